Context: an optimization exercise on an open-source flow, tuned for small area. The choices shown serve that exercise and are no tape-out recipe. Only simulation tests tie the RTL to the original design; equivalence was not proved. The runs stand in the order in which they began. Some may have run side by side, so a run need not build on the results above it, and the first need not be the original design. Not every run is shown, and edits may drop behaviour that the tests do not exercise. No activity file was given, so power comes from the tool's default toggle rates. The flow treats the clock pin as an ideal source, which a real chip does not have.

--- design/flow/run.sh ---
#!/bin/bash
# synth_recipe.tcl (not shown) runs the flow's synth.tcl, then flattens the netlist and writes it again
# the make line also repeats each setting of config.mk as NAME=value (left out here)
make -C /OpenROAD-flow-scripts/flow DESIGN_CONFIG=/design/flow/config.mk WORK_HOME=/design/flow/orfs CLKGATE_MAP_FILE= SYNTH_SCRIPT=/design/flow/synth_recipe.tcl finish
--- design/flow/config.mk ---
export PLATFORM = sky130hd
export DESIGN_NAME = vwi_modem
export DESIGN_NICKNAME = vwi_modem
export VERILOG_FILES = /design/flow/design.v
export SDC_FILE = /design/flow/constraint.sdc
export NUM_CORES = 4
export LEC_CHECK = 0
export CAP_MARGIN = 20
export CORE_MARGIN = 2
export CORE_UTILIZATION = 40
export PLACE_DENSITY = 0.6
export SLEW_MARGIN = 20
--- design/flow/constraint.sdc ---
create_clock -name core_clock -period 30.0 [get_ports {clk}]
set_input_delay 6.0000 -clock core_clock [delete_from_list [all_inputs] [get_ports {clk}]]
set_output_delay 6.0000 -clock core_clock [all_outputs]
set_load 0.01 [all_outputs]
--- design/flow/design.v ---
module vwi_modem (
    input  logic        clk,
    input  logic        rst,
    input  logic        tick,
    input  logic        rx_in,
    input  logic        cmd_valid,
    input  logic [31:0] cmd_word,
    output logic        cmd_ready,
    output logic        rsp_valid,
    output logic [31:0] rsp_word,
    output logic        tx_out,
    output logic        tx_drive,
    output logic        rx_ready,
    output logic        tx_busy,
    output logic [3:0]  cfg_prescaler_out,
    output logic [15:0] cfg_ticks_out,
    output logic        cfg_ok_out
);
  localparam logic [15:0] CRC_RESIDUE = 16'hF0B8;
  localparam logic [3:0] R_OK     = 4'd0;
  localparam logic [3:0] R_NODATA = 4'd1;
  localparam logic [3:0] R_REJ    = 4'd2;
  localparam logic [3:0] R_CFGF   = 4'd3;
  localparam logic [3:0] R_RANGE  = 4'd4;
  localparam logic [3:0] R_CFG    = 4'd5;
  localparam logic [3:0] R_TX0    = 4'd6;
  localparam logic [3:0] R_TX1    = 4'd7;
  localparam logic [3:0] R_RECV   = 4'd8;
  localparam logic [3:0] R_RXR    = 4'd9;
  localparam logic [3:0] R_RX0    = 4'd10;
  localparam logic [3:0] R_RX1    = 4'd11;
  localparam logic [3:0] R_RX2    = 4'd12;
  localparam logic [3:0] R_RX3    = 4'd13;
  localparam logic [3:0] R_ILL    = 4'd15;
  function automatic logic [5:0] enc4(input logic [3:0] n);
    case (n)
      4'd0:  enc4 = 6'h0D;
      4'd1:  enc4 = 6'h0E;
      4'd2:  enc4 = 6'h13;
      4'd3:  enc4 = 6'h15;
      4'd4:  enc4 = 6'h16;
      4'd5:  enc4 = 6'h19;
      4'd6:  enc4 = 6'h1A;
      4'd7:  enc4 = 6'h1C;
      4'd8:  enc4 = 6'h23;
      4'd9:  enc4 = 6'h25;
      4'd10: enc4 = 6'h26;
      4'd11: enc4 = 6'h29;
      4'd12: enc4 = 6'h2A;
      4'd13: enc4 = 6'h2C;
      4'd14: enc4 = 6'h32;
      default: enc4 = 6'h34;
    endcase
  endfunction
  function automatic logic [3:0] dec6(input logic [5:0] c);
    case (c)
      6'h0D: dec6 = 4'd0;
      6'h0E: dec6 = 4'd1;
      6'h13: dec6 = 4'd2;
      6'h15: dec6 = 4'd3;
      6'h16: dec6 = 4'd4;
      6'h19: dec6 = 4'd5;
      6'h1A: dec6 = 4'd6;
      6'h1C: dec6 = 4'd7;
      6'h23: dec6 = 4'd8;
      6'h25: dec6 = 4'd9;
      6'h26: dec6 = 4'd10;
      6'h29: dec6 = 4'd11;
      6'h2A: dec6 = 4'd12;
      6'h2C: dec6 = 4'd13;
      6'h32: dec6 = 4'd14;
      6'h34: dec6 = 4'd15;
      default: dec6 = 4'd0;
    endcase
  endfunction
  function automatic logic [15:0] crc16(input logic [15:0] crc, input logic [7:0] b);
    logic [15:0] c;
    c = crc ^ {8'h00, b};
    for (int i = 0; i < 8; i++) begin
      if (c[0]) c = (c >> 1) ^ 16'h8408;
      else      c = c >> 1;
    end
    crc16 = c;
  endfunction
  logic        cfg_ok;
  logic [3:0]  cfg_prescaler;
  logic [15:0] cfg_ticks;
  logic [4:0]  div_cnt;        
  logic [1:0]  div_id;
  logic [15:0] div_den, div_rem, div_quo;
  logic        tx_enabled, tx_line;
  logic [5:0]  tx_half;        
  logic [6:0]  tx_index;
  logic [2:0]  tx_bit, tx_sample;
  logic [7:0]  tx_sent;
  logic [15:0] tx_crc;
  logic        rx_enabled, rx_sample, rx_last;
  logic [7:0]  rx_ramp;
  logic [3:0]  rx_integ;
  logic [11:0] rx_bits;
  logic [3:0]  rx_bit_count;
  logic        rx_active, rx_done;
  logic [4:0]  rx_len;
  logic [7:0]  rx_count;
  logic [15:0] rx_crc;
  logic [7:0]  rx_good, rx_bad;
  logic [26:0][7:0] stage;
  logic [26:0][7:0] frame;
  logic [26:0][7:0] rxbuf;     
  logic [26:0][7:0] outbuf;
  logic [4:0]  out_m;          
  logic [4:0]  out_base;       
  logic        rsp_valid_q;
  logic [3:0]  rsp_code;
  logic [4:0]  rsp_idx;
  logic [3:0]  op;
  logic [7:0]  f_idx, f_data;
  logic [15:0] f_rate;
  logic        fmt_n_ok, fmt_c_ok, fmt_b_ok, fmt_l_ok, fmt_i_ok;
  assign op     = cmd_word[31:28];
  assign f_idx  = cmd_word[23:16];
  assign f_data = cmd_word[7:0];
  assign f_rate = cmd_word[15:0];
  assign fmt_n_ok = (cmd_word[27:0] == 28'd0);
  assign fmt_c_ok = (cmd_word[27:16] == 12'd0);
  assign fmt_b_ok = (cmd_word[27:24] == 4'd0) && (cmd_word[15:8] == 8'd0);
  assign fmt_l_ok = (cmd_word[27:8] == 20'd0);
  assign fmt_i_ok = (cmd_word[27:24] == 4'd0) && (cmd_word[15:0] == 16'd0);
  logic is_send_ok;
  assign is_send_ok = (op == 4'h3) && fmt_l_ok && (f_data <= 8'd27);
  assign cmd_ready  = !(is_send_ok && tx_enabled);
  logic cmd_fire;
  assign cmd_fire = cmd_valid && cmd_ready;
  logic [6:0] tx_len;
  logic [7:0] tx_count;
  logic [7:0] tx_pbyte;
  logic [3:0] tx_nib;
  logic [5:0] tx_sym;
  logic       tx_is_pre, tx_is_cnt, tx_is_fcs;
  logic [1:0] fcs_k;
  assign tx_len    = {tx_half, 1'b0};
  assign tx_count  = {2'b00, tx_half} - 8'd4;
  assign tx_is_pre = (tx_index[6:3] == 4'd0);
  assign tx_is_cnt = (tx_index[6:1] == 6'd4);
  assign tx_is_fcs = (tx_index >= tx_len - 7'd4);
  assign fcs_k     = {tx_index[1] ^ tx_half[0], tx_index[0]};
  assign tx_pbyte  = frame[5'(tx_index[5:1] - 5'd5)];
  always_comb begin
    if (tx_is_cnt)      tx_nib = tx_index[0] ? tx_count[7:4] : tx_count[3:0];
    else if (tx_is_fcs) tx_nib = ~tx_crc[4*fcs_k +: 4];
    else                tx_nib = tx_index[0] ? tx_pbyte[7:4] : tx_pbyte[3:0];
    if (tx_is_pre) begin
      case (tx_index[2:0])
        3'd6:    tx_sym = 6'h38;
        3'd7:    tx_sym = 6'h2C;
        default: tx_sym = 6'h2A;
      endcase
    end else begin
      tx_sym = enc4(tx_nib);
    end
  end
  logic        n_cfg_ok;
  logic [3:0]  n_cfg_prescaler;
  logic [15:0] n_cfg_ticks;
  logic [4:0]  n_div_cnt;
  logic [1:0]  n_div_id;
  logic [15:0] n_div_den, n_div_rem, n_div_quo;
  logic        n_tx_enabled, n_tx_line;
  logic [5:0]  n_tx_half;
  logic [6:0]  n_tx_index;
  logic [2:0]  n_tx_bit, n_tx_sample;
  logic [7:0]  n_tx_sent;
  logic [15:0] n_tx_crc;
  logic        n_rx_enabled, n_rx_sample, n_rx_last;
  logic [7:0]  n_rx_ramp;
  logic [3:0]  n_rx_integ;
  logic [11:0] n_rx_bits;
  logic [3:0]  n_rx_bit_count;
  logic        n_rx_active, n_rx_done;
  logic [4:0]  n_rx_len;
  logic [7:0]  n_rx_count;
  logic [15:0] n_rx_crc;
  logic [7:0]  n_rx_good, n_rx_bad;
  logic        rx_push;
  logic [7:0]  rx_byte;
  logic        stage_we;
  logic        frame_load;
  logic        out_load;
  logic [4:0]  n_out_m, n_out_base;
  logic        n_rsp_valid;
  logic [3:0]  n_rsp_code;
  logic [4:0]  n_rsp_idx;
  always_comb begin
    logic [8:0]  ramp1;
    logic [3:0]  integ1;
    logic        d;
    logic [7:0]  b;
    logic        fb;
    logic [16:0] sh;
    logic [16:0] diff;
    logic        qbit;
    logic [7:0]  avail;
    logic [7:0]  m;
    ramp1 = 9'd0;
    integ1 = 4'd0;
    d = 1'b0;
    b = 8'd0;
    fb = 1'b0;
    sh = 17'd0;
    diff = 17'd0;
    qbit = 1'b0;
    avail = 8'd0;
    m = 8'd0;
    n_cfg_ok        = cfg_ok;
    n_cfg_prescaler = cfg_prescaler;
    n_cfg_ticks     = cfg_ticks;
    n_div_cnt       = div_cnt;
    n_div_id        = div_id;
    n_div_den       = div_den;
    n_div_rem       = div_rem;
    n_div_quo       = div_quo;
    n_tx_enabled    = tx_enabled;
    n_tx_line       = tx_line;
    n_tx_half       = tx_half;
    n_tx_index      = tx_index;
    n_tx_bit        = tx_bit;
    n_tx_sample     = tx_sample;
    n_tx_sent       = tx_sent;
    n_tx_crc        = tx_crc;
    n_rx_enabled    = rx_enabled;
    n_rx_sample     = rx_sample;
    n_rx_last       = rx_last;
    n_rx_ramp       = rx_ramp;
    n_rx_integ      = rx_integ;
    n_rx_bits       = rx_bits;
    n_rx_bit_count  = rx_bit_count;
    n_rx_active     = rx_active;
    n_rx_done       = rx_done;
    n_rx_len        = rx_len;
    n_rx_count      = rx_count;
    n_rx_crc        = rx_crc;
    n_rx_good       = rx_good;
    n_rx_bad        = rx_bad;
    rx_push         = 1'b0;
    rx_byte         = 8'd0;
    stage_we        = 1'b0;
    frame_load      = 1'b0;
    out_load        = 1'b0;
    n_out_m         = out_m;
    n_out_base      = out_base;
    n_rsp_valid     = 1'b0;
    n_rsp_code      = rsp_code;
    n_rsp_idx       = rsp_idx;
    if (tick) begin
      if (rx_enabled && !tx_enabled) n_rx_sample = rx_in;
      if (tx_enabled) begin
        if (tx_sample == 3'd0) begin
          if (tx_index >= tx_len) begin
            n_tx_enabled = 1'b0;
            n_tx_sent    = tx_sent + 8'd1;
            n_tx_line    = 1'b0;
          end else begin
            n_tx_line = tx_sym[tx_bit];
            if (!tx_is_pre && !tx_is_fcs && !tx_bit[2]) begin
              fb = tx_crc[0] ^ tx_nib[tx_bit[1:0]];
              n_tx_crc = {fb, tx_crc[15:1]} ^ {1'b0, 4'b0, fb, 6'b0, fb, 3'b0};
            end
            if (tx_bit == 3'd5) begin
              n_tx_bit   = 3'd0;
              n_tx_index = tx_index + 7'd1;
            end else begin
              n_tx_bit = tx_bit + 3'd1;
            end
          end
        end
        n_tx_sample = tx_sample + 3'd1;
      end
      if (rx_enabled && !n_tx_enabled) begin
        integ1 = rx_integ + {3'd0, n_rx_sample};
        if (n_rx_sample != rx_last) begin
          ramp1 = {1'b0, rx_ramp} + ((rx_ramp < 8'd80) ? 9'd11 : 9'd29);
          n_rx_last = n_rx_sample;
        end else begin
          ramp1 = {1'b0, rx_ramp} + 9'd20;
        end
        n_rx_integ = integ1;
        n_rx_ramp  = ramp1[7:0];
        if (ramp1 >= 9'd160) begin
          n_rx_ramp  = 8'(ramp1 - 9'd160);
          d          = (integ1 >= 4'd5);
          n_rx_bits  = {d, rx_bits[11:1]};
          n_rx_integ = 4'd0;
          if (rx_active) begin
            n_rx_bit_count = rx_bit_count + 4'd1;
            if (rx_bit_count == 4'd11) begin
              n_rx_bit_count = 4'd0;
              b = {dec6(n_rx_bits[11:6]), dec6(n_rx_bits[5:0])};
              if (rx_len == 5'd0) n_rx_count = b;
              if (rx_len == 5'd0 && (b < 8'd4 || b > 8'd30)) begin
                n_rx_active = 1'b0;
                n_rx_bad    = rx_bad + 8'd1;
              end else begin
                rx_byte  = b;
                rx_push  = (rx_len != 5'd0) && (rx_len <= 5'd27);
                n_rx_len = rx_len + 5'd1;
                n_rx_crc = crc16(rx_crc, b);
                if ((rx_len != 5'd0) && (n_rx_len == rx_count[4:0])) begin
                  n_rx_active = 1'b0;
                  n_rx_good   = rx_good + 8'd1;
                  n_rx_done   = 1'b1;
                end
              end
            end
          end else if (n_rx_bits == 12'hB38) begin
            n_rx_active    = 1'b1;
            n_rx_bit_count = 4'd0;
            n_rx_len       = 5'd0;
            n_rx_done      = 1'b0;
            n_rx_crc       = 16'hFFFF;
          end
        end
      end
    end
    if (div_cnt != 5'd0) begin
      sh   = {div_rem, div_quo[15]};
      diff = sh - {1'b0, div_den};
      qbit = !diff[16];
      n_div_rem = qbit ? diff[15:0] : sh[15:0];
      n_div_quo = {div_quo[14:0], qbit};
      n_div_cnt = div_cnt - 5'd1;
      if (div_cnt == 5'd1) begin
        n_cfg_ok        = 1'b1;
        n_cfg_prescaler = {2'b00, div_id};
        n_cfg_ticks     = n_div_quo;
        n_rsp_valid     = 1'b1;
        n_rsp_code      = R_CFG;
      end
    end
    if (cmd_fire) begin
      n_rsp_valid = 1'b1;
      n_rsp_code  = R_OK;
      case (op)
        4'h0: if (!fmt_n_ok) n_rsp_code = R_ILL;
        4'h1: begin
          if (!fmt_c_ok) n_rsp_code = R_ILL;
          else if (f_rate == 16'd0) begin
            n_cfg_ok        = 1'b0;
            n_cfg_prescaler = 4'd0;
            n_cfg_ticks     = 16'd0;
            n_rsp_code      = R_CFGF;
          end else begin
            n_rsp_valid = 1'b0;
            n_div_cnt   = 5'd16;
            n_div_rem   = 16'd30;        
            n_div_quo   = 16'h8480;      
            if (f_rate >= 16'd31) begin
              n_div_id  = 2'd1;
              n_div_den = f_rate;
            end else if (f_rate >= 16'd4) begin
              n_div_id  = 2'd2;
              n_div_den = {f_rate[12:0], 3'b000};
            end else begin
              n_div_id  = 2'd3;
              n_div_den = {f_rate[9:0], 6'b000000};
            end
          end
        end
        4'h2: begin
          if (!fmt_b_ok) n_rsp_code = R_ILL;
          else if (f_idx >= 8'd27) n_rsp_code = R_RANGE;
          else stage_we = 1'b1;
        end
        4'h3: begin
          if (!fmt_l_ok) n_rsp_code = R_ILL;
          else if (f_data > 8'd27) n_rsp_code = R_REJ;
          else begin
            frame_load   = 1'b1;
            n_tx_half    = 6'(f_data) + 6'd7;
            n_tx_index   = 7'd0;
            n_tx_bit     = 3'd0;
            n_tx_sample  = 3'd0;
            n_tx_enabled = 1'b1;
            n_tx_crc     = 16'hFFFF;
          end
        end
        4'h4: begin
          if (!fmt_i_ok) n_rsp_code = R_ILL;
          else if (f_idx == 8'd0) n_rsp_code = R_TX0;
          else if (f_idx == 8'd1) n_rsp_code = R_TX1;
          else n_rsp_code = R_RANGE;
        end
        4'h5: begin
          if (!fmt_n_ok) n_rsp_code = R_ILL;
          else if (!n_rx_enabled) begin
            n_rx_enabled = 1'b1;
            n_rx_active  = 1'b0;
          end
        end
        4'h6: begin
          if (!fmt_n_ok) n_rsp_code = R_ILL;
          else n_rx_enabled = 1'b0;
        end
        4'h7: begin
          if (!fmt_l_ok) n_rsp_code = R_ILL;
          else if (!n_rx_done) n_rsp_code = R_NODATA;
          else begin
            avail = {3'd0, n_rx_len} - 8'd3;
            m = (f_data < avail) ? f_data : avail;
            out_load   = 1'b1;
            n_out_m    = m[4:0];
            n_out_base = (rx_len >= 5'd28) ? 5'd26 : rx_len - 5'd2;
            n_rx_done  = 1'b0;
            n_rsp_code = R_RECV;
          end
        end
        4'h8: begin
          if (!fmt_i_ok) n_rsp_code = R_ILL;
          else if (f_idx >= 8'd27) n_rsp_code = R_RANGE;
          else if (f_idx[4:0] < out_m) begin
            n_rsp_code = R_RXR;
            n_rsp_idx  = out_base - f_idx[4:0];
          end
        end
        4'h9: begin
          if (!fmt_i_ok) n_rsp_code = R_ILL;
          else if (f_idx == 8'd0) n_rsp_code = R_RX0;
          else if (f_idx == 8'd1) n_rsp_code = R_RX1;
          else if (f_idx == 8'd2) n_rsp_code = R_RX2;
          else if (f_idx == 8'd3) n_rsp_code = R_RX3;
          else n_rsp_code = R_RANGE;
        end
        4'hA: begin
          if (!fmt_n_ok) n_rsp_code = R_ILL;
          else n_rsp_code = R_CFG;
        end
        default: n_rsp_code = R_ILL;
      endcase
    end
  end
  always_ff @(posedge clk) begin
    if (rst) begin
      cfg_ok        <= 1'b0;
      cfg_prescaler <= 4'd0;
      cfg_ticks     <= 16'd0;
      div_cnt       <= 5'd0;
      tx_enabled    <= 1'b0;
      tx_line       <= 1'b0;
      tx_half       <= 6'd0;
      tx_index      <= 7'd0;
      tx_bit        <= 3'd0;
      tx_sample     <= 3'd0;
      tx_sent       <= 8'd0;
      rx_enabled    <= 1'b0;
      rx_sample     <= 1'b0;
      rx_last       <= 1'b0;
      rx_ramp       <= 8'd0;
      rx_integ      <= 4'd0;
      rx_bits       <= 12'd0;
      rx_bit_count  <= 4'd0;
      rx_active     <= 1'b0;
      rx_done       <= 1'b0;
      rx_len        <= 5'd0;
      rx_count      <= 8'd0;
      rx_crc        <= 16'hFFFF;
      rx_good       <= 8'd0;
      rx_bad        <= 8'd0;
      out_m         <= 5'd0;
      rsp_valid_q   <= 1'b0;
    end else begin
      cfg_ok        <= n_cfg_ok;
      cfg_prescaler <= n_cfg_prescaler;
      cfg_ticks     <= n_cfg_ticks;
      div_cnt       <= n_div_cnt;
      tx_enabled    <= n_tx_enabled;
      tx_line       <= n_tx_line;
      tx_half       <= n_tx_half;
      tx_index      <= n_tx_index;
      tx_bit        <= n_tx_bit;
      tx_sample     <= n_tx_sample;
      tx_sent       <= n_tx_sent;
      rx_enabled    <= n_rx_enabled;
      rx_sample     <= n_rx_sample;
      rx_last       <= n_rx_last;
      rx_ramp       <= n_rx_ramp;
      rx_integ      <= n_rx_integ;
      rx_bits       <= n_rx_bits;
      rx_bit_count  <= n_rx_bit_count;
      rx_active     <= n_rx_active;
      rx_done       <= n_rx_done;
      rx_len        <= n_rx_len;
      rx_count      <= n_rx_count;
      rx_crc        <= n_rx_crc;
      rx_good       <= n_rx_good;
      rx_bad        <= n_rx_bad;
      out_m         <= n_out_m;
      rsp_valid_q   <= n_rsp_valid;
    end
  end
  always_ff @(posedge clk) begin
    div_id   <= n_div_id;
    div_den  <= n_div_den;
    div_rem  <= n_div_rem;
    div_quo  <= n_div_quo;
    tx_crc   <= n_tx_crc;
    out_base <= n_out_base;
    rsp_code <= n_rsp_code;
    rsp_idx  <= n_rsp_idx;
  end
  always_ff @(posedge clk) begin
    for (int k = 0; k < 27; k++) begin
      if (rst || (stage_we && f_idx[4:0] == 5'(k)))
        stage[k] <= rst ? 8'd0 : f_data;
    end
  end
  always_ff @(posedge clk) begin
    if (frame_load) frame <= stage;
  end
  always_ff @(posedge clk) begin
    if (rx_push) rxbuf <= {rxbuf[25:0], rx_byte};
    if (out_load) outbuf <= rxbuf;
  end
  logic [27:0] rsp_data;
  always_comb begin
    case (rsp_code)
      R_CFG:  rsp_data = {7'd0, cfg_ok, cfg_prescaler, cfg_ticks};
      R_TX0:  rsp_data = {5'd0, tx_index, tx_sent, tx_sample, tx_bit, tx_line, tx_enabled};
      R_TX1:  rsp_data = {21'd0, tx_len};
      R_RECV: rsp_data = {19'd0, (rx_crc == CRC_RESIDUE), 3'd0, out_m};
      R_RXR:  rsp_data = {20'd0, outbuf[rsp_idx]};
      R_RX0:  rsp_data = {4'd0, rx_bad, rx_good, 5'd0, rx_done, rx_active, rx_enabled};
      R_RX1:  rsp_data = {rx_bits, 4'd0, rx_integ, rx_ramp};
      R_RX2:  rsp_data = {6'd0, rx_sample, rx_last, rx_bit_count, rx_count, 3'd0, rx_len};
      R_RX3:  rsp_data = {11'd0, (rx_crc == CRC_RESIDUE), rx_crc};
      default: rsp_data = 28'd0;
    endcase
  end
  assign rsp_valid         = rsp_valid_q;
  assign rsp_word          = {(rsp_code <= R_RANGE || rsp_code == R_ILL) ? rsp_code : 4'h0, rsp_data};
  assign tx_out            = tx_line;
  assign tx_drive          = tx_enabled;
  assign rx_ready          = rx_done;
  assign tx_busy           = tx_enabled;
  assign cfg_prescaler_out = cfg_prescaler;
  assign cfg_ticks_out     = cfg_ticks;
  assign cfg_ok_out        = cfg_ok;
endmodule
==> impl_metrics.csv, run 1 <==
group,metric,value,unit
clock_tree,cts_sinks,1087,
clock_tree,ctsLongestPathBuffers,3,
worst_setup_path,cp_slowest_stage_delay,0.64,ns
floorplan,num_rows,121,
synth,synth-xor-area-share,2.15,%
placement,post-dp-hpwl,62.1,mm
grt,grt_pass1_wl,148,mm
synth,syn_inst,2964,
clock_tree,cts_hold_buf,0,
grt,grt_usage,17.2,%
placement,numPortBuffers,95,
synth,netlist_area,0.0439,sq mm
cells_and_area,drive_gt1_share,12.5,%
worst_setup_path,cpLargestDelayFamily,"simple AND/OR/NAND/NOR gates",
run,max_cap_viol_count,0,
cells_and_area,final_cell_mix,"edfxtp_1, nand2_1, dfxtp_1",
floorplan,die_area,0.112,sq mm
clock_tree,post_cts_buffers,0,
grt,grt_overflow_total,0,
timing,tns,0,ns
min_path,holdPathEnd,"frame[106]",
worst_setup_path,critPathSlowestCell,"or4_1",
timing,rsz0062_at_grt,"false",
placement,gp_congestion,0.899,
route,ant_nets,0,
synth,synth-edff-count,896,
route,firstDrtPassIters,6,
clock_tree,clock_latency,0.71,ns
grt,gr-max-usage-layer,"met2",
cells_and_area,fill_cells,9408,
clock_tree,cts_buffers,107,
grt,antenna_found_initial,1,
timing,slew_violations,0,
min_path,worstHoldStart,"stage[106]",
worst_setup_path,rr_startpoint,"tx_index[1]",
synth,synth-simple-area-share,8.33,%
cells_and_area,diodes,0,
worst_setup_path,start_kind,"input port",
worst_setup_path,critical_path_buf_inv_count,2,
synth,synth_async_sr_flop_share,0,%
clock_tree,postCtsResizedCells,0,
synth,synth_comb_area_leader,"simple AND/OR/NAND/NOR gates",
worst_setup_path,timing.rr.end,"outbuf[122]",
worst_setup_path,worstPathMaxFanout,4,
route,drt_wl_total,97.5,mm
floorplan,die_h,335,microns
worst_setup_path,end_kind,"output port",
min_path,hold_depth,0,
worst_setup_path,worstPathRequired,24.00,ns
timing,skew,0.0643,ns
cells_and_area,layout_commonest_cell,"edfxtp_1",
synth,synth_mux_area_share,7.51,%
synth,synth_compound_area_share,7.08,%
synth,ys.flop_type,"edfxtp_1",
clock_tree,cts_tree,"built",
clock_tree,clk_pin_slew,0.06,ns
floorplan,fp.dieW,335,microns
worst_setup_path,crit_arrival,8.92,ns
clock_tree,htree_levels,3,
grt,use_met3,2.59,%
floorplan,start_util,40.3,%
worst_setup_path,worstSetupPathType,"in -> out",
timing,clock.fmax,67.0,MHz
timing,finalHoldViolCount,0,
timing,worst_pin_slew,1.12,ns
route,drt_iter0_drc,2359,
synth,avgSynthCellArea,14.8,sq um
worst_setup_path,ff2ff_setup_slack,23.03,ns
timing,setup_viol,0,
power_and_ir_drop,peakVddDrop,0.0498,mV
cells_and_area,nets,3201,
synth,synth-seq-cells,1087,
grt,grt_pass1_vias,24147,
synth,synth_nets,3092,
timing,fin_crit_sh,49.7,%
power_and_ir_drop,power_density,67.7,mW/mm^2
synth,synth_cell_type_count,90,
worst_setup_path,reg2regPathDepth,16,
route,vias,24706,
floorplan,io_pins,96,
synth,yosys_warnings,1,
status,status,"timing/DRC/antenna clean",
floorplan,core_area,0.109,sq mm
timing,fin_hold_ws,0.387,ns
timing,finalCriticalPeriod,14.92,ns
synth,ys_seq_area_share,70.0,%
worst_setup_path,path_cells,"clkdlybuf4s50_1 > or4_1 > or3_1 > nor4_2 > nand3_1 > nor2b_1 > nand2_1 > clkdlybuf4s50_1",
timing,relSlewSlack,24.5,%
grt,grt_max_degree,93,
route,drc,0,
power_and_ir_drop,leakage,15.2,nW
worst_setup_path,path_common_cell,"clkdlybuf4s50_1",
synth,synthAdderAreaFrac,2.67,%
min_path,hp-class,"reg -> reg",
cells_and_area,synthToLayoutAreaGrowth,14.6,%
grt,use_met1,24.0,%
route,via_per_inst,5.40,
route,post_drt_wl_per_cell,21.3,microns
grt,use_met2,27.6,%
clock_tree,cts_root_buf,"clkbuf_16",
metal layers:
| metal | routed length [microns] | share of wire (%) | vias to the layer above |
|---|---|---|---|
| met2 | 46100 | 47 | 664 |
| met5 | 9 | 0.0092 | - |
| met1 | 44100 | 45 | 12405 |
| met3 | 4950 | 5.1 | 146 |
| li1 | - | - | 11489 |
| met4 | 2390 | 2.5 | 2 |
kinds of logic after synthesis:
logic type | Yosys count
AO/OA/AOI/OAI | 466
XOR/XNOR | 106
adder cells (fa/ha/maj) | 92
buffers and inverters | 249
flip-flops | 1087
multiplexers | 179
AND/OR/NAND/NOR | 785
stage by stage:
| stage | setup WS (ns) | std cells | power, W | util [%] | cell area [sq um] |
|---|---|---|---|---|---|
| after floorplan | 0.128 | 2964 | 0.00193 | - | 43900 |
| after global placement | 15.16 | 4377 | 0.00201 | 42.7 | 46500 |
| after detailed placement | 15.13 | 4378 | 0.00201 | 42.7 | 46500 |
| after CTS | 15.12 | 4575 | 0.00344 | 46.2 | 50300 |
| after global routing | 14.84 | 4575 | 0.00354 | 46.2 | 50300 |
| final | 15.08 | 4575 | 0.00341 | 46.2 | 50300 |
cells in the mapped netlist (51+ instances only):
cell / instances / area (sq um)
nand3_1: 81 / 405
dfxtp_1: 191 / 3820
nor3_1: 56 / 280
o21ai_0: 93 / 465
xor2_1: 51 / 447
xnor2_1: 53 / 464
nor2_1: 175 / 657
mux4_2: 119 / 2680
a21oi_1: 113 / 566
nand2_1: 295 / 1110
edfxtp_1: 896 / 26900
ha_1: 88 / 1100
inv_1: 96 / 360
clkbuf_1: 124 / 465
power by group:
part	internal [W]	leakage (nW)	switching (W)	total, W
Sequential	0.00168	8.28	0.0000302	0.00171
Combinational	0.000111	5.13	0.000160	0.000271
Clock	0.000843	1.83	0.000584	0.00143
Total	0.00263	15.2	0.000774	0.00341
worst max path at each step:
stage,endpoint,depth (start not counted),from
2_1_floorplan,rxbuf[0],12,rx_in
3_3_place_gp,cmd_ready,8,cmd_word[25]
3_5_place_dp,cmd_ready,8,cmd_word[25]
4_1_cts,cmd_ready,8,cmd_word[25]
5_1_grt,cmd_ready,8,cmd_word[20]
6_report,cmd_ready,8,cmd_word[25]
area by class of cell:
cell class / instances / area [sq um] / area share (%)
Tap cell: 1414 / 1770 / 3.52
Inverter: 100 / 383 / 0.761
Multi-Input combinational cell: 1628 / 12300 / 24.4
Timing Repair Buffer: 149 / 1370 / 2.71
Sequential cell: 1087 / 30700 / 61.1
Clock buffer: 129 / 2800 / 5.57
Clock inverter: 68 / 981 / 1.95
sequential cells by signal, indices dropped and copies added, names as in the netlist, 12 cells and up, named ones only:
| signal | cells |
|---|---|
| rxbuf | 216 |
| cfg_ticks | 16 |
| div_quo | 16 |
| stage | 216 |
| rx_crc | 16 |
| rx_bits | 12 |
| frame | 216 |
| div_rem | 16 |
| tx_crc | 16 |
| outbuf | 216 |
| div_den | 16 |
==> inputs of run 2 (changes only) <==
--- a/design/flow/design.v
+++ b/design/flow/design.v
@@ -32,46 +32,17 @@
   localparam logic [3:0] R_RX2    = 4'd12;
   localparam logic [3:0] R_RX3    = 4'd13;
   localparam logic [3:0] R_ILL    = 4'd15;
+  localparam logic [95:0] ENC_TAB = {
+    6'h34, 6'h32, 6'h2C, 6'h2A, 6'h29, 6'h26, 6'h25, 6'h23,
+    6'h1C, 6'h1A, 6'h19, 6'h16, 6'h15, 6'h13, 6'h0E, 6'h0D
+  };
   function automatic logic [5:0] enc4(input logic [3:0] n);
-    case (n)
-      4'd0:  enc4 = 6'h0D;
-      4'd1:  enc4 = 6'h0E;
-      4'd2:  enc4 = 6'h13;
-      4'd3:  enc4 = 6'h15;
-      4'd4:  enc4 = 6'h16;
-      4'd5:  enc4 = 6'h19;
-      4'd6:  enc4 = 6'h1A;
-      4'd7:  enc4 = 6'h1C;
-      4'd8:  enc4 = 6'h23;
-      4'd9:  enc4 = 6'h25;
-      4'd10: enc4 = 6'h26;
-      4'd11: enc4 = 6'h29;
-      4'd12: enc4 = 6'h2A;
-      4'd13: enc4 = 6'h2C;
-      4'd14: enc4 = 6'h32;
-      default: enc4 = 6'h34;
-    endcase
+    enc4 = ENC_TAB[6*n +: 6];
   endfunction
   function automatic logic [3:0] dec6(input logic [5:0] c);
-    case (c)
-      6'h0D: dec6 = 4'd0;
-      6'h0E: dec6 = 4'd1;
-      6'h13: dec6 = 4'd2;
-      6'h15: dec6 = 4'd3;
-      6'h16: dec6 = 4'd4;
-      6'h19: dec6 = 4'd5;
-      6'h1A: dec6 = 4'd6;
-      6'h1C: dec6 = 4'd7;
-      6'h23: dec6 = 4'd8;
-      6'h25: dec6 = 4'd9;
-      6'h26: dec6 = 4'd10;
-      6'h29: dec6 = 4'd11;
-      6'h2A: dec6 = 4'd12;
-      6'h2C: dec6 = 4'd13;
-      6'h32: dec6 = 4'd14;
-      6'h34: dec6 = 4'd15;
-      default: dec6 = 4'd0;
-    endcase
+    dec6 = 4'd0;
+    for (int k = 0; k < 16; k++)
+      dec6 = dec6 | ((c == ENC_TAB[6*k +: 6]) ? 4'(k) : 4'd0);
   endfunction
   function automatic logic [15:0] crc16(input logic [15:0] crc, input logic [7:0] b);
     logic [15:0] c;
@@ -86,7 +57,6 @@
   logic [3:0]  cfg_prescaler;
   logic [15:0] cfg_ticks;
   logic [4:0]  div_cnt;        
-  logic [1:0]  div_id;
   logic [15:0] div_den, div_rem, div_quo;
   logic        tx_enabled, tx_line;
   logic [5:0]  tx_half;        
@@ -105,11 +75,16 @@
   logic [15:0] rx_crc;
   logic [7:0]  rx_good, rx_bad;
   logic [26:0][7:0] stage;
-  logic [26:0][7:0] frame;
-  logic [26:0][7:0] rxbuf;     
+  logic [26:0][7:0] txring;    
+  logic [4:0]  tx_q;
+  logic [7:0]  tx_nb;          
+  logic [3:0]  tx_cn;          
+  logic [26:0][7:0] rxring;    
+  logic [4:0]  ring_ph;
+  logic [7:0]  rx_pend;        
   logic [26:0][7:0] outbuf;
   logic [4:0]  out_m;          
-  logic [4:0]  out_base;       
+  logic [4:0]  out_ph;         
   logic        rsp_valid_q;
   logic [3:0]  rsp_code;
   logic [4:0]  rsp_idx;
@@ -133,22 +108,23 @@
   assign cmd_fire = cmd_valid && cmd_ready;
   logic [6:0] tx_len;
   logic [7:0] tx_count;
-  logic [7:0] tx_pbyte;
-  logic [3:0] tx_nib;
   logic [5:0] tx_sym;
-  logic       tx_is_pre, tx_is_cnt, tx_is_fcs;
+  logic       tx_is_pre, tx_is_data;
+  logic [6:0] tx_next;         
+  logic [3:0] tx_next_nib;     
   logic [1:0] fcs_k;
-  assign tx_len    = {tx_half, 1'b0};
-  assign tx_count  = {2'b00, tx_half} - 8'd4;
-  assign tx_is_pre = (tx_index[6:3] == 4'd0);
-  assign tx_is_cnt = (tx_index[6:1] == 6'd4);
-  assign tx_is_fcs = (tx_index >= tx_len - 7'd4);
-  assign fcs_k     = {tx_index[1] ^ tx_half[0], tx_index[0]};
-  assign tx_pbyte  = frame[5'(tx_index[5:1] - 5'd5)];
+  logic [4:0] tx_nb_idx;       
+  assign tx_len     = {tx_half, 1'b0};
+  assign tx_count   = {2'b00, tx_half} - 8'd4;
+  assign tx_is_pre  = (tx_index[6:3] == 4'd0);
+  assign tx_is_data = !tx_is_pre && (tx_index < tx_len - 7'd4);
+  assign tx_next    = tx_index + 7'd1;
+  assign fcs_k      = {tx_next[1] ^ tx_half[0], tx_next[0]};
+  assign tx_nb_idx  = tx_next[5:1] - 5'd5;
   always_comb begin
-    if (tx_is_cnt)      tx_nib = tx_index[0] ? tx_count[7:4] : tx_count[3:0];
-    else if (tx_is_fcs) tx_nib = ~tx_crc[4*fcs_k +: 4];
-    else                tx_nib = tx_index[0] ? tx_pbyte[7:4] : tx_pbyte[3:0];
+    if (tx_next[6:1] == 6'd4)         tx_next_nib = tx_next[0] ? tx_count[7:4] : tx_count[3:0];
+    else if (tx_next >= tx_len - 7'd4) tx_next_nib = ~tx_crc[4*fcs_k +: 4];
+    else                              tx_next_nib = tx_next[0] ? tx_nb[7:4] : tx_nb[3:0];
     if (tx_is_pre) begin
       case (tx_index[2:0])
         3'd6:    tx_sym = 6'h38;
@@ -156,14 +132,13 @@
         default: tx_sym = 6'h2A;
       endcase
     end else begin
-      tx_sym = enc4(tx_nib);
+      tx_sym = enc4(tx_cn);
     end
   end
   logic        n_cfg_ok;
   logic [3:0]  n_cfg_prescaler;
   logic [15:0] n_cfg_ticks;
   logic [4:0]  n_div_cnt;
-  logic [1:0]  n_div_id;
   logic [15:0] n_div_den, n_div_rem, n_div_quo;
   logic        n_tx_enabled, n_tx_line;
   logic [5:0]  n_tx_half;
@@ -185,8 +160,10 @@
   logic [7:0]  rx_byte;
   logic        stage_we;
   logic        frame_load;
+  logic        tx_cn_load;
   logic        out_load;
-  logic [4:0]  n_out_m, n_out_base;
+  logic [4:0]  n_out_m, n_out_ph;
+  logic [5:0]  rxr_pos;
   logic        n_rsp_valid;
   logic [3:0]  n_rsp_code;
   logic [4:0]  n_rsp_idx;
@@ -215,7 +192,6 @@
     n_cfg_prescaler = cfg_prescaler;
     n_cfg_ticks     = cfg_ticks;
     n_div_cnt       = div_cnt;
-    n_div_id        = div_id;
     n_div_den       = div_den;
     n_div_rem       = div_rem;
     n_div_quo       = div_quo;
@@ -245,9 +221,11 @@
     rx_byte         = 8'd0;
     stage_we        = 1'b0;
     frame_load      = 1'b0;
+    tx_cn_load      = 1'b0;
     out_load        = 1'b0;
     n_out_m         = out_m;
-    n_out_base      = out_base;
+    n_out_ph        = out_ph;
+    rxr_pos         = 6'd0;
     n_rsp_valid     = 1'b0;
     n_rsp_code      = rsp_code;
     n_rsp_idx       = rsp_idx;
@@ -261,13 +239,14 @@
             n_tx_line    = 1'b0;
           end else begin
             n_tx_line = tx_sym[tx_bit];
-            if (!tx_is_pre && !tx_is_fcs && !tx_bit[2]) begin
-              fb = tx_crc[0] ^ tx_nib[tx_bit[1:0]];
+            if (tx_is_data && !tx_bit[2]) begin
+              fb = tx_crc[0] ^ tx_cn[tx_bit[1:0]];
               n_tx_crc = {fb, tx_crc[15:1]} ^ {1'b0, 4'b0, fb, 6'b0, fb, 3'b0};
             end
             if (tx_bit == 3'd5) begin
               n_tx_bit   = 3'd0;
-              n_tx_index = tx_index + 7'd1;
+              n_tx_index = tx_next;
+              tx_cn_load = 1'b1;
             end else begin
               n_tx_bit = tx_bit + 3'd1;
             end
@@ -301,7 +280,7 @@
                 n_rx_bad    = rx_bad + 8'd1;
               end else begin
                 rx_byte  = b;
-                rx_push  = (rx_len != 5'd0) && (rx_len <= 5'd27);
+                rx_push  = 1'b1;
                 n_rx_len = rx_len + 5'd1;
                 n_rx_crc = crc16(rx_crc, b);
                 if ((rx_len != 5'd0) && (n_rx_len == rx_count[4:0])) begin
@@ -330,7 +309,7 @@
       n_div_cnt = div_cnt - 5'd1;
       if (div_cnt == 5'd1) begin
         n_cfg_ok        = 1'b1;
-        n_cfg_prescaler = {2'b00, div_id};
+        n_cfg_prescaler = (div_den >= 16'd31) ? 4'd1 : (div_den >= 16'd4) ? 4'd2 : 4'd3;
         n_cfg_ticks     = n_div_quo;
         n_rsp_valid     = 1'b1;
         n_rsp_code      = R_CFG;
@@ -351,17 +330,16 @@
           end else begin
             n_rsp_valid = 1'b0;
             n_div_cnt   = 5'd16;
-            n_div_rem   = 16'd30;        
-            n_div_quo   = 16'h8480;      
+            n_div_den   = f_rate;
             if (f_rate >= 16'd31) begin
-              n_div_id  = 2'd1;
-              n_div_den = f_rate;
+              n_div_rem = 16'd30;        
+              n_div_quo = 16'h8480;
             end else if (f_rate >= 16'd4) begin
-              n_div_id  = 2'd2;
-              n_div_den = {f_rate[12:0], 3'b000};
+              n_div_rem = 16'd3;         
+              n_div_quo = 16'hD090;
             end else begin
-              n_div_id  = 2'd3;
-              n_div_den = {f_rate[9:0], 6'b000000};
+              n_div_rem = 16'd0;         
+              n_div_quo = 16'h7A12;
             end
           end
         end
@@ -408,7 +386,7 @@
             m = (f_data < avail) ? f_data : avail;
             out_load   = 1'b1;
             n_out_m    = m[4:0];
-            n_out_base = (rx_len >= 5'd28) ? 5'd26 : rx_len - 5'd2;
+            n_out_ph   = ring_ph;
             n_rx_done  = 1'b0;
             n_rsp_code = R_RECV;
           end
@@ -418,7 +396,8 @@
           else if (f_idx >= 8'd27) n_rsp_code = R_RANGE;
           else if (f_idx[4:0] < out_m) begin
             n_rsp_code = R_RXR;
-            n_rsp_idx  = out_base - f_idx[4:0];
+            rxr_pos    = {1'b0, f_idx[4:0]} + {1'b0, out_ph};
+            n_rsp_idx  = (rxr_pos >= 6'd27) ? 5'(rxr_pos - 6'd27) : rxr_pos[4:0];
           end
         end
         4'h9: begin
@@ -466,6 +445,7 @@
       rx_bad        <= 8'd0;
       out_m         <= 5'd0;
       rsp_valid_q   <= 1'b0;
+      ring_ph       <= 5'd0;
     end else begin
       cfg_ok        <= n_cfg_ok;
       cfg_prescaler <= n_cfg_prescaler;
@@ -494,15 +474,15 @@
       rx_bad        <= n_rx_bad;
       out_m         <= n_out_m;
       rsp_valid_q   <= n_rsp_valid;
+      ring_ph       <= (ring_ph == 5'd26) ? 5'd0 : ring_ph + 5'd1;
     end
   end
   always_ff @(posedge clk) begin
-    div_id   <= n_div_id;
     div_den  <= n_div_den;
     div_rem  <= n_div_rem;
     div_quo  <= n_div_quo;
     tx_crc   <= n_tx_crc;
-    out_base <= n_out_base;
+    out_ph   <= n_out_ph;
     rsp_code <= n_rsp_code;
     rsp_idx  <= n_rsp_idx;
   end
@@ -513,11 +493,22 @@
     end
   end
   always_ff @(posedge clk) begin
-    if (frame_load) frame <= stage;
+    if (frame_load) begin
+      txring <= stage;
+      tx_q   <= 5'd26;
+    end else begin
+      txring <= {txring[25:0], txring[26]};
+      tx_q   <= (tx_q == 5'd0) ? 5'd26 : tx_q - 5'd1;
+    end
+    if (tx_q == tx_nb_idx) tx_nb <= txring[26];
+    if (tx_cn_load) tx_cn <= tx_next_nib;
   end
+  logic rx_commit;
+  assign rx_commit = ({1'b0, rx_len} + {1'b0, ring_ph}) == 6'd28;
   always_ff @(posedge clk) begin
-    if (rx_push) rxbuf <= {rxbuf[25:0], rx_byte};
-    if (out_load) outbuf <= rxbuf;
+    if (rx_push) rx_pend <= rx_byte;
+    rxring <= {rxring[25:0], rx_commit ? rx_pend : rxring[26]};
+    if (out_load) outbuf <= rxring;
   end
   logic [27:0] rsp_data;
   always_comb begin
--- a/design/flow/config.mk
+++ b/design/flow/config.mk
@@ -7,6 +7,9 @@
 export LEC_CHECK = 0
 export CAP_MARGIN = 20
 export CORE_MARGIN = 2
-export CORE_UTILIZATION = 40
-export PLACE_DENSITY = 0.6
+export CORE_UTILIZATION = 60
+export CTS_BUF_LIST = sky130_fd_sc_hd__clkbuf_16
+export CTS_CLUSTER_DIAMETER = 100
+export CTS_CLUSTER_SIZE = 25
+export PLACE_DENSITY = 0.7
 export SLEW_MARGIN = 20
==> impl_metrics.csv, run 2 <==
group,metric,value,unit
synth,synthTopCellsByCount,"nand2_1, dfxtp_1, edfxtp_1",
route,drc,0,
clock_tree,htree_levels,2,
cells_and_area,drive_gt1_share,6.55,%
min_path,hp-class,"reg -> reg",
worst_setup_path,critPathSlowestCell,"nor4_2",
clock_tree,cts_hold_buf,0,
route,vias,26552,
grt,grt_pass1_wl,146,mm
synth,synth-edff-count,482,
worst_setup_path,end_kind,"output port",
timing,tns,0,ns
clock_tree,cts_tree,"built",
clock_tree,cts_sinks,1111,
worst_setup_path,path_cells,"clkdlybuf4s50_1 > nor4_1 > nand2_1 > nor4_2 > nand2_1 > nor2_1 > nand3_1 > clkdlybuf4s50_1",
timing,relSlewSlack,18.1,%
route,ant_nets,0,
worst_setup_path,worstSetupPathType,"in -> out",
clock_tree,cts_root_buf,"clkbuf_16",
power_and_ir_drop,power_density,60.2,mW/mm^2
placement,post-dp-hpwl,64.1,mm
synth,synth_cell_type_count,92,
grt,grt_overflow_total,0,
status,status,"timing/DRC/antenna clean",
route,firstDrtPassIters,9,
placement,placed_cells,4513,
power_and_ir_drop,peakVddDrop,0.111,mV
timing,setup_viol,0,
clock_tree,post_cts_buffers,0,
synth,synth_mux_area_share,5.02,%
placement,gp_congestion,0.919,
timing,finalCriticalPeriod,15.35,ns
synth,syn_inst,3615,
route,drt_wl_total,94.1,mm
cells_and_area,final_cell_count_no_fill,4609,
worst_setup_path,cp_slowest_stage_delay,0.79,ns
floorplan,die_h,268,microns
power_and_ir_drop,leakage,17.3,nW
cells_and_area,nets,3770,
timing,rsz0062_at_grt,"false",
cells_and_area,diodes,0,
timing,skew,0.0322,ns
placement,place_area,0.0437,sq mm
synth,synth-xor-area-share,2.62,%
synth,avgSynthCellArea,11.6,sq um
floorplan,start_util,60.8,%
worst_setup_path,crit_arrival,9.35,ns
synth,synth-seq-cells,1111,
grt,antenna_found_initial,1,
floorplan,die_area,0.0719,sq mm
synth,synth_comb_area_leader,"simple AND/OR/NAND/NOR gates",
synth,yosys_warnings,1,
clock_tree,postCtsResizedCells,0,
synth,synth_top_area_share,34.6,%
worst_setup_path,start_kind,"input port",
grt,grt_pass1_vias,25931,
synth,synthTopCellsByArea,"edfxtp_1, dfxtp_1, nand2_1",
clock_tree,ctsLongestPathBuffers,3,
cells_and_area,design_area,0.0453,sq mm
synth,synth-simple-area-share,14.5,%
synth,netlist_area,0.0418,sq mm
cells_and_area,final_cell_mix,"nand2_1, dfxtp_1, edfxtp_1",
clock_tree,cts_buffers,51,
floorplan,fp.dieW,268,microns
timing,finalHoldViolCount,0,
synth,ys.flop_type,"dfxtp_1",
route,via_per_inst,5.76,
timing,clock.fmax,65.2,MHz
synth,synth.most_common_cell,"nand2_1",
clock_tree,clock_latency,0.65,ns
synth,synth_nets,3750,
timing,worst_pin_slew,1.23,ns
synth,synth_top_cell_by_area,"edfxtp_1",
cells_and_area,synthToLayoutAreaGrowth,8.22,%
synth,ys_seq_area_share,64.7,%
cells_and_area,layout_commonest_cell,"nand2_1",
power_and_ir_drop,p_total,0.00273,W
timing,fin_crit_sh,51.2,%
worst_setup_path,worstPathRequired,24.00,ns
route,post_drt_wl_per_cell,20.4,microns
floorplan,num_rows,96,
clock_tree,clk_pin_slew,0.09,ns
cells_and_area,final_util,65.8,%
run,max_cap_viol_count,0,
synth,synth_async_sr_flop_share,0,%
floorplan,io_pins,96,
timing,slew_violations,0,
floorplan,core_area,0.0688,sq mm
grt,grt_usage,26.2,%
worst_setup_path,worstPathMaxFanout,8,
synth,synth_compound_area_share,7.68,%
placement,numPortBuffers,95,
route,drt_iter0_drc,2394,
synth,synthAdderAreaFrac,3.00,%
grt,grt_max_degree,243,
## run 2: cell types whose count changed after synthesis, moves of 15 or more
cell	delta
edfxtp_1	-414
xnor2_1	+15
nand3_1	-18
nand2_1	+605
clkbuf_1	+31
mux4_2	-58
o21ai_0	+39
dfxtp_1	+438
## run 2: path summary, 6_finish.rpt
| path | endpoint | depth (start not counted) | slack [ns] | from |
|---|---|---|---|---|
| worst max-delay path | cmd_ready | 8 | 14.65 | cmd_word[8] |
| worst min register to register | rxring[129] | 0 | 0.34 | rxring[121] |
| worst max register to register | out_m[1] | 23 | 22.55 | rx_enabled |
| worst min-delay path | rxring[129] | 0 | 0.34 | rxring[121] |
## run 2: metal layers
layer / GRT usage [%] / share of wire, % / up-vias
met4: 8.52 / 3.2 / 0
met5: 0 / 0 / -
met3: 3.10 / 5.5 / 156
met2: 42.9 / 47 / 758
met1: 36.6 / 44 / 12982
li1: - / - / 12656
## run 2: critical path: cells and delay by family
| kind | cells | cell delay (ns) |
|---|---|---|
| buffers and inverters | 2 | 0.99 |
| and+or+nand+nor | 6 | 2.34 |
## run 2: power breakdown
part           internal (W)  switching [W]
sequential          0.00163      0.0000309
clock              0.000323       0.000459
combinational      0.000117       0.000169
## run 2: final cells by class
cell class                      instances  area (sq um)
Sequential cell                      1111         27100
Clock buffer                           52          1300
Tap cell                              931          1160
Inverter                               85           319
Fill cell                            5256         23600
Multi-Input combinational cell       2237         13800
Clock inverter                         44           241
Timing Repair Buffer                  149          1370
## run 2: per-stage QoR
| stage | setup slack (ns) | hold WS (ns) |
|---|---|---|
| after floorplan | 6.48 | 0.327 |
| after global placement | 14.47 | 0.329 |
| after detailed placement | 14.75 | 0.333 |
| after CTS | 14.74 | 0.337 |
| after global routing | 14.34 | 0.356 |
| final | 14.65 | 0.343 |
## run 2: cell families (layout without fill, tap and decap cells)
logic type	count (synthesis)	after routing
buf+inv	267	330
xor+xnor	125	125
mux	132	132
flops	1111	1111
fa+ha+maj	98	98
compound gates	490	490
simple gates	1392	1392
==> inputs of run 3 (changes only) <==
==> design/flow/flow/run.sh (new file) <==
#!/bin/bash
# Own layout flow: the standard flow (standard.sh) with three changes.
#  1. Synthesis: the standard synthesis script, except that ABC maps the
#     logic with an area-oriented script (flow/abc_area.script) instead of
#     ORFS's delay-oriented one. Registers are mapped before ABC runs, so they
#     are the standard synthesis's; this script checks that against a run of
#     the standard synthesis (flow/same_regs.py) and falls back to the
#     standard netlist on any difference.
#  2. Port buffers are sky130_fd_sc_hd__buf_1 (every port still gets one).
#  3. CTS: clkbuf_16 on clusters of up to 25 sinks, without dummy loads.
# Each tool's output goes to its own log file in the work folder.
set -uo pipefail
W=$PWD
RES=$W/orfs/results/sky130hd/vwi_modem/base

# 1a. standard synthesis, kept for reference
bash $W/standard.sh synth > $W/synth_standard.log 2>&1 || exit 1
cp $RES/1_2_yosys.v $W/std_netlist.v
mkdir -p $W/std_results
cp $RES/1_* $W/std_results/

# 1b. synthesis with the area-oriented ABC script
sed "s|^source \$::env(SCRIPTS_DIR)/synth_preamble.tcl|source \$::env(SCRIPTS_DIR)/synth_preamble.tcl\nset abc_args [lreplace \$abc_args 1 1 $W/flow/abc_area.script]|" \
  $FLOW_HOME/scripts/synth.tcl > $W/synth_area_core.tcl
sed "s|source \$::env(SCRIPTS_DIR)/synth.tcl|source $W/synth_area_core.tcl|" \
  $W/synth_recipe.tcl > $W/synth_area.tcl
rm -f $RES/1_2_yosys.v $RES/1_2_yosys.sdc $RES/1_synth.odb $RES/1_synth.sdc
if bash $W/standard.sh SYNTH_SCRIPT=$W/synth_area.tcl synth > $W/synth_area.log 2>&1 \
   && python3 $W/flow/same_regs.py $W/std_netlist.v $RES/1_2_yosys.v > $W/same_regs.log 2>&1; then
  echo "area synthesis used"
else
  echo "area synthesis not used; standard synthesis restored"
  cp $W/std_results/1_* $RES/
fi

# 2, 3. the rest of the standard flow
bash $W/standard.sh \
  "BUFFER_PORTS_ARGS=-buffer_cell sky130_fd_sc_hd__buf_1" \
  "CTS_ARGS=-sink_clustering_enable -repair_clock_nets -buf_list sky130_fd_sc_hd__clkbuf_16 -sink_clustering_size 25 -sink_clustering_max_diameter 100 -dont_use_dummy_load" \
  finish > $W/layout.log 2>&1 || exit 1
test -f $W/out/final.def
==> design/flow/flow/abc_area.script (new file) <==
strash
dc2
dch -f
amap
strash
dc2
dch -f
amap
==> design/flow/flow/same_regs.py (new file) <==
# Exit 0 if two flat netlists have the same flip-flops: instance names and
# cell types (drive strength aside).
import re, sys

def regs(path):
    text = open(path).read()
    out = {}
    for cell, inst in re.findall(r'^\s*(sky130_fd_sc_hd__\w+)\s+(\S+)\s*\(', text, re.M):
        base = re.sub(r'_\d+$', '', cell[len('sky130_fd_sc_hd__'):])
        if re.match(r'(e|s)?df|dl', base):
            out[inst] = base
    return out

a, b = regs(sys.argv[1]), regs(sys.argv[2])
print(len(a), "registers in the standard netlist,", len(b), "in the area netlist")
if a != b:
    print("differ:", sorted(set(a.items()) ^ set(b.items()))[:20])
    sys.exit(1)
print("same registers")
==> design/flow/standard.sh (new file) <==
#!/bin/bash
# synth_recipe.tcl (not shown) runs the flow's synth.tcl, then flattens the netlist and writes it again
# the make line also repeats each setting of config.mk as NAME=value (left out here)
make -C /OpenROAD-flow-scripts/flow DESIGN_CONFIG=/design/flow/config.mk WORK_HOME=/design/flow/orfs CLKGATE_MAP_FILE= SYNTH_SCRIPT=/design/flow/synth_recipe.tcl "${@:-finish}"
--- a/design/flow/config.mk
+++ b/design/flow/config.mk
@@ -8,8 +8,5 @@
 export CAP_MARGIN = 20
 export CORE_MARGIN = 2
 export CORE_UTILIZATION = 60
-export CTS_BUF_LIST = sky130_fd_sc_hd__clkbuf_16
-export CTS_CLUSTER_DIAMETER = 100
-export CTS_CLUSTER_SIZE = 25
 export PLACE_DENSITY = 0.7
 export SLEW_MARGIN = 20
removed: design/flow/run.sh
==> impl_metrics.csv, run 3 <==
group,metric,value,unit
timing,rsz0062_at_grt,"false",
floorplan,io_pins,96,
clock_tree,cts_buffers,51,
synth,synth.most_common_cell,"dfxtp_1",
min_path,hp-class,"reg -> reg",
timing,fin_hold_ws,0.296,ns
timing,setup_viol,0,
route,via_per_inst,6.33,
cells_and_area,drive_gt1_share,4.07,%
synth,ys.flop_type,"dfxtp_1",
route,post_drt_wl_per_cell,22.6,microns
grt,grt_usage,27.6,%
floorplan,die_area,0.0671,sq mm
timing,finalCriticalPeriod,14.93,ns
placement,numPortBuffers,95,
clock_tree,ctsLongestPathBuffers,3,
timing,skew,0.0908,ns
route,ant_nets,0,
cells_and_area,synthToLayoutAreaGrowth,8.41,%
floorplan,core_area,0.0643,sq mm
grt,antenna_found_initial,1,
clock_tree,cts_sinks,1111,
grt,grt_max_degree,217,
clock_tree,cts_tree,"built",
route,vias,26140,
power_and_ir_drop,power_density,63.6,mW/mm^2
placement,post-dp-hpwl,61.7,mm
timing,finalHoldViolCount,0,
floorplan,start_util,60.7,%
worst_setup_path,worstPathRequired,30.55,ns
synth,ys_seq_area_share,69.3,%
grt,grt_pass1_vias,25037,
timing,fin_crit_sh,49.8,%
timing,tns,0,ns
status,status,"timing/DRC/antenna clean",
clock_tree,cts_hold_buf,0,
power_and_ir_drop,peakVddDrop,0.0835,mV
grt,grt_pass1_wl,144,mm
timing,clock.fmax,67.0,MHz
clock_tree,postCtsResizedCells,0,
floorplan,num_rows,93,
worst_setup_path,worstSetupPathType,"in -> reg",
route,drc,0,
synth,synth-seq-cells,1111,
worst_setup_path,worstPathMaxFanout,28,
clock_tree,clock_latency,0.65,ns
worst_setup_path,critPathSlowestCell,"clkinv_1",
grt,grt_overflow_total,0,
worst_setup_path,path_common_cell,"clkinv_1",
synth,avgSynthCellArea,12.7,sq um
clock_tree,clk_pin_slew,0.10,ns
route,drt_iter0_drc,2564,
worst_setup_path,crit_arrival,15.49,ns
worst_setup_path,start_kind,"input port",
worst_setup_path,cp_slowest_stage_delay,0.99,ns
synth,synthTopCellsByCount,"dfxtp_1, edfxtp_1, nor2_1",
synth,syn_inst,3070,
synth,synth-edff-count,482,
synth,yosys_warnings,1,
synth,netlist_area,0.0390,sq mm
clock_tree,htree_levels,2,
placement,gp_congestion,0.974,
synth,synth_top_cell_by_area,"edfxtp_1",
floorplan,die_h,259,microns
cells_and_area,final_cell_mix,"dfxtp_1, edfxtp_1, nor2_1",
cells_and_area,layout_commonest_cell,"dfxtp_1",
clock_tree,cts_root_buf,"clkbuf_16",
worst_setup_path,end_kind,"register",
route,drt_wl_total,93.4,mm
route,firstDrtPassIters,7,
power_and_ir_drop,leakage,14.8,nW
floorplan,fp.dieW,259,microns
cells_and_area,nets,3408,
cells_and_area,final_util,65.8,%
synth,synth_cell_type_count,53,
run,max_cap_viol_count,0,
synth,synthTopCellsByArea,"edfxtp_1, dfxtp_1, a22o_1",
clock_tree,post_cts_buffers,0,
timing,relSlewSlack,28.7,%
synth,synth_nets,3205,
timing,worst_pin_slew,1.07,ns
timing,slew_violations,0,
synth,synth_async_sr_flop_share,0,%
synth,synth_top_area_share,37.1,%
==> run 3: layout make-up <==
cell class / instances / area, sq um
antenna: 1 / 2.50
clock buffer: 51 / 1280
fill: 4724 / 22000
inverter: 258 / 981
multi-input combinational: 1699 / 11100
sequential: 1111 / 27100
tap: 855 / 1070
timing repair buffer: 152 / 826
==> run 3: final timing paths <==
kind,from,end,slack [ns],depth (start not counted)
setup / recovery,rx_in,out_m[1],15.07,34
hold / removal,rxring[164],rxring[172],0.30,0
setup reg to reg,rx_enabled,out_m[1],19.68,35
hold reg to reg,rxring[164],rxring[172],0.30,0
==> run 3: per-stage QoR <==
step	cells	total power, W	setup WS [ns]	instance area [sq um]
detailed placement	4075	0.00199	14.67	41000
global placement	4074	0.00196	15.16	41000
floorplan	3070	0.00188	7.59	39000
finish	4127	0.00269	15.07	42300
global route	4126	0.00279	13.73	42300
CTS	4126	0.00270	15.28	42300
==> run 3: kinds of logic (layout without fill, tap and decap cells) <==
kind of cell             count (synthesis)  in the layout  share of synthesized area [%]
flip-flops                            1111           1111                           69.3
buffers and inverters                  260            461                           2.51
adder cells (fa/ha/maj)                 98             98                           3.22
AND/OR/NAND/NOR                        640            640                           7.10
other                                    0              1                              0
XOR/XNOR                                 2              2                         0.0449
AO/OA/AOI/OAI                          959            959                           17.8
==> run 3: critical path: cells and delay by family <==
kind | cells | cell delay, ns
buffers and inverters | 8 | 2.86
AO/OA/AOI/OAI | 15 | 3.79
adder cells (fa/ha/maj) | 2 | 0.43
AND/OR/NAND/NOR | 9 | 2.39
==> run 3: per-layer routing <==
metal,track usage [%],vias to the layer above,part of all wire (%)
met5,0,-,0
met2,43.4,998,46
li1,-,12103,-
met1,39.6,12840,44
met3,3.68,199,6.8
met4,10.3,0,3.8
==> run 3: where the power goes <==
group / total, W / internal (W) / switching (W)
clock network: 0.000735 / 0.000304 / 0.000431
registers: 0.00167 / 0.00163 / 0.0000409
logic: 0.000281 / 0.000106 / 0.000175
total: 0.00269 / 0.00204 / 0.000647
==> inputs of run 4 (changes only) <==
--- a/design/flow/flow/run.sh
+++ b/design/flow/flow/run.sh
@@ -7,7 +7,7 @@
 #     the standard synthesis (flow/same_regs.py) and falls back to the
 #     standard netlist on any difference.
 #  2. Port buffers are sky130_fd_sc_hd__buf_1 (every port still gets one).
-#  3. CTS: clkbuf_16 on clusters of up to 25 sinks, without dummy loads.
+#  3. CTS: clkbuf_16 on clusters of up to 30 sinks, without dummy loads.
 # Each tool's output goes to its own log file in the work folder.
 set -uo pipefail
 W=$PWD
@@ -36,6 +36,6 @@
 # 2, 3. the rest of the standard flow
 bash $W/standard.sh \
   "BUFFER_PORTS_ARGS=-buffer_cell sky130_fd_sc_hd__buf_1" \
-  "CTS_ARGS=-sink_clustering_enable -repair_clock_nets -buf_list sky130_fd_sc_hd__clkbuf_16 -sink_clustering_size 25 -sink_clustering_max_diameter 100 -dont_use_dummy_load" \
+  "CTS_ARGS=-sink_clustering_enable -repair_clock_nets -buf_list sky130_fd_sc_hd__clkbuf_16 -sink_clustering_size 30 -sink_clustering_max_diameter 100 -dont_use_dummy_load" \
   finish > $W/layout.log 2>&1 || exit 1
 test -f $W/out/final.def
--- a/design/flow/config.mk
+++ b/design/flow/config.mk
@@ -7,6 +7,6 @@
 export LEC_CHECK = 0
 export CAP_MARGIN = 20
 export CORE_MARGIN = 2
-export CORE_UTILIZATION = 60
-export PLACE_DENSITY = 0.7
+export CORE_UTILIZATION = 70
+export PLACE_DENSITY = 0.8
 export SLEW_MARGIN = 20
==> impl_metrics.csv, run 4 <==
group,metric,value,unit
status,status,"timing/DRC/antenna clean",
run,max_cap_viol_count,0,
route,firstDrtPassIters,6,
power_and_ir_drop,p_int,0.00199,W
clock_tree,post_cts_buffers,0,
worst_setup_path,cp_slowest_stage_delay,0.92,ns
min_path,hold_depth,0,
placement,post-dp-hpwl,62.0,mm
floorplan,io_pins,96,
clock_tree,clk_pin_slew,0.10,ns
synth,ys_seq_area_share,69.3,%
route,drc,0,
cells_and_area,nets,3399,
synth,synth_nets,3205,
floorplan,fp.dieW,240,microns
min_path,worstHoldStart,"rxring[67]",
power_and_ir_drop,power_density,62.7,mW/mm^2
synth,synth_async_sr_flop_share,0,%
grt,grt_pass1_vias,24998,
power_and_ir_drop,leakage,14.7,nW
power_and_ir_drop,pwr-share-seq,63.8,%
synth,synth_cell_type_count,53,
synth,avgSynthCellArea,12.7,sq um
placement,placed_cells,3966,
cells_and_area,diodes,0,
grt,grt_usage,32.2,%
worst_setup_path,reg2regPathDepth,35,
timing,worst_pin_slew,1.10,ns
synth,netlist_area,0.0390,sq mm
worst_setup_path,worstSetupPathType,"in -> reg",
floorplan,start_util,70.9,%
min_path,hp-class,"reg -> reg",
synth,synthTopCellsByArea,"edfxtp_1, dfxtp_1, a22o_1",
cells_and_area,register_area,0.0271,sq mm
grt,grt_overflow_total,0,
cells_and_area,final_cell_count_no_fill,4010,
worst_setup_path,crit_arrival,15.53,ns
power_and_ir_drop,p_sw,0.000637,W
worst_setup_path,worstPathRequired,30.49,ns
timing,finalWorstSetupSlack,14.96,ns
placement,gp_congestion,0.980,
cells_and_area,final_cell_mix,"dfxtp_1, edfxtp_1, nor2_1",
timing,fin_hold_ws,0.316,ns
timing,setup_viol,0,
power_and_ir_drop,peakVddDrop,0.0690,mV
worst_setup_path,timing.rr.end,"out_m[0]",
timing,slew_violations,0,
clock_tree,cts_hold_buf,0,
clock_tree,cts_root_buf,"clkbuf_16",
route,ant_nets,0,
min_path,holdPathEnd,"rxring[75]",
timing,relSlewSlack,25.9,%
route,drt_wl_total,93.3,mm
worst_setup_path,worstPathMaxFanout,28,
worst_setup_path,path_common_cell,"clkinv_1",
route,via_per_inst,6.57,
cells_and_area,synthToLayoutAreaGrowth,7.39,%
synth,synth-edff-count,482,
synth,syn_inst,3070,
route,drt_iter0_drc,2993,
grt,grt_max_degree,141,
clock_tree,htree_levels,2,
timing,tns,0,ns
route,post_drt_wl_per_cell,23.3,microns
clock_tree,cts_sinks,1111,
synth,synthTopCellsByCount,"dfxtp_1, edfxtp_1, nor2_1",
cells_and_area,layout_commonest_cell,"dfxtp_1",
power_and_ir_drop,swShare,24.2,%
timing,fin_crit_sh,50.1,%
floorplan,die_h,240,microns
synth,synth-seq-cells,1111,
clock_tree,postCtsResizedCells,0,
worst_setup_path,start_kind,"input port",
synth,ys.flop_type,"dfxtp_1",
timing,clock.fmax,66.5,MHz
cells_and_area,fill_cells,3508,
placement,dp_worst_setup_slack,14.73,ns
worst_setup_path,ff2ff_setup_slack,19.54,ns
worst_setup_path,critPathSlowestCell,"clkinv_1",
clock_tree,ctsLongestPathBuffers,3,
clock_tree,cts_tree,"built",
clock_tree,clock_latency,0.64,ns
clock_tree,cts_buffers,43,
timing,rsz0062_at_grt,"false",
synth,synth_top_area_share,37.1,%
power_and_ir_drop,pwr-share-comb,10.5,%
floorplan,die_area,0.0577,sq mm
cells_and_area,drive_gt1_share,3.71,%
synth,synth_top_cell_by_area,"edfxtp_1",
worst_setup_path,rr_startpoint,"rx_enabled",
route,vias,26357,
timing,finalCriticalPeriod,15.04,ns
synth,synth.most_common_cell,"dfxtp_1",
grt,antenna_found_initial,4,
floorplan,core_area,0.0551,sq mm
grt,grt_pass1_wl,142,mm
placement,numPortBuffers,95,
timing,skew,0.0772,ns
timing,finalHoldViolCount,0,
cells_and_area,multi_input_area,0.0111,sq mm
worst_setup_path,end_kind,"register",
synth,yosys_warnings,1,
power_and_ir_drop,clockPowerShare,25.8,%
floorplan,num_rows,86,
-- run 4: final cells by class --
cell class                      count  share of cell area (%)
Clock buffer                       43                    2.57
Multi-Input combinational cell   1699                    26.5
Tap cell                          748                    2.23
Sequential cell                  1111                    64.5
Timing Repair Buffer              151                    1.85
Inverter                          258                    2.34
-- run 4: cells by family after synthesis --
logic type / count (synthesis) / share of synthesized area [%]
flops: 1111 / 69.3
compound gates: 959 / 17.8
simple gates: 640 / 7.10
buf+inv: 260 / 2.51
fa+ha+maj: 98 / 3.22
xor+xnor: 2 / 0.0449
-- run 4: how the worst max path moves through the flow --
stage               slack [ns]         end         start
floorplan                 7.59  tx_half[2]  cmd_word[21]
detailed placement       14.73    out_m[4]         rx_in
CTS                      15.23   cmd_ready  cmd_word[20]
global placement         15.29    out_m[4]         rx_in
global route             14.23    out_m[2]         rx_in
finish                   14.96    out_m[0]         rx_in
-- run 4: worst max-delay path: cells and delay by family --
family	cells	cell delay, ns
buffers and inverters	8	2.88
AO/OA/AOI/OAI	15	3.94
adder cells (fa/ha/maj)	2	0.43
AND/OR/NAND/NOR	9	2.29
-- run 4: power by group through the flow --
| stage | Combinational, W | Clock [W] | Sequential, W |
|---|---|---|---|
| finish | 0.000276 | 0.000678 | 0.00168 |
| global route | 0.000307 | 0.000734 | 0.00168 |
| CTS | 0.000271 | 0.000685 | 0.00168 |
| detailed placement | 0.000270 | 0 | 0.00171 |
| global placement | 0.000254 | 0 | 0.00171 |
| floorplan | 0.000184 | 0 | 0.00170 |
-- run 4: layer usage --
layer	part of all wire, %	up-vias	global-route usage (%)
li1	-	12111	-
met1	42	12849	46.1
met2	46	1191	50.9
met3	8.2	200	5.01
met4	3.5	6	10.9
met5	0.036	-	0
-- run 4: through the flow --
stage,instance area (sq um),power [W],util [%]
floorplan,39000,0.00188,-
global placement,40800,0.00196,74.1
detailed placement,40800,0.00198,74.1
CTS,41900,0.00263,76.1
global route,41900,0.00272,76.1
finish,41900,0.00263,76.1
==> inputs of run 5 (changes only) <==
--- a/design/flow/design.v
+++ b/design/flow/design.v
@@ -82,9 +82,8 @@
   logic [26:0][7:0] rxring;    
   logic [4:0]  ring_ph;
   logic [7:0]  rx_pend;        
-  logic [26:0][7:0] outbuf;
+  logic [26:0][7:0] outbuf;    
   logic [4:0]  out_m;          
-  logic [4:0]  out_ph;         
   logic        rsp_valid_q;
   logic [3:0]  rsp_code;
   logic [4:0]  rsp_idx;
@@ -162,7 +161,7 @@
   logic        frame_load;
   logic        tx_cn_load;
   logic        out_load;
-  logic [4:0]  n_out_m, n_out_ph;
+  logic [4:0]  n_out_m;
   logic [5:0]  rxr_pos;
   logic        n_rsp_valid;
   logic [3:0]  n_rsp_code;
@@ -193,8 +192,6 @@
     n_cfg_ticks     = cfg_ticks;
     n_div_cnt       = div_cnt;
     n_div_den       = div_den;
-    n_div_rem       = div_rem;
-    n_div_quo       = div_quo;
     n_tx_enabled    = tx_enabled;
     n_tx_line       = tx_line;
     n_tx_half       = tx_half;
@@ -224,11 +221,10 @@
     tx_cn_load      = 1'b0;
     out_load        = 1'b0;
     n_out_m         = out_m;
-    n_out_ph        = out_ph;
-    rxr_pos         = 6'd0;
     n_rsp_valid     = 1'b0;
-    n_rsp_code      = rsp_code;
-    n_rsp_idx       = rsp_idx;
+    n_rsp_code      = R_OK;
+    rxr_pos         = {1'b0, f_idx[4:0]} + {1'b0, ring_ph} + 6'd1;
+    n_rsp_idx       = (rxr_pos >= 6'd27) ? 5'(rxr_pos - 6'd27) : rxr_pos[4:0];
     if (tick) begin
       if (rx_enabled && !tx_enabled) n_rx_sample = rx_in;
       if (tx_enabled) begin
@@ -300,12 +296,12 @@
         end
       end
     end
+    sh   = {div_rem, div_quo[15]};
+    diff = sh - {1'b0, div_den};
+    qbit = !diff[16];
+    n_div_rem = qbit ? diff[15:0] : sh[15:0];
+    n_div_quo = {div_quo[14:0], qbit};
     if (div_cnt != 5'd0) begin
-      sh   = {div_rem, div_quo[15]};
-      diff = sh - {1'b0, div_den};
-      qbit = !diff[16];
-      n_div_rem = qbit ? diff[15:0] : sh[15:0];
-      n_div_quo = {div_quo[14:0], qbit};
       n_div_cnt = div_cnt - 5'd1;
       if (div_cnt == 5'd1) begin
         n_cfg_ok        = 1'b1;
@@ -386,7 +382,6 @@
             m = (f_data < avail) ? f_data : avail;
             out_load   = 1'b1;
             n_out_m    = m[4:0];
-            n_out_ph   = ring_ph;
             n_rx_done  = 1'b0;
             n_rsp_code = R_RECV;
           end
@@ -396,8 +391,6 @@
           else if (f_idx >= 8'd27) n_rsp_code = R_RANGE;
           else if (f_idx[4:0] < out_m) begin
             n_rsp_code = R_RXR;
-            rxr_pos    = {1'b0, f_idx[4:0]} + {1'b0, out_ph};
-            n_rsp_idx  = (rxr_pos >= 6'd27) ? 5'(rxr_pos - 6'd27) : rxr_pos[4:0];
           end
         end
         4'h9: begin
@@ -482,7 +475,6 @@
     div_rem  <= n_div_rem;
     div_quo  <= n_div_quo;
     tx_crc   <= n_tx_crc;
-    out_ph   <= n_out_ph;
     rsp_code <= n_rsp_code;
     rsp_idx  <= n_rsp_idx;
   end
@@ -508,7 +500,7 @@
   always_ff @(posedge clk) begin
     if (rx_push) rx_pend <= rx_byte;
     rxring <= {rxring[25:0], rx_commit ? rx_pend : rxring[26]};
-    if (out_load) outbuf <= rxring;
+    outbuf <= out_load ? {rxring[25:0], rxring[26]} : {outbuf[25:0], outbuf[26]};
   end
   logic [27:0] rsp_data;
   always_comb begin
==> impl_metrics.csv, run 5 <==
group,metric,value,unit
status,status,"timing/DRC/antenna clean",
timing,skew,0.0588,ns
timing,rsz0062_at_grt,"false",
worst_setup_path,rr_startpoint,"tx_index[0]",
cells_and_area,multi_input_area,0.0127,sq mm
synth,avgSynthCellArea,11.5,sq um
worst_setup_path,start_kind,"input port",
grt,grt_pass1_wl,150,mm
grt,antenna_found_initial,3,
floorplan,fp.dieW,239,microns
cells_and_area,final_cell_mix,"dfxtp_1, a22o_1, clkinv_1",
cells_and_area,layout_commonest_cell,"dfxtp_1",
grt,grt_pass1_vias,27023,
cells_and_area,fill_cells,3570,
timing,clock.fmax,69.3,MHz
cells_and_area,drive_gt1_share,3.32,%
floorplan,die_h,239,microns
synth,synth_top_area_share,44.4,%
worst_setup_path,worstPathRequired,24.00,ns
timing,relSlewSlack,21.4,%
route,drc,0,
synth,ys_seq_area_share,64.0,%
timing,finalCriticalPeriod,14.43,ns
route,post_drt_wl_per_cell,23.1,microns
floorplan,core_area,0.0541,sq mm
grt,grt_max_degree,162,
worst_setup_path,end_kind,"output port",
placement,numPortBuffers,95,
power_and_ir_drop,power_density,64.1,mW/mm^2
worst_setup_path,worstSetupPathType,"in -> out",
synth,synth-seq-cells,1106,
placement,placed_cells,4180,
clock_tree,ctsLongestPathBuffers,3,
grt,grt_usage,33.7,%
synth,ys.flop_type,"dfxtp_1",
synth,synth_nets,3478,
worst_setup_path,cpLargestDelayFamily,"buffers and inverters",
synth,synth.most_common_cell,"dfxtp_1",
synth,synth_async_sr_flop_share,0,%
route,drt_iter0_drc,2926,
synth,synth_top_cell_by_area,"dfxtp_1",
floorplan,io_pins,96,
clock_tree,post_cts_buffers,0,
cells_and_area,register_area,0.0247,sq mm
timing,finalHoldViolCount,0,
clock_tree,clock_latency,0.63,ns
timing,setup_viol,0,
worst_setup_path,ff2ff_setup_slack,20.40,ns
route,vias,28163,
power_and_ir_drop,peakVddDrop,0.0557,mV
worst_setup_path,critical_path_buf_inv_count,4,
synth,yosys_warnings,1,
run,max_cap_viol_count,0,
floorplan,num_rows,85,
synth,synth-edff-count,252,
timing,slew_violations,0,
worst_setup_path,worstPathMaxFanout,14,
timing,finalWorstSetupSlack,15.57,ns
synth,synthTopCellsByArea,"dfxtp_1, edfxtp_1, a22o_1",
min_path,hp-class,"reg -> reg",
cells_and_area,final_cell_count_no_fill,4223,
route,ant_nets,0,
cells_and_area,synthToLayoutAreaGrowth,7.18,%
clock_tree,cts_hold_buf,0,
placement,dp_worst_setup_slack,15.77,ns
worst_setup_path,path_cells,"buf_1 > clkinv_1 > nand2_1 > clkinv_1 > nand2_1 > nor4_1 > nand4_1 > or2_0 > buf_1",
route,drt_wl_total,97.3,mm
synth,netlist_area,0.0385,sq mm
worst_setup_path,timing.rr.end,"out_m[1]",
clock_tree,cts_tree,"built",
power_and_ir_drop,leakage,15.1,nW
clock_tree,cts_buffers,43,
timing,fin_crit_sh,48.1,%
floorplan,start_util,71.2,%
clock_tree,cts_sinks,1106,
synth,syn_inst,3343,
clock_tree,clk_pin_slew,0.10,ns
placement,gp_congestion,0.962,
synth,synthTopCellsByCount,"dfxtp_1, a22o_1, clkinv_1",
worst_setup_path,critPathSlowestCell,"buf_1",
route,via_per_inst,6.67,
synth,synth_cell_type_count,52,
clock_tree,postCtsResizedCells,0,
clock_tree,htree_levels,2,
worst_setup_path,reg2regPathDepth,35,
route,firstDrtPassIters,6,
worst_setup_path,cp_slowest_stage_delay,0.55,ns
cells_and_area,nets,3664,
min_path,holdPathEnd,"rxring[12]",
clock_tree,cts_root_buf,"clkbuf_16",
cells_and_area,final_util,76.3,%
cells_and_area,diodes,0,
worst_setup_path,crit_arrival,8.43,ns
timing,tns,0,ns
floorplan,die_area,0.0569,sq mm
min_path,worstHoldStart,"rxring[4]",
timing,worst_pin_slew,1.18,ns
placement,post-dp-hpwl,64.7,mm
min_path,hold_depth,0,
grt,grt_overflow_total,0,
## run 5: worst max path at each step
stage          cells past startpoint    startpoint         end  slack [ns]
4_1_cts                            8  cmd_word[11]   cmd_ready       15.75
5_1_grt                           34         rx_in    out_m[0]       15.34
6_report                           9  cmd_word[20]   cmd_ready       15.57
3_5_place_dp                       8  cmd_word[11]   cmd_ready       15.77
3_3_place_gp                       8  cmd_word[11]   cmd_ready       15.90
2_1_floorplan                      9  cmd_word[11]  tx_half[2]        7.79
## run 5: final cells by class
class                           count  share of cell area (%)
Clock buffer                       43                    2.61
Inverter                          324                    2.97
Multi-Input combinational cell   1912                    30.8
Sequential cell                  1106                    59.7
Tap cell                          696                    2.11
Timing Repair Buffer              142                    1.73
## run 5: kinds of logic after synthesis
kind of cell	count (synthesis)	share of synthesized area [%]
AO/OA/AOI/OAI	1140	22.0
XOR/XNOR	3	0.0682
adder cells (fa/ha/maj)	98	3.26
buffers and inverters	325	3.18
flip-flops	1106	64.0
AND/OR/NAND/NOR	671	7.48
## run 5: metrics by stage
| stage | power (W) | hold slack [ns] | area (sq um) |
|---|---|---|---|
| 2_1_floorplan | 0.00186 | 0.331 | 38500 |
| 3_3_place_gp | 0.00197 | 0.332 | 40200 |
| 3_5_place_dp | 0.00199 | 0.335 | 40200 |
| 4_1_cts | 0.00265 | 0.326 | 41300 |
| 5_1_grt | 0.00274 | 0.328 | 41300 |
| 6_report | 0.00264 | 0.326 | 41300 |
## run 5: where the power goes
part / total [W] / leakage (nW) / switching, W / internal, W
clock: 0.000679 / 0.530 / 0.000420 / 0.000260
combinational: 0.000339 / 5.25 / 0.000221 / 0.000118
sequential: 0.00163 / 9.31 / 0.0000419 / 0.00158
total: 0.00264 / 15.1 / 0.000682 / 0.00196
## run 5: per-layer routing
| metal | up-vias | GRT usage [%] | share of wire (%) |
|---|---|---|---|
| li1 | 12953 | - | - |
| met1 | 13731 | 47.4 | 42 |
| met2 | 1271 | 53.0 | 46 |
| met3 | 202 | 5.66 | 8.7 |
| met4 | 6 | 12.1 | 3.5 |
| met5 | - | 0 | 0.043 |
==> inputs of run 6 (changes only) <==
--- a/design/flow/flow/run.sh
+++ b/design/flow/flow/run.sh
@@ -7,7 +7,7 @@
 #     the standard synthesis (flow/same_regs.py) and falls back to the
 #     standard netlist on any difference.
 #  2. Port buffers are sky130_fd_sc_hd__buf_1 (every port still gets one).
-#  3. CTS: clkbuf_16 on clusters of up to 30 sinks, without dummy loads.
+#  3. CTS: clkbuf_16 on clusters of up to 28 sinks, without dummy loads.
 # Each tool's output goes to its own log file in the work folder.
 set -uo pipefail
 W=$PWD
@@ -36,6 +36,6 @@
 # 2, 3. the rest of the standard flow
 bash $W/standard.sh \
   "BUFFER_PORTS_ARGS=-buffer_cell sky130_fd_sc_hd__buf_1" \
-  "CTS_ARGS=-sink_clustering_enable -repair_clock_nets -buf_list sky130_fd_sc_hd__clkbuf_16 -sink_clustering_size 30 -sink_clustering_max_diameter 100 -dont_use_dummy_load" \
+  "CTS_ARGS=-sink_clustering_enable -repair_clock_nets -buf_list sky130_fd_sc_hd__clkbuf_16 -sink_clustering_size 28 -sink_clustering_max_diameter 100 -dont_use_dummy_load" \
   finish > $W/layout.log 2>&1 || exit 1
 test -f $W/out/final.def
==> design/flow/flow/abc_area.script (replaced) <==
strash
dc2
dch -f
amap -A 5
strash
dc2
dch -f
amap -A 5
==> impl_metrics.csv, run 6 <==
group,metric,value,unit
synth,avgSynthCellArea,11.9,sq um
power_and_ir_drop,pwr-share-seq,61.4,%
synth,synth-edff-count,252,
clock_tree,cts_buffers,45,
route,drc,0,
synth,ys_seq_area_share,64.3,%
grt,grt_max_degree,222,
timing,tns,0,ns
grt,antenna_found_initial,4,
synth,netlist_area,0.0384,sq mm
power_and_ir_drop,swShare,25.6,%
route,drt_iter0_drc,3438,
floorplan,die_area,0.0567,sq mm
clock_tree,postCtsResizedCells,0,
synth,synth_nets,3348,
clock_tree,cts_hold_buf,0,
synth,synthTopCellsByArea,"dfxtp_1, edfxtp_1, a22o_1",
cells_and_area,drive_gt1_share,3.67,%
grt,grt_pass1_vias,26916,
timing,worst_pin_slew,1.27,ns
worst_setup_path,worstPathRequired,24.00,ns
timing,finalHoldViolCount,0,
grt,grt_overflow_total,0,
power_and_ir_drop,pwr-share-comb,12.3,%
timing,slew_violations,0,
cells_and_area,final_cell_count_no_fill,4101,
synth,synthTopCellsByCount,"dfxtp_1, a22o_1, nor2_1",
grt,grt_pass1_wl,150,mm
clock_tree,cts_tree,"built",
power_and_ir_drop,power_density,64.1,mW/mm^2
timing,fin_crit_sh,47.9,%
floorplan,core_area,0.0540,sq mm
grt,grt_usage,33.7,%
floorplan,die_h,238,microns
timing,finalCriticalPeriod,14.38,ns
timing,rsz0062_at_grt,"false",
synth,ys.flop_type,"dfxtp_1",
worst_setup_path,crit_arrival,8.38,ns
clock_tree,cts_root_buf,"clkbuf_16",
placement,gp_congestion,1.00,
power_and_ir_drop,peakVddDrop,0.0550,mV
worst_setup_path,cp_slowest_stage_delay,0.42,ns
min_path,hp-class,"reg -> reg",
route,drt_wl_total,96.3,mm
power_and_ir_drop,clockPowerShare,26.3,%
worst_setup_path,worstPathMaxFanout,15,
run,max_cap_viol_count,0,
route,post_drt_wl_per_cell,23.5,microns
placement,numPortBuffers,95,
synth,synth.most_common_cell,"dfxtp_1",
route,firstDrtPassIters,6,
worst_setup_path,end_kind,"output port",
cells_and_area,nets,3540,
synth,synth_async_sr_flop_share,0,%
power_and_ir_drop,p_sw,0.000676,W
cells_and_area,synthToLayoutAreaGrowth,7.53,%
timing,setup_viol,0,
route,via_per_inst,6.79,
synth,syn_inst,3213,
power_and_ir_drop,leakage,15.0,nW
clock_tree,cts_sinks,1106,
floorplan,num_rows,85,
synth,synth_top_cell_by_area,"dfxtp_1",
worst_setup_path,critPathSlowestCell,"nor4_1",
timing,clock.fmax,69.5,MHz
placement,post-dp-hpwl,62.7,mm
clock_tree,clk_pin_slew,0.10,ns
clock_tree,htree_levels,2,
route,ant_nets,0,
worst_setup_path,start_kind,"input port",
synth,synth_top_area_share,44.6,%
floorplan,start_util,71.0,%
placement,place_area,0.0401,sq mm
clock_tree,clock_latency,0.62,ns
synth,synth_cell_type_count,53,
synth,synth-seq-cells,1106,
clock_tree,post_cts_buffers,0,
worst_setup_path,worstSetupPathType,"in -> out",
power_and_ir_drop,p_int,0.00197,W
timing,skew,0.0437,ns
cells_and_area,final_cell_mix,"dfxtp_1, a22o_1, nor2_1",
floorplan,fp.dieW,238,microns
cells_and_area,layout_commonest_cell,"dfxtp_1",
floorplan,io_pins,96,
placement,placed_cells,4054,
cells_and_area,design_area,0.0412,sq mm
synth,yosys_warnings,1,
clock_tree,ctsLongestPathBuffers,3,
route,vias,27830,
worst_setup_path,path_cells,"buf_1 > clkinv_1 > nand2_1 > nor2_1 > clkinv_1 > nor4_1 > nand4_1 > or2_0 > buf_1",
status,status,"timing/DRC/antenna clean",
timing,relSlewSlack,14.1,%
run 6: cell count changes in the layout (fill, tap and decap cells not counted), moves of 6 or more:
| cell | before | now |
|---|---|---|
| a22o_1 | 371 | 447 |
| or3_1 | 14 | 20 |
| clkinv_1 | 321 | 250 |
| nand2_1 | 177 | 111 |
| nor2_1 | 298 | 291 |
| a21oi_1 | 120 | 129 |
| o22ai_1 | 118 | 104 |
| a221o_1 | 0 | 9 |
| o21ai_0 | 152 | 93 |
| o31ai_1 | 2 | 8 |
| o221ai_1 | 60 | 49 |
run 6: area by class of cell:
class                   instances  area [sq um]
flip-flops and latches       1106         24700
clock buffers                  45          1130
repair buffers                146           769
diodes                          2          5.00
fillers                      3460         12800
well taps                     696           871
multi-input cells            1852         12800
inverters                     254           963
run 6: per-stage QoR:
stage	util, %	worst slack, ns	hold slack (ns)	power (W)
final	76.3	15.62	0.332	0.00264
after detailed placement	74.2	15.68	0.337	0.00197
after CTS	76.3	15.70	0.328	0.00264
after global routing	76.3	15.11	0.329	0.00274
after floorplan	-	2.81	0.332	0.00185
after global placement	74.2	15.85	0.332	0.00196
run 6: final timing paths:
path,from,end,slack [ns],cells past startpoint
setup / recovery,cmd_word[20],cmd_ready,15.62,9
hold / removal,rxring[5],rxring[13],0.33,0
setup reg to reg,rx_enabled,out_m[2],20.67,36
hold reg to reg,rxring[5],rxring[13],0.33,0
run 6: cell families (layout without fill, tap and decap cells):
| logic type | count (synthesis) | count (layout) | share of synthesized area (%) |
|---|---|---|---|
| other | 0 | 2 | 0 |
| DFF | 1106 | 1106 | 64.3 |
| and+or+nand+nor | 605 | 605 | 6.95 |
| AOI/OAI and AO/OA | 1147 | 1147 | 22.9 |
| buffers and inverters | 255 | 445 | 2.51 |
| xor gates and xnor gates | 2 | 2 | 0.0457 |
| adders and majority gates | 98 | 98 | 3.28 |
run 6: power groups by stage:
| stage | logic, W | clock network [W] | registers [W] |
|---|---|---|---|
| final | 0.000325 | 0.000694 | 0.00162 |
| after CTS | 0.000319 | 0.000698 | 0.00162 |
| after detailed placement | 0.000318 | 0 | 0.00166 |
| after global routing | 0.000354 | 0.000752 | 0.00163 |
| after global placement | 0.000306 | 0 | 0.00165 |
| after floorplan | 0.000193 | 0 | 0.00166 |
run 6: per-layer routing:
metal  vias to the layer above  global-route usage (%)  part of all wire [%]
li1                      12719                       -                     -
met1                     13601                    47.5                    43
met2                      1270                    53.4                    46
met3                       232                    6.13                   8.4
met4                         8                    10.7                   3.1
met5                         -                       0                 0.057
run 6: critical path: cells and delay by family:
family,cells,cell delay [ns]
and+or+nand+nor,5,1.44
buffers and inverters,4,0.93

==> port drivers added, routing unchanged <==
How much do the figures lean on ideal ports? The routed layouts below were timed once more, with nothing changed but the port constraints. Step 1 sets driving cells, clkbuf_16 on the clock port and buf_2 on the other inputs (assumed; they add their load-dependent delay and slew). Step 2 moves the port delays by t, midway between the first and last clock arrival at a register: inputs arrive t later, outputs are due t later. That takes back most of the time a late clock gives input paths. a / b / c = ideal ports / drivers / drivers and shift; a / b = the first two.
| run | t (ns) | setup WS [ns] | hold WS [ns] | worst register clock-pin slew, ns | pins driven straight from the clock port |
|---|---|---|---|---|---|
| run 1 | 0.756 | 15.082 / 15.053 / 15.053 | 0.387 / 0.387 / 0.387 | 0.07 / 0.07 | 1 |
| run 2 | 0.697 | 14.653 / 14.633 / 14.633 | 0.343 / 0.343 / 0.343 | 0.11 / 0.11 | 1 |
| run 3 | 0.672 | 15.066 / 15.076 / 14.404 | 0.296 / 0.296 / 0.296 | 0.10 / 0.10 | 1 |
| run 4 | 0.665 | 14.964 / 14.990 / 14.325 | 0.316 / 0.316 / 0.316 | 0.11 / 0.11 | 1 |
| run 5 | 0.660 | 15.568 / 15.537 / 15.467 | 0.326 / 0.326 / 0.326 | 0.12 / 0.12 | 1 |
| run 6 | 0.672 | 15.619 / 15.585 / 15.370 | 0.332 / 0.332 / 0.332 | 0.11 / 0.11 | 1 |
After both steps every run listed still meets setup and hold. For run 3, which loses most, drivers alone change the setup slack by +0.010 ns; drivers and shift together by -0.662 ns.
